What follows belongs to an exercise in optimizing a design on an open flow for small area, a short achievable clock period and few clock cycles; a production flow would make more cautious choices. Only simulation tests tie the RTL to the original design; equivalence was not proved. Order is by start time. A run may have started before the one above it ended, and the first run may already hold edits. Not every run is shown, and edits may drop behaviour that the tests do not exercise. Power is estimated from default activity; no workload was simulated.

File: flow/config.mk
export PLATFORM = sky130hd
export DESIGN_NAME = ncb
export DESIGN_NICKNAME = ncb
export VERILOG_FILES = /design/flow/design.v
export SDC_FILE = /design/flow/constraint.sdc
export NUM_CORES = 4
export LEC_CHECK = 0
export CAP_MARGIN = 20
export CORE_MARGIN = 2
export CORE_UTILIZATION = 25
export PLACE_DENSITY = 0.35
export SLEW_MARGIN = 20
File: flow/constraint.sdc
create_clock -name core_clock -period 10.0 [get_ports {clk}]
set_input_delay 2.0000 -clock core_clock [delete_from_list [all_inputs] [get_ports {clk}]]
set_output_delay 2.0000 -clock core_clock [all_outputs]
set_load 0.01 [all_outputs]
File: flow/design.v
module ncb (
    input  wire         clk,
    input  wire         rst,
    input  wire         cmd_valid,
    input  wire [31:0]  cmd_word,
    output wire         cmd_ready,
    input  wire [5:0]   host_addr,
    input  wire         host_we,
    input  wire [7:0]   host_wdata,
    output reg  [7:0]   host_rdata,
    output wire [7:0]   status,
    output wire         tr_valid,
    output wire [6:0]   tr_sa,
    output wire [4:0]   tr_wlen,
    output wire [127:0] tr_wdata,
    output wire [4:0]   tr_rlen,
    input  wire         tr_done,
    input  wire         tr_err,
    input  wire [127:0] tr_rdata
);
    localparam [7:0] OP_NOP       = 8'h00, OP_CLRST     = 8'h01,
                     OP_XWR       = 8'h10, OP_XRD       = 8'h11,
                     OP_XCMD      = 8'h12, OP_XRDRAW    = 8'h13,
                     OP_BCDDEC    = 8'h20, OP_BCDENC    = 8'h21,
                     OP_TIMEDEC   = 8'h30, OP_TIMEENC   = 8'h31,
                     OP_CLKDEC    = 8'h32, OP_CLKENC    = 8'h33,
                     OP_DATEDEC   = 8'h34, OP_DATEENC   = 8'h35,
                     OP_AL1ENC    = 8'h36, OP_AL2ENC    = 8'h37,
                     OP_ALENTEST  = 8'h38, OP_ALENABLE  = 8'h39,
                     OP_ALDISABLE = 8'h3A, OP_ALFIRED   = 8'h3B,
                     OP_CRCINIT   = 8'h40, OP_CRCBYTE   = 8'h41,
                     OP_CRC8      = 8'h42, OP_CRCVFY    = 8'h43,
                     OP_FRMPAIR   = 8'h44, OP_FRMSER    = 8'h45;
    localparam [2:0] E_NONE = 3'd0, E_BUS = 3'd1, E_CHK = 3'd2,
                     E_VAL = 3'd3, E_ILL = 3'd4;
    function [7:0] dec;                   
        input [7:0] x;
        dec = {1'b0, x[7:4], 3'd0} + {3'd0, x[7:4], 1'b0} + {4'd0, x[3:0]};
    endfunction
    function mal;
        input [7:0] x;
        mal = (x[7:4] > 4'd9) || (x[3:0] > 4'd9);
    endfunction
    function [7:0] enc;                   
        input [6:0] v;
        integer k;
        reg [14:0] s;
        begin
            s = {8'd0, v};
            for (k = 0; k < 7; k = k + 1) begin
                if (s[10:7] >= 4'd5) s[10:7] = s[10:7] + 4'd3;
                if (s[14:11] >= 4'd5) s[14:11] = s[14:11] + 4'd3;
                s = s << 1;
            end
            enc = s[14:7];
        end
    endfunction
    function [7:0] crc_step;
        input [7:0] c;
        input [7:0] x;
        integer k;
        reg [7:0] r;
        begin
            r = c ^ x;
            for (k = 0; k < 8; k = k + 1)
                r = r[7] ? ((r << 1) ^ 8'h31) : (r << 1);
            crc_step = r;
        end
    endfunction
    integer i;
    reg [7:0]  B [0:15];
    reg [7:0]  V [0:7];
    reg [15:0] W0, W1;
    reg [31:0] SN;
    reg [7:0]  CRC;
    reg [2:0]  st_err;
    reg        st_mal, st_flag, st_fv0, st_fv1, st_stk;
    reg        xfer, crun;                
    reg [6:0]  t_sa;
    reg [4:0]  t_wlen, t_rlen;
    reg [7:0]  t_b0, t_b1;
    reg [7:0]  c_acc;
    reg [3:0]  c_ptr;
    reg [4:0]  c_cnt;
    reg        c_vfy;
    wire idle = !xfer && !crun;
    assign cmd_ready = idle;
    assign status    = {st_stk, st_fv1, st_fv0, st_flag, st_mal, st_err};
    wire take = idle && cmd_valid;                  
    wire hwr  = idle && !cmd_valid && host_we;      
    wire [31:0] w    = cmd_word;
    wire [7:0]  op   = w[31:24];
    wire [4:0]  f_n  = w[4:0];
    wire [7:0]  f_p  = w[15:8];
    wire [3:0]  f_vr = w[11:8];
    wire [3:0]  f_br = w[3:0];
    reg        op_known;
    reg [23:0] op_mask;
    always @* begin
        op_known = 1'b1;
        op_mask  = 24'hFFFFFF;
        case (op)
            OP_NOP, OP_CLRST, OP_CRCINIT:              op_mask = 24'hFFFFFF;
            OP_XWR, OP_XRD:                            op_mask = 24'h8000E0;
            OP_XCMD:                                   op_mask = 24'h800000;
            OP_XRDRAW:                                 op_mask = 24'h80FFE0;
            OP_BCDDEC, OP_BCDENC:                      op_mask = 24'hFFF0F0;
            OP_TIMEDEC, OP_TIMEENC, OP_CLKDEC, OP_CLKENC,
            OP_DATEDEC, OP_DATEENC, OP_CRCBYTE,
            OP_FRMPAIR, OP_FRMSER:                     op_mask = 24'hFFFFF0;
            OP_AL1ENC, OP_AL2ENC, OP_ALENTEST, OP_ALENABLE,
            OP_ALDISABLE, OP_ALFIRED, OP_CRC8, OP_CRCVFY: op_mask = 24'hFF00F0;
            default:                                   op_known = 1'b0;
        endcase
    end
    wire legal = op_known && ((w[23:0] & op_mask) == 24'd0);
    wire is_clrst = op == OP_CLRST;
    wire is_xwr   = op == OP_XWR;
    wire is_xrd   = op == OP_XRD;
    wire is_xcmd  = op == OP_XCMD;
    wire is_xraw  = op == OP_XRDRAW;
    wire is_bdec  = op == OP_BCDDEC;
    wire is_benc  = op == OP_BCDENC;
    wire is_tdec  = op == OP_TIMEDEC;
    wire is_tenc  = op == OP_TIMEENC;
    wire is_cdec  = op == OP_CLKDEC;
    wire is_cenc  = op == OP_CLKENC;
    wire is_ddec  = op == OP_DATEDEC;
    wire is_denc  = op == OP_DATEENC;
    wire is_al1   = op == OP_AL1ENC;
    wire is_al2   = op == OP_AL2ENC;
    wire is_alt   = op == OP_ALENTEST;
    wire is_ale   = op == OP_ALENABLE;
    wire is_ald   = op == OP_ALDISABLE;
    wire is_alf   = op == OP_ALFIRED;
    wire is_cinit = op == OP_CRCINIT;
    wire is_cbyte = op == OP_CRCBYTE;
    wire is_crc8  = op == OP_CRC8;
    wire is_cvfy  = op == OP_CRCVFY;
    wire is_fpair = op == OP_FRMPAIR;
    wire is_fser  = op == OP_FRMSER;
    wire is_frm   = is_fpair || is_fser;
    wire [3:0] sh = crun ? c_ptr : f_br;
    reg [7:0] ry [0:13];
    reg [7:0] rz [0:9];
    reg [7:0] ru [0:7];
    reg [7:0] fb [0:6];
    always @* begin
        for (i = 0; i < 14; i = i + 1)
            if (i < 8) ry[i] = sh[3] ? B[i + 8] : B[i];
            else       ry[i] = B[i];
        for (i = 0; i < 10; i = i + 1) rz[i] = sh[2] ? ry[i + 4] : ry[i];
        for (i = 0; i < 8;  i = i + 1) ru[i] = sh[1] ? rz[i + 2] : rz[i];
        for (i = 0; i < 7;  i = i + 1) fb[i] = sh[0] ? ru[i + 1] : ru[i];
    end
    wire [7:0] d0 = dec(fb[0]);
    wire [7:0] d1 = dec(fb[1]);
    wire [7:0] d3 = dec(fb[3]);
    wire [7:0] d4 = dec(fb[4]);
    wire [7:0] d6 = dec(fb[6]);
    wire [7:0] d2m = dec(fb[2] & 8'h7F);
    wire [7:0] d5m = dec(fb[5] & 8'h7F);
    wire [7:0] hb  = fb[2];
    wire [1:0] hhi = hb[6] ? {1'b0, hb[4]} : hb[5:4];
    wire [7:0] d2h = {1'b0, hhi, 3'd0} + {3'd0, hhi, 1'b0} + {4'd0, hb[3:0]} +
                     ((hb[6] && hb[5]) ? 8'd12 : 8'd0);
    wire m0 = mal(fb[0]), m1 = mal(fb[1]), m3 = mal(fb[3]), m4 = mal(fb[4]),
         m6 = mal(fb[6]);
    wire m2 = fb[2][3:0] > 4'd9;            
    wire m5 = fb[5][3:0] > 4'd9;
    wire [7:0] vsel = V[f_vr[2:0]];
    wire [7:0] ev0 = enc({1'b0, V[0][5:0]});
    wire [7:0] ev1 = enc({1'b0, V[1][5:0]});
    wire [7:0] ev2 = enc({2'b0, V[2][4:0]});
    wire [7:0] ev3 = {5'd0, V[3][2:0]};
    wire [7:0] ev4 = enc({2'b0, V[4][4:0]});
    wire [7:0] ev5 = enc({3'b0, V[5][3:0]});
    wire [7:0] ev6 = enc(is_benc ? vsel[6:0] : V[6][6:0]);    
    wire sec_ok  = V[0] <= 8'd59;
    wire min_ok  = V[1] <= 8'd59;
    wire hour_ok = V[2] <= 8'd23;
    wire wday_ok = V[3] >= 8'd1 && V[3] <= 8'd7;
    wire date_ok = V[4] >= 8'd1 && V[4] <= 8'd31;
    wire mon_ok  = V[5] >= 8'd1 && V[5] <= 8'd12;
    wire year_ok = V[6] <= 8'd99;
    wire al1_mode_ok = (f_p == 8'h0F) || (f_p == 8'h0E) || (f_p == 8'h0C) ||
                       (f_p == 8'h08) || (f_p == 8'h00) || (f_p == 8'h10);
    wire al2_mode_ok = (f_p == 8'h07) || (f_p == 8'h06) || (f_p == 8'h04) ||
                       (f_p == 8'h00) || (f_p == 8'h10);
    wire day_ok = f_p[4] ? wday_ok : date_ok;
    wire [6:0] eday = f_p[4] ? (ev3[6:0] | 7'h40) : ev4[6:0];
    wire       p1   = (f_p == 8'd1);
    wire [7:0] sel  = p1 ? 8'h01 : 8'h02;
    wire [8:0] crc8_end   = {5'd0, f_br} + {1'b0, f_p};
    wire       crc8_bad   = (f_p > 8'd16) || (crc8_end > 9'd16);
    wire       crcvfy_bad = (f_p > 8'd15) || (crc8_end > 9'd15);
    wire [7:0] c_in = crun ? c_acc : (is_cbyte ? CRC : 8'hFF);
    wire [7:0] c1 = crc_step(c_in, fb[0]);
    wire [7:0] c2 = crc_step(c1, fb[1]);
    wire [7:0] f1 = crc_step(crc_step(8'hFF, fb[3]), fb[4]);
    wire ok0 = (c2 == fb[2]);
    wire ok1 = (f1 == fb[5]);
    wire [4:0] c_rem  = crun ? c_cnt : f_p[4:0];
    wire       c_last = (c_rem <= 5'd2);
    wire [7:0] c_res  = (c_rem == 5'd1) ? c1 : c2;
    wire [7:0] c_nx   = (c_rem == 5'd1) ? fb[1] : fb[2];
    reg bad;
    always @* begin
        bad = 1'b0;
        case (op)
            OP_XWR:      bad = f_n > 5'd15;
            OP_XRD, OP_XRDRAW: bad = (f_n == 5'd0) || (f_n > 5'd16);
            OP_BCDDEC:   bad = f_vr > 4'd7;
            OP_BCDENC:   bad = f_vr > 4'd7 || vsel > 8'd99;
            OP_TIMEDEC:  bad = f_br > 4'd9;
            OP_TIMEENC:  bad = f_br > 4'd9 || !(sec_ok && min_ok && hour_ok && wday_ok &&
                                                date_ok && mon_ok && year_ok);
            OP_CLKDEC:   bad = f_br > 4'd13;
            OP_CLKENC:   bad = f_br > 4'd13 || !(sec_ok && min_ok && hour_ok);
            OP_DATEDEC:  bad = f_br > 4'd12;
            OP_DATEENC:  bad = f_br > 4'd12 || !(wday_ok && date_ok && mon_ok && year_ok);
            OP_AL1ENC:   bad = f_br > 4'd12 || !al1_mode_ok ||
                               !(sec_ok && min_ok && hour_ok && day_ok);
            OP_AL2ENC:   bad = f_br > 4'd13 || !al2_mode_ok || !(min_ok && hour_ok && day_ok);
            OP_CRC8:     bad = crc8_bad;
            OP_CRCVFY:   bad = crcvfy_bad;
            OP_FRMPAIR, OP_FRMSER: bad = f_br > 4'd10;
            default:     bad = 1'b0;
        endcase
    end
    wire go = legal && !bad;                        
    wire chk_err = is_frm && !(ok0 && ok1);
    wire [2:0] c_err = !legal ? E_ILL : bad ? E_VAL : chk_err ? E_CHK : E_NONE;
    wire x_go   = go && (is_xwr || is_xrd || is_xcmd || is_xraw);
    wire cr_go  = go && (is_crc8 || is_cvfy) && (f_p != 8'd0);
    reg [7:0] fe [0:6];
    reg [2:0] flen;
    always @* begin
        for (i = 0; i < 7; i = i + 1) fe[i] = 8'd0;
        flen = 3'd0;
        if (is_tenc || is_cenc) begin
            fe[0] = ev0; fe[1] = ev1; fe[2] = ev2;
        end else if (is_denc) begin
            fe[0] = ev3; fe[1] = ev4; fe[2] = ev5; fe[3] = ev6;
        end else if (is_al1) begin
            fe[0] = {f_p[0], ev0[6:0]}; fe[1] = {f_p[1], ev1[6:0]};
            fe[2] = {f_p[2], ev2[6:0]}; fe[3] = {f_p[3], eday};
        end else if (is_al2) begin
            fe[0] = {f_p[0], ev1[6:0]}; fe[1] = {f_p[1], ev2[6:0]};
            fe[2] = {f_p[2], eday};
        end else if (is_benc) begin
            fe[0] = ev6;
        end else if (is_ale) begin
            fe[0] = fb[0] | (p1 ? 8'h05 : 8'h02);
        end else begin
            fe[0] = fb[0] & ~sel;
        end
        if (is_tenc) begin
            fe[3] = ev3; fe[4] = ev4; fe[5] = ev5; fe[6] = ev6;
        end
        if (is_tenc)                  flen = 3'd7;
        else if (is_denc || is_al1)   flen = 3'd4;
        else if (is_cenc || is_al2)   flen = 3'd3;
        else if (is_benc || is_ale || is_ald || is_alf) flen = 3'd1;
    end
    wire fw = take && go && (flen != 3'd0);
    reg [7:0] g1 [0:7];
    reg [7:0] g2 [0:9];
    reg [7:0] g3 [0:13];
    reg [7:0] g4 [0:15];
    always @* begin
        for (i = 0; i < 8; i = i + 1)
            if (i == 0)      g1[i] = fe[0];
            else if (i == 7) g1[i] = fe[6];
            else             g1[i] = f_br[0] ? fe[i - 1] : fe[i];
        for (i = 0; i < 10; i = i + 1)
            if (i < 2)       g2[i] = g1[i];
            else if (i >= 8) g2[i] = g1[i - 2];
            else             g2[i] = f_br[1] ? g1[i - 2] : g1[i];
        for (i = 0; i < 14; i = i + 1)
            if (i < 4)        g3[i] = g2[i];
            else if (i >= 10) g3[i] = g2[i - 4];
            else              g3[i] = f_br[2] ? g2[i - 4] : g2[i];
        for (i = 0; i < 16; i = i + 1)
            if (i < 8)        g4[i] = g3[i];
            else if (i >= 14) g4[i] = g3[i - 8];
            else              g4[i] = f_br[3] ? g3[i - 8] : g3[i];
    end
    wire [4:0] fend = {1'b0, f_br} + {2'b0, flen};
    reg [15:0] fw_en;
    always @* begin
        for (i = 0; i < 16; i = i + 1)
            fw_en[i] = fw && (i[4:0] >= {1'b0, f_br}) && (i[4:0] < fend);
    end
    assign tr_valid = xfer;
    assign tr_sa    = t_sa;
    assign tr_wlen  = t_wlen;
    assign tr_rlen  = t_rlen;
    assign tr_wdata = {B[14], B[13], B[12], B[11], B[10], B[9], B[8], B[7],
                       B[6], B[5], B[4], B[3], B[2], B[1], t_b1, t_b0};
    wire rd_ok = xfer && tr_done && !tr_err;
    always @* begin
        host_rdata = 8'h00;
        if (host_addr < 6'h10)       host_rdata = B[host_addr[3:0]];
        else if (host_addr < 6'h18)  host_rdata = V[host_addr[2:0]];
        else case (host_addr)
            6'h18: host_rdata = W0[15:8];
            6'h19: host_rdata = W0[7:0];
            6'h1A: host_rdata = W1[15:8];
            6'h1B: host_rdata = W1[7:0];
            6'h1C: host_rdata = SN[31:24];
            6'h1D: host_rdata = SN[23:16];
            6'h1E: host_rdata = SN[15:8];
            6'h1F: host_rdata = SN[7:0];
            6'h20: host_rdata = CRC;
            6'h21: host_rdata = status;
            default: host_rdata = 8'h00;
        endcase
    end
    wire tdec_go = take && go && is_tdec;
    wire cdec_go = take && go && is_cdec;
    wire ddec_go = take && go && is_ddec;
    wire bdec_go = take && go && is_bdec;
    always @(posedge clk) begin
        if (rst) begin
            for (i = 0; i < 16; i = i + 1) B[i] <= 8'h00;
            for (i = 0; i < 8;  i = i + 1) V[i] <= 8'h00;
            W0 <= 16'h0000;  W1 <= 16'h0000;  SN <= 32'h0;  CRC <= 8'hFF;
            st_err <= 3'd0; st_mal <= 1'b0; st_flag <= 1'b0;
            st_fv0 <= 1'b0; st_fv1 <= 1'b0; st_stk <= 1'b0;
            xfer <= 1'b0; crun <= 1'b0;
        end else begin
            for (i = 0; i < 16; i = i + 1) begin
                if (hwr && host_addr == i)            B[i] <= host_wdata;
                else if (rd_ok && i < t_rlen)         B[i] <= tr_rdata[8*i +: 8];
                else if (fw_en[i])                    B[i] <= g4[i];
            end
            if (hwr && host_addr[5:3] == 3'b010) V[host_addr[2:0]] <= host_wdata;
            if (tdec_go || cdec_go) begin
                V[0] <= d0; V[1] <= d1; V[2] <= d2h;
            end
            if (tdec_go) begin
                V[3] <= d3; V[4] <= d4; V[5] <= d5m; V[6] <= d6;
            end
            if (ddec_go) begin
                V[3] <= d0; V[4] <= d1; V[5] <= d2m; V[6] <= d3;
            end
            if (bdec_go) V[f_vr[2:0]] <= d0;
            if (hwr && host_addr == 6'h20) CRC <= host_wdata;
            if (take && legal && is_cinit) CRC <= 8'hFF;
            if (take && legal && is_cbyte) CRC <= c1;
            if (take && go && (is_crc8 || is_cvfy)) begin
                if (f_p == 8'd0) CRC <= 8'hFF;
                else if (c_last) CRC <= c_res;
            end
            if (crun && c_last) CRC <= c_res;
            if (take && go && is_fpair && ok0) W0 <= {fb[0], fb[1]};
            if (take && go && is_fpair && ok1) W1 <= {fb[3], fb[4]};
            if (take && go && is_fser && ok0 && ok1) SN <= {fb[0], fb[1], fb[3], fb[4]};
            if (take) begin
                st_err <= c_err;
                st_mal <= go && ((is_tdec && (m0 | m1 | m2 | m3 | m4 | m5 | m6)) ||
                                 (is_cdec && (m0 | m1 | m2)) ||
                                 (is_ddec && (m0 | m1 | m2 | m3)) ||
                                 (is_bdec && m0));
                if (c_err != E_NONE) st_stk <= 1'b1;
                else if (is_clrst)   st_stk <= 1'b0;
                if (go && is_frm) begin
                    st_fv0 <= ok0;
                    st_fv1 <= ok1;
                end
                if (go && is_alt) st_flag <= fb[0][2] && ((fb[0] & sel) != 8'd0);
                if (go && is_alf) st_flag <= (fb[0] & sel) != 8'd0;
                if (go && is_cvfy) begin
                    if (f_p == 8'd0)  st_flag <= (fb[0] == 8'hFF);
                    else if (c_last)  st_flag <= (c_res == c_nx);
                end
            end
            if (crun && c_last && c_vfy) st_flag <= (c_res == c_nx);
            if (xfer && tr_done && tr_err) begin
                st_err <= E_BUS;
                st_stk <= 1'b1;
            end
            if (take && x_go) xfer <= 1'b1;
            if (xfer && tr_done) xfer <= 1'b0;
            if (take && cr_go && !c_last) crun <= 1'b1;
            if (crun && c_last) crun <= 1'b0;
        end
        if (take) begin
            t_sa   <= w[22:16];
            t_wlen <= is_xwr ? f_n + 5'd1 : is_xrd ? 5'd1 : is_xcmd ? 5'd2 : 5'd0;
            t_rlen <= (is_xrd || is_xraw) ? f_n : 5'd0;
            t_b0   <= w[15:8];
            t_b1   <= is_xcmd ? w[7:0] : B[0];
            c_vfy  <= is_cvfy;
        end
        if (take || crun) begin
            c_acc <= c2;
            c_ptr <= sh + 4'd2;
            c_cnt <= c_rem - 5'd2;
        end
    end
endmodule
File: flow/run.sh
#!/bin/bash
# synth_recipe.tcl (not shown) runs the flow's synth.tcl, then flattens the netlist and writes it again
# the make line also repeats each setting of config.mk as NAME=value (left out here)
make -C /OpenROAD-flow-scripts/flow DESIGN_CONFIG=/design/flow/config.mk WORK_HOME=/design/flow/orfs CLKGATE_MAP_FILE= SYNTH_SCRIPT=/design/flow/synth_recipe.tcl finish
==> key figures, run 1 <==
Synth
  • Number of synthesized flops with an enable pin: 115
  • FFs w/ async S/R, synth: 0%
  • Dominant cell type by area after synthesis: dfxtp_1
  • Synth top area share: 13.90%
  • Synth Net Count: 4068
  • Ys Warns: 11
  • Mapped Area: 30250 um2
  • Synth area leaders: dfxtp_1 (14%), edfxtp_1 (11%), mux2i_1 (9.2%)
  • Yosys cell types: 101
  • #FFs+latches synth: 325
  • Primary FF master, synth: dfxtp_1
  • Mapped Cells: 3775
  • Synth Area per Inst: 8.014 um2
  • Post-synthesis sequential area ratio: 25.31%

Drt
  • Routed len/inst: 36.64 um
  • Drt pass-1 iters: 9
  • Via/cell ratio: 5.984
  • DR DRC count: 0
  • Detailed Route WL: 211400 um
  • Post-route ant nets: 0
  • Via Count: 34530
  • First-iteration detailed-routing DRC count: 4959

Die
  • Row cnt: 127
  • Die area: 123800 um2
  • I/O pins: 343
  • Die Wd: 351.9 um
  • Core Region: 120000 um2
  • DIE HEIGHT: 351.9 um
  • Initial cell density of the core: 25.22%

Place
  • Final Wtd Congestion: 0.9764
  • Count of input and output buffers: 342
  • Detailed placer's ending HPWL: 166900 um

Pwr
  • Leakage: 14.13 nW
  • Power Total: 0.004385 W
  • PwrDens: 115.8 nW/um2
  • Worst vdd ir: 0.0001160 V

Setup path
  • Crit. Startpoint: cmd_word[30]
  • Crit path top cell by count: ha_1
  • Largest stage delay on the critical path: 0.79 ns
  • Reg2reg start: V[6][4]$_DFFE_PP_
  • Worst setup EP type: register
  • Req. time, crit path: 10.57 ns
  • Critical path class: input pin to register
  • Critical path's slowest cell: o31ai_1
  • Worst Path Arrival: 9.76 ns
  • Critical Path Fanout Max: 7
  • Startpoint types: input pin

CTS
  • CTS root buf: clkbuf_16
  • Worst skew pair latency: 0.65 ns
  • Cts repair resizes: 0
  • Reg clk slew, reported paths: 0.06 ns
  • # H-tree levels: 2
  • Hold_buf cts: 0
  • Clock Tree Buf Depth: 3
  • Clock sinks: 325
  • CTS Buf Count: 47
  • CTS tree: built
  • Setup Fix Bufs, Post-CTS: 0

STA
  • Layout Skew: 0.04636 ns
  • FMAX: 0.1088 GHz
  • Final TNS setup: 0 ns
  • Final Hold Viols: 0
  • Setup violators final: 0
  • Relative slew slack: 19.01%
  • Final worst path period share: 91.92%
  • Slew @ Worst Pin: 1.215 ns
  • Min Clock Period, post-route: 9.192 ns
  • RSZ-0062 raised after global routing: no
  • Max-slew violation count: 0

GRT
  • Largest net degree at the start of global routing: 78
  • Global-route usage over all layers: 33.00%
  • Initial antenna violation count: 10
  • Vias in the first global route: 32480
  • Grt ovf: 0
  • First-pass GRT wire length: 282800 um

Final layout
  • Share of cells above drive strength 1: 11.34%
  • Nets: 4412
  • Area Growth Syn to Fin: 25.23%

Worst hold path
  • Hold WC Path Type: register to register
  • Hold Startpoint: SN[20]$_SDFFE_PP0P_

Status
  • Status: complete, no violations

Run
  • Max Cap Viol: 0
-- worst max-delay path: cells and delay by family --
| kind | cells | cell delay, ns |
|---|---|---|
| buffers and inverters | 6 | 1.18 |
| and+or+nand+nor | 9 | 2.14 |
| xor gates and xnor gates | 1 | 0.19 |
| adders and majority gates | 6 | 1.34 |
| AOI/OAI and AO/OA | 10 | 2.35 |
| muxes | 2 | 0.53 |
-- power by group --
group	leakage, nW	internal (W)	switching, W
Combinational	10.5	0.000428	0.000805
Sequential	2.90	0.00141	0.0000312
Clock	0.713	0.000976	0.000734
-- synthesized netlist by cell type, types with 74 or more instances --
cell,number
clkbuf_1,205
xnor2_1,74
mux2i_1,278
edfxtp_1,115
nor3_1,113
inv_1,105
o21ai_0,210
a21oi_1,319
nor2_1,347
dfxtp_1,210
ha_1,95
nand2_1,476
-- placed cells by master, fill, tap and decap left out, types with 18 or more instances in the layout --
master and n:
o21ai_0 207, mux2_2 48, nand3_1 65, nor3_1 105
a21oi_1 318, and3_1 37, clkbuf_1 18, xor2_1 47
clkdlybuf4s50_1 332, ha_1 95, mux4_2 45, mux2i_1 277
buf_4 228, a22o_1 25, nand4_1 31, nor2b_1 30
nand2_1 476, a211oi_1 70, clkbuf_16 49, a22oi_1 70
nand2b_1 28, inv_1 103, o22ai_1 47, and2_1 23
a21o_1 36, edfxtp_1 115, a31oi_1 48, a222oi_1 68
dfxtp_1 209, xnor2_1 74, nor2_1 346, fa_1 18
a221oi_1 36, o21a_1 24, o211ai_1 28, or3_1 20
o31ai_1 35
-- routing by layer --
layer | up-vias | GRT usage [%] | share of wire, %
met2 | 1947 | 49.39 | 42
li1 | 14900 | - | -
met3 | 402 | 6.709 | 9.2
met5 | - | 0 | 0.019
met1 | 17280 | 45.37 | 43
met4 | 6 | 14.97 | 5.3
-- area by class of cell --
class / count / area [um2]
antenna: 4 / 10.01
clock buffer: 70 / 1335
clock inverter: 15 / 160.2
fill: 12820 / 82090
inverter: 112 / 421.7
multi-input combinational: 3061 / 21130
sequential: 325 / 7659
tap: 1612 / 2017
timing repair buffer: 572 / 5146
-- worst paths after layout --
check | endpoint | slack, ns | cells past startpoint
setup reg to reg | B[5][6]$_SDFFE_PP0P_ | 2.36 | 33
hold / removal | SN[20]$_SDFFE_PP0P_ | 0.46 | 2
setup / recovery | B[5][6]$_SDFFE_PP0P_ | 0.81 | 34
hold reg to reg | SN[20]$_SDFFE_PP0P_ | 0.46 | 2
-- sequential cells by signal (all words and copies together) (netlist names), 7 cells and up --
signal and cells:
c_acc 8, t_sa 7, B 128, t_b0 8, W1 16, V 64
CRC 8, SN 32, t_b1 8, W0 16
-- per-stage QoR --
stage	utilization (%)	setup slack (ns)	hold slack (ns)	instances	cell area (um2)
2_1_floorplan	-	1.201	0.4343	3775	30250
3_3_place_gp	30.29	0.2943	0.4446	5678	36330
5_1_grt	31.57	0.3103	0.4725	5767	37870
4_1_cts	31.55	0.8379	0.4578	5765	37850
3_5_place_dp	30.30	0.2154	0.4475	5680	36350
6_report	31.58	0.8084	0.4605	5771	37880
-- kinds of logic after synthesis --
kind of cell	Yosys count	synth area share (%)
adders and majority gates	113	5.120
and+or+nand+nor	1240	18.46
AOI/OAI and AO/OA	1188	26.30
buffers and inverters	389	5.153
xor gates and xnor gates	141	4.872
muxes	379	14.78
DFF	325	25.31
Testbench counts, summed over its fixed seeds: cycles 23,374.
==> inputs of run 2 (changes only) <==
--- a/flow/design.v
+++ b/flow/design.v
@@ -43,16 +43,13 @@
     endfunction
     function [7:0] enc;                   
         input [6:0] v;
-        integer k;
-        reg [14:0] s;
+        reg [3:0] t, k;
         begin
-            s = {8'd0, v};
-            for (k = 0; k < 7; k = k + 1) begin
-                if (s[10:7] >= 4'd5) s[10:7] = s[10:7] + 4'd3;
-                if (s[14:11] >= 4'd5) s[14:11] = s[14:11] + 4'd3;
-                s = s << 1;
-            end
-            enc = s[14:7];
+            t = (v >= 7'd90) ? 4'd9 : (v >= 7'd80) ? 4'd8 : (v >= 7'd70) ? 4'd7 :
+                (v >= 7'd60) ? 4'd6 : (v >= 7'd50) ? 4'd5 : (v >= 7'd40) ? 4'd4 :
+                (v >= 7'd30) ? 4'd3 : (v >= 7'd20) ? 4'd2 : (v >= 7'd10) ? 4'd1 : 4'd0;
+            k = {t[2:0], 1'b0} + {t[0], 3'b0};      
+            enc = {t, v[3:0] - k};
         end
     endfunction
     function [7:0] crc_step;
@@ -175,7 +172,8 @@
     wire [7:0] ev3 = {5'd0, V[3][2:0]};
     wire [7:0] ev4 = enc({2'b0, V[4][4:0]});
     wire [7:0] ev5 = enc({3'b0, V[5][3:0]});
-    wire [7:0] ev6 = enc(is_benc ? vsel[6:0] : V[6][6:0]);    
+    wire [7:0] ev6 = enc(V[6][6:0]);
+    wire [7:0] evs = enc(vsel[6:0]);                 
     wire sec_ok  = V[0] <= 8'd59;
     wire min_ok  = V[1] <= 8'd59;
     wire hour_ok = V[2] <= 8'd23;
@@ -195,11 +193,15 @@
     wire       crc8_bad   = (f_p > 8'd16) || (crc8_end > 9'd16);
     wire       crcvfy_bad = (f_p > 8'd15) || (crc8_end > 9'd15);
     wire [7:0] c_in = crun ? c_acc : (is_cbyte ? CRC : 8'hFF);
-    wire [7:0] c1 = crc_step(c_in, fb[0]);
-    wire [7:0] c2 = crc_step(c1, fb[1]);
-    wire [7:0] f1 = crc_step(crc_step(8'hFF, fb[3]), fb[4]);
-    wire ok0 = (c2 == fb[2]);
-    wire ok1 = (f1 == fb[5]);
+    wire [7:0] l1a  = crc_step(8'h00, fb[0]);
+    wire [7:0] l2a  = crc_step(l1a, fb[1]);
+    wire [7:0] l2b  = crc_step(crc_step(8'h00, fb[3]), fb[4]);
+    wire [7:0] k1   = crc_step(c_in, 8'h00);
+    wire [7:0] c1   = l1a ^ k1;
+    wire [7:0] c2   = l2a ^ crc_step(k1, 8'h00);
+    wire [7:0] kff  = crc_step(crc_step(8'hFF, 8'h00), 8'h00);
+    wire ok0 = ((l2a ^ fb[2]) == kff);
+    wire ok1 = ((l2b ^ fb[5]) == kff);
     wire [4:0] c_rem  = crun ? c_cnt : f_p[4:0];
     wire       c_last = (c_rem <= 5'd2);
     wire [7:0] c_res  = (c_rem == 5'd1) ? c1 : c2;
@@ -238,9 +240,7 @@
     always @* begin
         for (i = 0; i < 7; i = i + 1) fe[i] = 8'd0;
         flen = 3'd0;
-        if (is_tenc || is_cenc) begin
-            fe[0] = ev0; fe[1] = ev1; fe[2] = ev2;
-        end else if (is_denc) begin
+        if (is_denc) begin
             fe[0] = ev3; fe[1] = ev4; fe[2] = ev5; fe[3] = ev6;
         end else if (is_al1) begin
             fe[0] = {f_p[0], ev0[6:0]}; fe[1] = {f_p[1], ev1[6:0]};
@@ -248,22 +248,20 @@
         end else if (is_al2) begin
             fe[0] = {f_p[0], ev1[6:0]}; fe[1] = {f_p[1], ev2[6:0]};
             fe[2] = {f_p[2], eday};
-        end else if (is_benc) begin
-            fe[0] = ev6;
-        end else if (is_ale) begin
-            fe[0] = fb[0] | (p1 ? 8'h05 : 8'h02);
         end else begin
-            fe[0] = fb[0] & ~sel;
-        end
-        if (is_tenc) begin
+            fe[0] = ev0; fe[1] = ev1; fe[2] = ev2;
             fe[3] = ev3; fe[4] = ev4; fe[5] = ev5; fe[6] = ev6;
         end
         if (is_tenc)                  flen = 3'd7;
         else if (is_denc || is_al1)   flen = 3'd4;
         else if (is_cenc || is_al2)   flen = 3'd3;
-        else if (is_benc || is_ale || is_ald || is_alf) flen = 3'd1;
     end
     wire fw = take && go && (flen != 3'd0);
+    wire       sb_cmd = take && go && (is_benc || is_ale || is_ald || is_alf);
+    wire [3:0] sb_a   = take ? f_br : host_addr[3:0];
+    wire [7:0] sb     = !take ? host_wdata : is_benc ? evs :
+                        is_ale ? (fb[0] | (p1 ? 8'h05 : 8'h02)) : (fb[0] & ~sel);
+    wire       sb_go  = sb_cmd || (hwr && host_addr[5:4] == 2'b00);
     reg [7:0] g1 [0:7];
     reg [7:0] g2 [0:9];
     reg [7:0] g3 [0:13];
@@ -331,7 +329,7 @@
             xfer <= 1'b0; crun <= 1'b0;
         end else begin
             for (i = 0; i < 16; i = i + 1) begin
-                if (hwr && host_addr == i)            B[i] <= host_wdata;
+                if (sb_go && sb_a == i)               B[i] <= sb;
                 else if (rd_ok && i < t_rlen)         B[i] <= tr_rdata[8*i +: 8];
                 else if (fw_en[i])                    B[i] <= g4[i];
             end
--- a/flow/config.mk
+++ b/flow/config.mk
@@ -9,4 +9,5 @@
 export CORE_MARGIN = 2
 export CORE_UTILIZATION = 25
 export PLACE_DENSITY = 0.35
+export SETUP_SLACK_MARGIN = 4.5
 export SLEW_MARGIN = 20
==> key figures, run 2 <==
Synth
  • Top cells by count, synth: nor2_1 (488), nand2_1 (395), a21oi_1 (278)
  • FFs w/ async S/R, synth: 0%
  • Dominant cell type by area after synthesis: dfxtp_1
  • Synth top area share: 13.27%
  • Mapped Cells: 3876
  • Synth Net Count: 4169
  • Yosys cell types: 113
  • Mapped Area: 31690 um2
  • #FFs+latches synth: 325
  • Ys Warns: 11
  • Synth Area per Inst: 8.175 um2
  • Synth area leaders: dfxtp_1 (13%), edfxtp_1 (11%), mux2i_1 (8.1%)
  • Primary FF master, synth: dfxtp_1
  • Count leader, synth: nor2_1
  • Number of synthesized flops with an enable pin: 115
  • Post-synthesis sequential area ratio: 24.16%

Final layout
  • Most common cell after layout, fill and taps aside: nor2_1
  • Area Growth Syn to Fin: 50.79%
  • Max FFs per register: 128
  • Biggest register: B
  • Biggest regs: B (128), V (64), SN (32)
  • Commonest non-fill, non-tap cells in the layout: nor2_1 (426), nand2_1 (363), buf_4 (345)
  • Nets: 4827
  • Filler cells: 12910
  • Share of cells above drive strength 1: 31.03%

CTS
  • # H-tree levels: 2
  • CTS Buf Count: 43
  • CTS tree: built
  • CTS root buf: clkbuf_16
  • Clock sinks: 325
  • Reg clk slew, reported paths: 0.06 ns
  • Worst skew pair latency: 0.64 ns
  • Clock Tree Buf Depth: 3

STA
  • Final TNS setup: 0 ns
  • Slew @ Worst Pin: 1.237 ns
  • Relative slew slack: 16.64%
  • Layout Skew: 0.03818 ns
  • Setup violators final: 0
  • Max-slew violation count: 0
  • Final worst path period share: 59.78%
  • Min Clock Period, post-route: 5.978 ns
  • Final Hold Viols: 0
  • RSZ-0062 raised after global routing: yes
  • Setup WS post-layout: 4.022 ns
  • FMAX: 0.1673 GHz

Drt
  • Detailed Route WL: 229300 um
  • Via Count: 37280
  • First-iteration detailed-routing DRC count: 4945
  • Post-route ant nets: 0
  • Via/cell ratio: 5.997
  • Drt pass-1 iters: 6
  • DR DRC count: 0
  • Routed len/inst: 36.89 um

Setup path
  • Critical Path Fanout Max: 7
  • Largest stage delay on the critical path: 0.52 ns
  • Startpoint types: input pin
  • Crit path top cell by count: buf_12
  • Critical-path cell list: buf_16 > buf_12 > buf_12 > buf_6 > mux4_2 > mux2i_4 > o2111a_1 > a22oi_2 > buf_2
  • Worst Path Buf+Inv: 5
  • Req. time, crit path: 8.00 ns
  • Worst setup EP type: primary output
  • Critical path's slowest cell: mux4_2
  • CP top delay family: multiplexers
  • Critical path class: input pin to primary output
  • Worst Path Arrival: 3.98 ns

Die
  • Core Region: 125700 um2
  • Row cnt: 130
  • Die Wd: 360.0 um
  • Initial cell density of the core: 25.20%
  • DIE HEIGHT: 360.0 um
  • Die area: 129600 um2
  • I/O pins: 343

GRT
  • Grt ovf: 0
  • Initial antenna violation count: 9
  • Largest net degree at the start of global routing: 81
  • First-pass GRT wire length: 301400 um
  • Global-route usage over all layers: 33.26%
  • Vias in the first global route: 34520

Place
  • Detailed placer's ending HPWL: 170300 um
  • Count of input and output buffers: 342
  • Dpl ws: 1.828 ns
  • Final Wtd Congestion: 0.9730

Pwr
  • P_int: 0.003042 W
  • Leakage: 18.16 nW
  • Worst vdd ir: 0.0001170 V
  • Switching Share: 37.29%
  • Switch Pwr: 0.001809 W
  • Seq pwr share: 30.2%
  • Combinational share of power: 36.1%
  • PwrDens: 101.5 nW/um2
  • Clock power share: 33.7%

Status
  • Status: complete, no violations

Worst hold path
  • Hold WC Path Type: register to register

Run
  • Max Cap Viol: 0
run 2: through the flow:
| stage | hold slack [ns] | area [um2] | util [%] | cells | total power, W |
|---|---|---|---|---|---|
| floorplan | 0.4376 | 32930 | - | 3876 | 0.002222 |
| global placement | 0.4501 | 37680 | 29.97 | 5704 | 0.002810 |
| detailed placement | 0.4530 | 37710 | 29.99 | 5705 | 0.002801 |
| CTS | 0.4614 | 43620 | 34.69 | 5995 | 0.004654 |
| global route | 0.4932 | 47780 | 38.00 | 6216 | 0.004961 |
| finish | 0.4632 | 47780 | 38.00 | 6217 | 0.004851 |
run 2: what timing repair did:
item                       CTS  global route
setup endpoints to repair  352           338
pin swaps                   99           201
hold endpoints to repair     0             0
hold buffers                 0             0
setup buffers              182           198
resized for setup          515           460
cloned                      31            23
run 2: area by class of cell:
cell class	instances	area (um2)	area share (%)
multi-input cells	3142	26480	55.42
repair buffers	876	9462	19.80
flip-flops and latches	325	7659	16.03
well taps	1650	2064	4.321
clock buffers	55	1181	2.472
inverters	142	635.6	1.330
clock inverters	22	262.8	0.5499
repair inverters	4	32.53	0.06808
diodes	1	2.502	0.005237
run 2: worst register-to-register path, stage by stage, from the launching register on:
cell      delay, ns
dfxtp_2        0.57
buf_4          0.48
mux2i_4        0.45
buf_6          0.17
buf_4          0.20
o41ai_2        0.16
a311oi_2       0.42
a211o_4        0.31
buf_12         0.16
xor2_4         0.17
xnor3_2        0.47
xnor3_1        0.39
or2_1          0.24
mux2i_2        0.21
nand2_1        0.12
or3_4          0.47
buf_16         0.17
mux2i_2        0.16
nor2_1         0.07
run 2: layer usage:
layer	vias up	global-route usage, %	share of wire (%)
met4	6	14.61	5.9
met5	-	0	0.012
met3	498	6.663	9.4
li1	15710	-	-
met1	18770	46.22	43
met2	2297	49.51	42
run 2: worst paths after layout:
check / from / endpoint / slack (ns) / depth (start not counted)
min: SN[10]$_SDFFE_PP0P_ / SN[10]$_SDFFE_PP0P_ / 0.46 / 2
max: host_addr[0] / host_rdata[5] / 4.02 / 9
min reg2reg: SN[10]$_SDFFE_PP0P_ / SN[10]$_SDFFE_PP0P_ / 0.46 / 2
max reg2reg: crun$_SDFFE_PP0P_ / W0[4]$_SDFFE_PP0P_ / 4.49 / 18
run 2: logic make-up (layout without fill, tap and decap cells):
logic type | count (synthesis) | count (layout) | synth area share [%]
and+or+nand+nor | 1284 | 1290 | 18.17
AOI/OAI and AO/OA | 1098 | 1103 | 23.22
buffers and inverters | 425 | 1099 | 5.757
muxes | 413 | 418 | 16.80
DFF | 325 | 325 | 24.16
xor gates and xnor gates | 215 | 215 | 6.870
adders and majority gates | 116 | 116 | 5.007
other | 0 | 1 | 0
run 2: power by group through the flow:
stage | logic, W | registers, W | clock network [W]
after floorplan | 0.000763 | 0.00146 | 0
after global placement | 0.00132 | 0.00149 | 0
after detailed placement | 0.00131 | 0.00149 | 0
after CTS | 0.00153 | 0.00146 | 0.00166
after global routing | 0.00179 | 0.00147 | 0.00170
final | 0.00175 | 0.00147 | 0.00164
Testbench counts for the RTL of run 2, summed over its fixed seeds: cycles 23,374.
==> inputs of run 3 (changes only) <==
--- a/flow/config.mk
+++ b/flow/config.mk
@@ -7,7 +7,7 @@
 export LEC_CHECK = 0
 export CAP_MARGIN = 20
 export CORE_MARGIN = 2
-export CORE_UTILIZATION = 25
-export PLACE_DENSITY = 0.35
+export CORE_UTILIZATION = 45
+export PLACE_DENSITY = 0.6
 export SETUP_SLACK_MARGIN = 4.5
 export SLEW_MARGIN = 20
==> key figures, run 3 <==
Pwr
  • Switching Share: 36.17%
  • PwrDens: 105.5 nW/um2
  • Clock power share: 34.4%
  • Combinational share of power: 34.7%
  • Switch Pwr: 0.001707 W
  • Leakage: 17.14 nW
  • P_int: 0.003012 W
  • Worst vdd ir: 0.0001235 V
  • Seq pwr share: 30.9%

Synth
  • Top cells by count, synth: nor2_1 (488), nand2_1 (395), a21oi_1 (278)
  • Synth top area share: 13.27%
  • Main combinational cell family by area after synthesis: compound AO/OA/AOI/OAI gates
  • Count leader, synth: nor2_1
  • Dominant cell type by area after synthesis: dfxtp_1
  • #FFs+latches synth: 325
  • Number of synthesized flops with an enable pin: 115
  • Post-synthesis compound-gate area fraction: 23.22%
  • Ys Warns: 11
  • Mux contribution to synthesized area: 16.80%
  • XOR/XNOR Fraction of Synth Area: 6.870%
  • Synth Area per Inst: 8.175 um2
  • Primary FF master, synth: dfxtp_1
  • Adder-cell share of the synthesized area: 5.007%
  • Synth Net Count: 4169
  • Mapped Cells: 3876
  • Mapped Area: 31690 um2
  • Yosys cell types: 113
  • FFs w/ async S/R, synth: 0%
  • Post-synthesis sequential area ratio: 24.16%
  • Simple-Gate Fraction of Synth Area: 18.17%
  • Synth area leaders: dfxtp_1 (13%), edfxtp_1 (11%), mux2i_1 (8.1%)

Drt
  • DR DRC count: 0
  • Via/cell ratio: 6.971
  • Via Count: 37460
  • Detailed Route WL: 190700 um
  • Drt pass-1 iters: 10
  • Routed len/inst: 35.48 um
  • Post-route ant nets: 0
  • First-iteration detailed-routing DRC count: 6262

Die
  • Row cnt: 97
  • Initial cell density of the core: 45.33%
  • Core Region: 69910 um2
  • DIE HEIGHT: 269.4 um
  • Die Wd: 269.4 um
  • Die area: 72560 um2
  • I/O pins: 343

Setup path
  • Startpoint types: input pin
  • Critical path class: input pin to primary output
  • Critical path's slowest cell: o22ai_2
  • Largest stage delay on the critical path: 0.33 ns
  • Crit path top cell by count: buf_16
  • Worst Path Arrival: 3.92 ns
  • Critical-path cell list: buf_16 > buf_16 > buf_12 > nand2b_1 > nor2_1 > a311oi_2 > a31oi_1 > o22ai_2 > a22oi_2 > clkdlybuf4s15_2
  • Critical Path Fanout Max: 6
  • Req. time, crit path: 8.00 ns
  • Worst setup EP type: primary output

Place
  • Final Wtd Congestion: 1.050
  • Count of input and output buffers: 342
  • DP Area: 36520 um2
  • Detailed placer's ending HPWL: 137700 um

CTS
  • CTS Buf Count: 42
  • CTS root buf: clkbuf_16
  • CTS tree: built
  • Reg clk slew, reported paths: 0.06 ns
  • # H-tree levels: 2
  • Clock Tree Buf Depth: 3
  • Clock sinks: 325
  • Worst skew pair latency: 0.62 ns

Final layout
  • Max FFs per register: 128
  • Filler cells: 5927
  • Area of the multi-input gates: 25890 um2
  • Area Growth Syn to Fin: 41.09%
  • Share of cells above drive strength 1: 27.18%
  • Final non-filler cell area: 44710 um2
  • Biggest regs: B (128), V (64), SN (32)
  • Sequential cell area: 7659 um2
  • Commonest non-fill, non-tap cells in the layout: nor2_1 (433), nand2_1 (363), clkdlybuf4s50_1 (312)
  • Nets: 4694
  • Most common cell after layout, fill and taps aside: nor2_1
  • Biggest register: B

GRT
  • Global-route usage over all layers: 49.59%
  • Vias in the first global route: 34830
  • Grt ovf: 0
  • Largest net degree at the start of global routing: 94
  • Initial antenna violation count: 2
  • First-pass GRT wire length: 259600 um

STA
  • Slew @ Worst Pin: 1.283 ns
  • Max-slew violation count: 0
  • Final Hold Viols: 0
  • Setup violators final: 0
  • RSZ-0062 raised after global routing: yes
  • Final worst path period share: 59.19%
  • Relative slew slack: 14.47%
  • FMAX: 0.1689 GHz
  • Layout Skew: 0.02052 ns
  • Min Clock Period, post-route: 5.919 ns
  • Final TNS setup: 0 ns

Status
  • Status: complete, no violations

Worst hold path
  • Hold WC Path Type: register to register

Run
  • Max Cap Viol: 0
[run 3: cell counts after synthesis]
No cell type changed its count.
[run 3: final cells by class]
class	instances	area share [%]
Sequential cell	325	17.13
Timing Repair inverter	3	0.05877
Antenna cell	4	0.02239
Inverter	142	1.369
Timing Repair Buffer	752	17.76
Clock buffer	56	2.706
Tap cell	940	2.631
Multi-Input combinational cell	3135	57.90
Clock inverter	17	0.4198
[run 3: kinds of logic after synthesis]
kind of cell             after synthesis
multiplexers                         413
flip-flops                           325
AND/OR/NAND/NOR                     1284
buffers and inverters                425
XOR/XNOR                             215
adder cells (fa/ha/maj)              116
AO/OA/AOI/OAI                       1098
[run 3: power groups by stage]
stage          clock network (W)  registers (W)  logic, W
5_1_grt                  0.00165        0.00146   0.00167
4_1_cts                  0.00161        0.00146   0.00145
3_5_place_dp                   0        0.00148   0.00120
3_3_place_gp                   0        0.00148   0.00120
2_1_floorplan                  0        0.00146  0.000763
6_report                 0.00162        0.00146   0.00164
[run 3: repair_timing]
action                                  in CTS  in global routing
hold buffers                                 0                  0
pin swaps                                  105                118
resized for setup                          503                304
endpoints found under the setup margin     352                332
cloned                                      25                  9
setup buffers                              180                117
[run 3: final timing paths]
kind         depth (start not counted)             endpoint          startpoint  slack [ns]
max reg2reg                         18  st_stk$_SDFFE_PP0P_   crun$_SDFFE_PP0P_        4.46
min reg2reg                          2   SN[9]$_SDFFE_PP0P_  SN[9]$_SDFFE_PP0P_        0.46
min                                  2   SN[9]$_SDFFE_PP0P_  SN[9]$_SDFFE_PP0P_        0.46
max                                 10        host_rdata[4]        host_addr[2]        4.08
[run 3: layer usage]
layer | track usage, % | wire length (um)
met3 | 14.20 | 26900
met5 | 0 | 16
met4 | 37.12 | 18650
met2 | 71.03 | 76510
met1 | 63.21 | 68600
[run 3: worst max-delay path, delay by kind of cell]
kind                   cells  cell delay, ns
AOI/OAI and AO/OA          4            0.88
buffers and inverters      4            0.64
and+or+nand+nor            2            0.39
[run 3: per-stage QoR]
stage	worst slack (ns)	std cells	util, %	total power, W	hold slack [ns]
after floorplan	4.002	3876	-	0.002222	0.4376
after global placement	1.972	4965	52.24	0.002683	0.4478
after detailed placement	1.820	4965	52.24	0.002684	0.4552
after CTS	4.168	5243	60.33	0.004512	0.4634
after global routing	4.096	5370	63.94	0.004787	0.4716
final	4.081	5374	63.95	0.004719	0.4644
==> inputs of run 4 (changes only) <==
--- a/flow/design.v
+++ b/flow/design.v
@@ -73,13 +73,14 @@
     reg [2:0]  st_err;
     reg        st_mal, st_flag, st_fv0, st_fv1, st_stk;
     reg        xfer, crun;                
-    reg [6:0]  t_sa;
-    reg [4:0]  t_wlen, t_rlen;
-    reg [7:0]  t_b0, t_b1;
-    reg [7:0]  c_acc;
-    reg [3:0]  c_ptr;
-    reg [4:0]  c_cnt;
-    reg        c_vfy;
+    reg [6:0]  r_sa;
+    reg [4:0]  t_wlen, r_n;
+    reg [7:0]  r_a, t_b1;
+    wire [7:0] c_acc = r_a;
+    wire [3:0] c_ptr = r_sa[3:0];
+    wire [4:0] c_cnt = r_n;
+    wire       c_vfy = r_sa[4];
+    wire [4:0] t_rlen = r_n;
     wire idle = !xfer && !crun;
     assign cmd_ready = idle;
     assign status    = {st_stk, st_fv1, st_fv0, st_flag, st_mal, st_err};
@@ -233,7 +234,8 @@
     wire go = legal && !bad;                        
     wire chk_err = is_frm && !(ok0 && ok1);
     wire [2:0] c_err = !legal ? E_ILL : bad ? E_VAL : chk_err ? E_CHK : E_NONE;
-    wire x_go   = go && (is_xwr || is_xrd || is_xcmd || is_xraw);
+    wire is_xop = is_xwr || is_xrd || is_xcmd || is_xraw;
+    wire x_go   = go && is_xop;
     wire cr_go  = go && (is_crc8 || is_cvfy) && (f_p != 8'd0);
     reg [7:0] fe [0:6];
     reg [2:0] flen;
@@ -291,11 +293,11 @@
             fw_en[i] = fw && (i[4:0] >= {1'b0, f_br}) && (i[4:0] < fend);
     end
     assign tr_valid = xfer;
-    assign tr_sa    = t_sa;
+    assign tr_sa    = r_sa;
     assign tr_wlen  = t_wlen;
     assign tr_rlen  = t_rlen;
     assign tr_wdata = {B[14], B[13], B[12], B[11], B[10], B[9], B[8], B[7],
-                       B[6], B[5], B[4], B[3], B[2], B[1], t_b1, t_b0};
+                       B[6], B[5], B[4], B[3], B[2], B[1], t_b1, r_a};
     wire rd_ok = xfer && tr_done && !tr_err;
     always @* begin
         host_rdata = 8'h00;
@@ -385,17 +387,18 @@
             if (crun && c_last) crun <= 1'b0;
         end
         if (take) begin
-            t_sa   <= w[22:16];
             t_wlen <= is_xwr ? f_n + 5'd1 : is_xrd ? 5'd1 : is_xcmd ? 5'd2 : 5'd0;
-            t_rlen <= (is_xrd || is_xraw) ? f_n : 5'd0;
-            t_b0   <= w[15:8];
             t_b1   <= is_xcmd ? w[7:0] : B[0];
-            c_vfy  <= is_cvfy;
         end
-        if (take || crun) begin
-            c_acc <= c2;
-            c_ptr <= sh + 4'd2;
-            c_cnt <= c_rem - 5'd2;
+        if (take && is_xop) begin
+            r_sa <= w[22:16];
+            r_n  <= (is_xrd || is_xraw) ? f_n : 5'd0;
+            r_a  <= w[15:8];
+        end else if (take || crun) begin
+            r_sa[3:0] <= sh + 4'd2;
+            r_sa[4]   <= crun ? c_vfy : is_cvfy;
+            r_n       <= c_rem - 5'd2;
+            r_a       <= c2;
         end
     end
 endmodule
==> flow/flow/run.sh (new file) <==
#!/bin/bash
# The standard layout, with the port buffers that ORFS inserts during global
# placement made from the smallest plain buffer (buf_1) instead of ORFS's
# default pick; the resizer still upsizes any of them that timing needs.
set -euo pipefail
export BUFFER_PORTS_ARGS="-buffer_cell sky130_fd_sc_hd__buf_1"
bash standard.sh > standard.log 2>&1
==> flow/standard.sh (new file) <==
#!/bin/bash
# synth_recipe.tcl (not shown) runs the flow's synth.tcl, then flattens the netlist and writes it again
# the make line also repeats each setting of config.mk as NAME=value (left out here)
make -C /OpenROAD-flow-scripts/flow DESIGN_CONFIG=/design/flow/config.mk WORK_HOME=/design/flow/orfs CLKGATE_MAP_FILE= SYNTH_SCRIPT=/design/flow/synth_recipe.tcl "${@:-finish}"
--- a/flow/config.mk
+++ b/flow/config.mk
@@ -7,7 +7,7 @@
 export LEC_CHECK = 0
 export CAP_MARGIN = 20
 export CORE_MARGIN = 2
-export CORE_UTILIZATION = 45
-export PLACE_DENSITY = 0.6
-export SETUP_SLACK_MARGIN = 4.5
+export CORE_UTILIZATION = 25
+export PLACE_DENSITY = 0.35
+export SETUP_SLACK_MARGIN = 4.0
 export SLEW_MARGIN = 20
removed: flow/run.sh
==> key figures, run 4 <==
Final layout
  • Share of cells above drive strength 1: 19.13%
  • Biggest regs: B (128), V (64), SN (32)
  • Commonest non-fill, non-tap cells in the layout: nor2_1 (435), nand2_1 (419), buf_1 (324)
  • Most common cell after layout, fill and taps aside: nor2_1
  • Biggest register: B
  • Area Growth Syn to Fin: 28.48%
  • Final Util: 32.48%
  • Nets: 4667
  • Max FFs per register: 128

Place
  • Detailed placer's ending HPWL: 174600 um
  • Final Wtd Congestion: 1.020
  • Count of input and output buffers: 342
  • Dpl ws: 1.496 ns

Synth
  • Post-synthesis sequential area ratio: 23.07%
  • Ys Warns: 11
  • FFs w/ async S/R, synth: 0%
  • Post-synthesis compound-gate area fraction: 25.84%
  • Yosys cell types: 105
  • Mux contribution to synthesized area: 13.33%
  • Simple-Gate Fraction of Synth Area: 19.84%
  • Count leader, synth: nor2_1
  • Mapped Area: 30850 um2
  • Top cells by count, synth: nor2_1 (464), nand2_1 (441), a21oi_1 (278)
  • Dominant cell type by area after synthesis: dfxtp_1
  • Mapped Cells: 3942
  • Primary FF master, synth: dfxtp_1
  • XOR/XNOR Fraction of Synth Area: 7.131%
  • #FFs+latches synth: 307
  • Synth Net Count: 4234
  • Synth Area per Inst: 7.825 um2
  • Main combinational cell family by area after synthesis: compound AO/OA/AOI/OAI gates
  • Number of synthesized flops with an enable pin: 97
  • Adder-cell share of the synthesized area: 5.046%
  • Synth area leaders: dfxtp_1 (14%), edfxtp_1 (9.4%), mux2i_1 (7.0%)
  • Synth top area share: 13.63%

Die
  • Core Region: 122000 um2
  • Die Wd: 355.3 um
  • DIE HEIGHT: 355.3 um
  • I/O pins: 343
  • Row cnt: 128
  • Initial cell density of the core: 25.28%
  • Die area: 126200 um2

CTS
  • # H-tree levels: 2
  • Hold_buf cts: 0
  • CTS root buf: clkbuf_16
  • CTS tree: built
  • Clock sinks: 307
  • Clock Tree Buf Depth: 3
  • CTS Buf Count: 43
  • Reg clk slew, reported paths: 0.06 ns
  • Worst skew pair latency: 0.64 ns

Drt
  • Detailed Route WL: 228200 um
  • Post-route ant nets: 0
  • Via/cell ratio: 6.078
  • Drt pass-1 iters: 6
  • Via Count: 36670
  • DR DRC count: 0
  • Routed len/inst: 37.82 um
  • First-iteration detailed-routing DRC count: 4604

GRT
  • Largest net degree at the start of global routing: 81
  • Grt ovf: 0
  • Initial antenna violation count: 8
  • First-pass GRT wire length: 301200 um
  • Vias in the first global route: 33970
  • Global-route usage over all layers: 34.41%

Pwr
  • Combinational share of power: 37.2%
  • Worst vdd ir: 0.00009991 V
  • PwrDens: 122.6 nW/um2
  • P_int: 0.002919 W
  • Leakage: 14.69 nW
  • Clock power share: 33.8%
  • Seq pwr share: 29.0%
  • Switching Share: 39.93%
  • Switch Pwr: 0.001940 W

STA
  • Min Clock Period, post-route: 6.006 ns
  • Setup violators final: 0
  • Relative slew slack: 8.128%
  • Layout Skew: 0.05013 ns
  • FMAX: 0.1665 GHz
  • RSZ-0062 raised after global routing: yes
  • Final TNS setup: 0 ns
  • Final Hold Viols: 0
  • Slew @ Worst Pin: 1.365 ns
  • Setup WS post-layout: 3.994 ns
  • Final worst path period share: 60.06%
  • Max-slew violation count: 0

Setup path
  • Critical Path Fanout Max: 14
  • Worst Path Arrival: 4.01 ns
  • Req. time, crit path: 8.00 ns
  • Critical path class: input pin to primary output
  • Worst setup EP type: primary output
  • Startpoint types: input pin

Run
  • Max Cap Viol: 0

Worst hold path
  • Hold WC Path Type: register to register

Status
  • Status: complete, no violations
[run 4: changes by cell type in the layout (fill, tap and decap cells not counted), sizes merged, moves of 21 or more]
cell / previous run / this run
nor2: 488 / 465
buf: 408 / 667
nor3: 76 / 115
mux4: 83 / 58
nand2b: 58 / 22
clkdlybuf4s50: 312 / 0
o21ai: 215 / 262
inv: 143 / 122
nand2: 399 / 442
mux2i: 262 / 221
nand4: 19 / 45
[run 4: per-layer routing]
layer,routed length [um],global-route usage [%]
met3,20320,6.831
met2,96430,52.00
met5,26,0
met1,93970,45.27
met4,17470,20.36
[run 4: logic make-up after synthesis]
| logic type | count (synthesis) |
|---|---|
| and+or+nand+nor | 1359 |
| AOI/OAI and AO/OA | 1198 |
| buffers and inverters | 427 |
| muxes | 329 |
| DFF | 307 |
| xor gates and xnor gates | 208 |
| adders and majority gates | 114 |
[run 4: repair_timing]
item	in CTS	in global routing
cloned	12	10
hold endpoints to repair	0	0
setup buffers	73	79
gates resized for setup	266	171
setup endpoints to repair	349	321
pin swaps	35	33
[run 4: worst paths after layout]
check | from | endpoint | slack, ns | cells after the start
worst max register to register | crun$_SDFFE_PP0P_ | SN[0]$_SDFFE_PP0P_ | 4.28 | 18
worst min register to register | SN[23]$_SDFFE_PP0P_ | SN[23]$_SDFFE_PP0P_ | 0.48 | 2
worst max-delay path | host_addr[0] | host_rdata[4] | 3.99 | 11
worst min-delay path | SN[23]$_SDFFE_PP0P_ | SN[23]$_SDFFE_PP0P_ | 0.48 | 2
[run 4: critical path, cell delays in order]
cell	delay (ns)
buf_8	0.19
buf_16	0.21
buf_4	0.17
and2_4	0.23
nand3_1	0.09
o211ai_1	0.12
a21oi_1	0.09
o211ai_1	0.17
o21ai_2	0.21
a22oi_2	0.28
buf_2	0.20
[run 4: power by group through the flow]
stage / combinational, W / clock, W / sequential [W]
after detailed placement: 0.00153 / 0 / 0.00143
final: 0.00181 / 0.00164 / 0.00141
after global routing: 0.00187 / 0.00168 / 0.00141
after floorplan: 0.000893 / 0 / 0.00140
after global placement: 0.00153 / 0 / 0.00143
after CTS: 0.00168 / 0.00165 / 0.00141
[run 4: area by class of cell]
class                           instances  area (um2)
Antenna cell                            3       7.507
Tap cell                             1625        2033
Inverter                              120       484.2
Multi-Input combinational cell       3217       23780
Timing Repair inverter                  1       6.256
Timing Repair Buffer                  685        4790
Fill cell                           13260       82410
Sequential cell                       307        7118
Clock inverter                         16       173.9
Clock buffer                           60        1244
[run 4: stage by stage]
stage                     std cells  total power (W)  hold slack [ns]  cell area, um2
after floorplan                3942         0.002289           0.4415           31040
after global placement         5777         0.002968           0.4581           34430
after detailed placement       5781         0.002961           0.4656           34510
after CTS                      5942         0.004735           0.4760           38010
after global routing           6031         0.004963           0.5073           39620
final                          6034         0.004859           0.4779           39630
Testbench counts for the RTL of run 4, summed over its fixed seeds: cycles 23,374.
==> inputs of run 5 (changes only) <==
--- a/flow/design.v
+++ b/flow/design.v
@@ -52,6 +52,27 @@
             enc = {t, v[3:0] - k};
         end
     endfunction
+    function [4:0] lim16;                 
+        input [3:0] b;
+        integer k;
+        begin
+            lim16 = 5'd16;
+            for (k = 1; k < 16; k = k + 1)
+                if (b == k) lim16 = 16 - k;
+        end
+    endfunction
+    function gt5;                         
+        input [4:0] a;
+        input [4:0] b;
+        integer k;
+        reg g;
+        begin
+            g = 1'b0;
+            for (k = 0; k < 5; k = k + 1)
+                g = (a[k] & ~b[k]) | ((a[k] | ~b[k]) & g);
+            gt5 = g;
+        end
+    endfunction
     function [7:0] crc_step;
         input [7:0] c;
         input [7:0] x;
@@ -190,9 +211,10 @@
     wire [6:0] eday = f_p[4] ? (ev3[6:0] | 7'h40) : ev4[6:0];
     wire       p1   = (f_p == 8'd1);
     wire [7:0] sel  = p1 ? 8'h01 : 8'h02;
-    wire [8:0] crc8_end   = {5'd0, f_br} + {1'b0, f_p};
-    wire       crc8_bad   = (f_p > 8'd16) || (crc8_end > 9'd16);
-    wire       crcvfy_bad = (f_p > 8'd15) || (crc8_end > 9'd15);
+    wire [4:0] lim8 = lim16(f_br);
+    wire [4:0] limv = {1'b0, ~f_br};
+    wire       crc8_bad   = (f_p[7:5] != 3'd0) || gt5(f_p[4:0], lim8);
+    wire       crcvfy_bad = (f_p[7:5] != 3'd0) || gt5(f_p[4:0], limv);
     wire [7:0] c_in = crun ? c_acc : (is_cbyte ? CRC : 8'hFF);
     wire [7:0] l1a  = crc_step(8'h00, fb[0]);
     wire [7:0] l2a  = crc_step(l1a, fb[1]);
@@ -286,12 +308,10 @@
             else if (i >= 14) g4[i] = g3[i - 8];
             else              g4[i] = f_br[3] ? g3[i - 8] : g3[i];
     end
-    wire [4:0] fend = {1'b0, f_br} + {2'b0, flen};
-    reg [15:0] fw_en;
-    always @* begin
-        for (i = 0; i < 16; i = i + 1)
-            fw_en[i] = fw && (i[4:0] >= {1'b0, f_br}) && (i[4:0] < fend);
-    end
+    wire [6:0]  fpat  = is_tenc ? 7'h7F : (is_denc || is_al1) ? 7'h0F :
+                        (is_cenc || is_al2) ? 7'h07 : 7'h00;
+    wire [22:0] fwin  = {16'd0, fpat} << f_br;
+    wire [15:0] fw_en = (take && go) ? fwin[15:0] : 16'd0;
     assign tr_valid = xfer;
     assign tr_sa    = r_sa;
     assign tr_wlen  = t_wlen;
@@ -299,24 +319,25 @@
     assign tr_wdata = {B[14], B[13], B[12], B[11], B[10], B[9], B[8], B[7],
                        B[6], B[5], B[4], B[3], B[2], B[1], t_b1, r_a};
     wire rd_ok = xfer && tr_done && !tr_err;
-    always @* begin
-        host_rdata = 8'h00;
-        if (host_addr < 6'h10)       host_rdata = B[host_addr[3:0]];
-        else if (host_addr < 6'h18)  host_rdata = V[host_addr[2:0]];
-        else case (host_addr)
-            6'h18: host_rdata = W0[15:8];
-            6'h19: host_rdata = W0[7:0];
-            6'h1A: host_rdata = W1[15:8];
-            6'h1B: host_rdata = W1[7:0];
-            6'h1C: host_rdata = SN[31:24];
-            6'h1D: host_rdata = SN[23:16];
-            6'h1E: host_rdata = SN[15:8];
-            6'h1F: host_rdata = SN[7:0];
-            6'h20: host_rdata = CRC;
-            6'h21: host_rdata = status;
-            default: host_rdata = 8'h00;
-        endcase
-    end
+    function [7:0] sel4;
+        input [1:0] s;
+        input [7:0] a, b, c, d;
+        sel4 = s[1] ? (s[0] ? d : c) : (s[0] ? b : a);
+    endfunction
+    wire [1:0] ha0 = host_addr[1:0], ha1 = host_addr[3:2], ha2 = host_addr[5:4];
+    wire [7:0] hg_b0 = sel4(ha0, B[0],  B[1],  B[2],  B[3]);
+    wire [7:0] hg_b1 = sel4(ha0, B[4],  B[5],  B[6],  B[7]);
+    wire [7:0] hg_b2 = sel4(ha0, B[8],  B[9],  B[10], B[11]);
+    wire [7:0] hg_b3 = sel4(ha0, B[12], B[13], B[14], B[15]);
+    wire [7:0] hg_v0 = sel4(ha0, V[0],  V[1],  V[2],  V[3]);
+    wire [7:0] hg_v1 = sel4(ha0, V[4],  V[5],  V[6],  V[7]);
+    wire [7:0] hg_w  = sel4(ha0, W0[15:8], W0[7:0], W1[15:8], W1[7:0]);
+    wire [7:0] hg_s  = sel4(ha0, SN[31:24], SN[23:16], SN[15:8], SN[7:0]);
+    wire [7:0] hg_c  = sel4(ha0, CRC, status, 8'h00, 8'h00);
+    wire [7:0] hh_b  = sel4(ha1, hg_b0, hg_b1, hg_b2, hg_b3);
+    wire [7:0] hh_v  = sel4(ha1, hg_v0, hg_v1, hg_w, hg_s);
+    wire [7:0] hh_c  = sel4(ha1, hg_c, 8'h00, 8'h00, 8'h00);
+    always @* host_rdata = sel4(ha2, hh_b, hh_v, hh_c, 8'h00);
     wire tdec_go = take && go && is_tdec;
     wire cdec_go = take && go && is_cdec;
     wire ddec_go = take && go && is_ddec;
--- a/flow/config.mk
+++ b/flow/config.mk
@@ -5,9 +5,10 @@
 export SDC_FILE = /design/flow/constraint.sdc
 export NUM_CORES = 4
 export LEC_CHECK = 0
+export ABC_AREA = 1
 export CAP_MARGIN = 20
 export CORE_MARGIN = 2
 export CORE_UTILIZATION = 25
 export PLACE_DENSITY = 0.35
-export SETUP_SLACK_MARGIN = 4.0
+export SETUP_SLACK_MARGIN = 4.2
 export SLEW_MARGIN = 20
==> key figures, run 5 <==
Status
  • Status: complete, no violations

CTS
  • Clock sinks: 307
  • # H-tree levels: 2
  • Worst skew pair latency: 0.65 ns
  • Clock Tree Buf Depth: 3
  • CTS tree: built
  • Reg clk slew, reported paths: 0.05 ns
  • CTS root buf: clkbuf_16
  • CTS Buf Count: 45

Pwr
  • P_int: 0.002821 W
  • Seq pwr share: 27.3%
  • Clock power share: 34.0%
  • Switch Pwr: 0.002155 W
  • Combinational share of power: 38.7%
  • Leakage: 16.62 nW
  • PwrDens: 126.4 nW/um2
  • Switching Share: 43.31%
  • Worst vdd ir: 0.0001076 V

Synth
  • Primary FF master, synth: dfxtp_1
  • Mapped Area: 31960 um2
  • Top cells by count, synth: nand2_1 (1532), o21ai_0 (709), inv_1 (506)
  • Yosys cell types: 74
  • Dominant cell type by area after synthesis: nand2_1
  • Mapped Cells: 5430
  • Post-synthesis sequential area ratio: 22.27%
  • Number of synthesized flops with an enable pin: 97
  • Synth Area per Inst: 5.886 um2
  • FFs w/ async S/R, synth: 0%
  • Ys Warns: 11
  • Count leader, synth: nand2_1
  • Synth top area share: 17.99%
  • Synth area leaders: nand2_1 (18%), dfxtp_1 (13%), o21ai_0 (11%)
  • #FFs+latches synth: 307
  • Synth Net Count: 5716

GRT
  • First-pass GRT wire length: 315700 um
  • Global-route usage over all layers: 34.35%
  • Initial antenna violation count: 15
  • Vias in the first global route: 38310
  • Largest net degree at the start of global routing: 72
  • Grt ovf: 0

Die
  • Die Wd: 361.6 um
  • Core Region: 127200 um2
  • DIE HEIGHT: 361.6 um
  • Row cnt: 131
  • Die area: 130700 um2
  • I/O pins: 343
  • Initial cell density of the core: 25.13%

STA
  • Final worst path period share: 58.48%
  • Final Hold Viols: 0
  • Final TNS setup: 0 ns
  • Min Clock Period, post-route: 5.848 ns
  • Layout Skew: 0.02648 ns
  • Slew @ Worst Pin: 1.153 ns
  • Relative slew slack: 22.97%
  • Max-slew violation count: 0
  • FMAX: 0.1710 GHz
  • Setup WS post-layout: 4.152 ns
  • Setup violators final: 0
  • RSZ-0062 raised after global routing: yes
  • Worst hold slack: 0.4568 ns

Final layout
  • Commonest non-fill, non-tap cells in the layout: nand2_1 (1457), o21ai_0 (638), inv_1 (493)
  • Share of cells above drive strength 1: 11.97%
  • Nets: 6048
  • Area Growth Syn to Fin: 23.22%
  • Biggest register: B
  • Biggest regs: B (128), V (64), SN (32)
  • Most common cell after layout, fill and taps aside: nand2_1
  • Max FFs per register: 128
  • Final Util: 30.96%

Place
  • Detailed placer's ending HPWL: 182400 um
  • Count of input and output buffers: 342
  • Dpl ws: 1.482 ns
  • Final Wtd Congestion: 1.041

Drt
  • DR DRC count: 0
  • Post-route ant nets: 0
  • First-iteration detailed-routing DRC count: 5445
  • Drt pass-1 iters: 6
  • Detailed Route WL: 235600 um
  • Routed len/inst: 31.56 um
  • Via/cell ratio: 5.584
  • Via Count: 41690

Setup path
  • Critical path class: input pin to primary output
  • Startpoint types: input pin
  • Req. time, crit path: 8.00 ns
  • Worst Path Arrival: 3.85 ns
  • Crit. Startpoint: host_addr[0]
  • Critical Path Fanout Max: 21
  • Reg2reg start: crun$_SDFFE_PP0P_
  • Worst setup EP type: primary output

Run
  • Max Cap Viol: 0

Worst hold path
  • Hold Startpoint: SN[30]$_SDFFE_PP0P_
  • Hold WC Path Type: register to register
## run 5: area by class of cell
type,count,area (um2)
timing repair buffer,567,3786
clock inverter,17,158.9
timing repair inverter,5,43.79
fill,14650,87810
inverter,549,2185
antenna,5,12.51
tap,1662,2079
clock buffer,66,1348
multi-input combinational,4287,22650
sequential,307,7117
## run 5: worst paths after layout
path | end | slack, ns | depth (start not counted)
min reg2reg | SN[30]$_SDFFE_PP0P_ | 0.46 | 2
min | SN[30]$_SDFFE_PP0P_ | 0.46 | 2
max | host_rdata[5] | 4.15 | 8
max reg2reg | V[3][6]$_DFFE_PP_ | 4.58 | 22
## run 5: what timing repair did
action                     4_1_cts  5_1_grt
setup endpoints to repair      350      325
setup buffers                   43       35
resized for setup              244      236
pin swaps                       21       34
hold buffers                     0        0
cloned                          19        8
## run 5: logic make-up after synthesis
| kind of cell | synth area share, % |
|---|---|
| DFF | 22.27 |
| muxes | 0.2544 |
| buffers and inverters | 10.81 |
| and+or+nand+nor | 34.80 |
| xor gates and xnor gates | 2.670 |
| adders and majority gates | 4.525 |
| AOI/OAI and AO/OA | 24.67 |
## run 5: critical path, cell delays in order
cell,delay (ns)
clkbuf_16,0.18
inv_6,0.15
o21ai_0,0.46
nand3_1,0.13
nand3_1,0.17
nand2_4,0.13
a221o_1,0.39
buf_1,0.16
## run 5: layer usage
| layer | global-route usage [%] | routed length (um) |
|---|---|---|
| met1 | 45.22 | 98710 |
| met2 | 54.29 | 102400 |
| met3 | 3.813 | 17920 |
| met4 | 19.83 | 16540 |
| met5 | 0 | 10 |
## run 5: per-stage QoR
stage	power, W	instances	instance area [um2]
6_report	0.004977	7465	39380
5_1_grt	0.005146	7460	39370
4_1_cts	0.004864	7417	38080
3_5_place_dp	0.003074	7272	35030
3_3_place_gp	0.003085	7272	35030
2_1_floorplan	0.002341	5430	31990
## run 5: power groups by stage
stage / combinational (W) / sequential (W) / clock [W]
6_report: 0.00193 / 0.00136 / 0.00169
5_1_grt: 0.00203 / 0.00136 / 0.00175
4_1_cts: 0.00180 / 0.00136 / 0.00171
3_5_place_dp: 0.00169 / 0.00138 / 0
3_3_place_gp: 0.00170 / 0.00138 / 0
2_1_floorplan: 0.000974 / 0.00137 / 0
Testbench counts for the RTL of run 5, summed over its fixed seeds: cycles 23,374.
==> inputs of run 6 (changes only) <==
--- a/flow/config.mk
+++ b/flow/config.mk
@@ -8,7 +8,7 @@
 export ABC_AREA = 1
 export CAP_MARGIN = 20
 export CORE_MARGIN = 2
-export CORE_UTILIZATION = 25
-export PLACE_DENSITY = 0.35
+export CORE_UTILIZATION = 40
+export PLACE_DENSITY = 0.55
 export SETUP_SLACK_MARGIN = 4.2
 export SLEW_MARGIN = 20
==> key figures, run 6 <==
Worst hold path
  • Hold Path Depth: 2
  • Hold EP: SN[31]$_SDFFE_PP0P_
  • Hold WC Path Type: register to register
  • Hold Startpoint: SN[31]$_SDFFE_PP0P_

STA
  • RSZ-0062 raised after global routing: yes
  • Final worst path period share: 59.00%
  • Setup violators final: 0
  • Relative slew slack: 22.91%
  • Final TNS setup: 0 ns
  • Min Clock Period, post-route: 5.900 ns
  • FMAX: 0.1695 GHz
  • Max-slew violation count: 0
  • Final Hold Viols: 0
  • Slew @ Worst Pin: 1.144 ns
  • Layout Skew: 0.05546 ns
  • Setup WS post-layout: 4.100 ns

Drt
  • Routed len/inst: 29.98 um
  • DR DRC count: 0
  • First-iteration detailed-routing DRC count: 6477
  • Post-route ant nets: 0
  • Met1 wire length: 75010 um
  • Met2 Wirelength: 84620 um
  • DR top layer: met5
  • Via/cell ratio: 6.151
  • Detailed Route WL: 204400 um
  • Via Count: 41940
  • Met3 wire length: 25580 um
  • Drt pass-1 iters: 7

Synth
  • FFs w/ async S/R, synth: 0%
  • #FFs+latches synth: 307
  • Synth area leaders: nand2_1 (18%), dfxtp_1 (13%), o21ai_0 (11%)
  • Count leader, synth: nand2_1
  • Synth Area per Inst: 5.886 um2
  • Ys Warns: 11
  • Mapped Cells: 5430
  • Number of synthesized flops with an enable pin: 97
  • Post-synthesis sequential area ratio: 22.27%
  • Yosys cell types: 74
  • Synth top area share: 17.99%
  • Dominant cell type by area after synthesis: nand2_1
  • Primary FF master, synth: dfxtp_1
  • Synth Net Count: 5716
  • Top cells by count, synth: nand2_1 (1532), o21ai_0 (709), inv_1 (506)
  • Mapped Area: 31960 um2

Final layout
  • Biggest register: B
  • Share of cells above drive strength 1: 10.65%
  • Nets: 6020
  • Most common cell after layout, fill and taps aside: nand2_1
  • Final non-filler cell area: 38030 um2
  • Biggest regs: B (128), V (64), SN (32)
  • Filler cells: 8616
  • Commonest non-fill, non-tap cells in the layout: nand2_1 (1481), o21ai_0 (620), inv_1 (495)
  • Area Growth Syn to Fin: 18.99%
  • Max FFs per register: 128

CTS
  • Clock Tree Buf Depth: 3
  • Clock sinks: 307
  • # H-tree levels: 2
  • CTS root buf: clkbuf_16
  • Worst skew pair latency: 0.61 ns
  • CTS tree: built
  • Hold_buf cts: 0
  • Reg clk slew, reported paths: 0.06 ns
  • CTS Buf Count: 41

Setup path
  • Critical path class: input pin to primary output
  • Largest stage delay on the critical path: 0.25 ns
  • Critical path's slowest cell: a21oi_2
  • Worst Path Arrival: 3.90 ns
  • CP top delay family: buffers and inverters
  • Reg-to-Reg End: SN[9]$_SDFFE_PP0P_
  • Reg-to-reg slack, setup: 4.48 ns
  • FF-to-FF path depth: 30
  • Critical Path Fanout Max: 18
  • Worst setup EP type: primary output
  • Critical-path cell list: clkbuf_16 > buf_16 > buf_12 > buf_16 > buf_4 > o21ai_0 > o221ai_1 > nand3_1 > a21oi_2 > a221o_1 > clkbuf_2
  • Startpoint types: input pin
  • Req. time, crit path: 8.00 ns
  • Reg2reg start: crun$_SDFFE_PP0P_
  • Worst Path Buf+Inv: 6
  • Crit path top cell by count: buf_16

Place
  • Detailed placer's ending HPWL: 155300 um
  • Final Wtd Congestion: 1.093
  • Count of input and output buffers: 342
  • DP Area: 33860 um2
  • Dpl ws: 2.153 ns

Pwr
  • PwrDens: 122.5 nW/um2
  • Power Total: 0.004658 W
  • Leakage: 16.34 nW
  • Worst vdd ir: 0.0001083 V

Die
  • Initial cell density of the core: 40.46%
  • Die Wd: 286.7 um
  • Row cnt: 103
  • Core Region: 79000 um2
  • Die area: 82190 um2
  • I/O pins: 343
  • DIE HEIGHT: 286.7 um

Status
  • Status: complete, no violations

Run
  • Max Cap Viol: 0

GRT
  • Largest net degree at the start of global routing: 94
  • Initial antenna violation count: 8
  • Vias in the first global route: 37060
  • Global-route usage over all layers: 46.82%
  • First-pass GRT wire length: 274900 um
  • Grt ovf: 0
## run 6: changes by cell type in the layout (fill, tap and decap cells not counted), sizes merged, moves of 2 or more
cell | previous run | this run
clkinvlp | 9 | 6
clkinv | 18 | 23
clkbuf | 79 | 86
buf | 551 | 512
nand2 | 1585 | 1587
inv | 543 | 536
## run 6: worst register-to-register path: cells and delay by family, from the launching register on
kind                   cells  cell delay (ns)
AND/OR/NAND/NOR           19             2.84
AO/OA/AOI/OAI              2             0.29
buffers and inverters      9             1.98
flip-flops                 1             0.31
## run 6: how the worst max path moves through the flow
stage | endpoint | slack (ns) | start | depth (start not counted)
after CTS | st_stk$_SDFFE_PP0P_ | 4.09 | cmd_word[3] | 32
after global routing | host_rdata[7] | 4.13 | host_addr[0] | 11
final | host_rdata[7] | 4.10 | host_addr[0] | 11
after detailed placement | SN[27]$_SDFFE_PP0P_ | 2.15 | cmd_word[3] | 31
after global placement | SN[31]$_SDFFE_PP0P_ | 2.21 | cmd_word[3] | 31
after floorplan | V[3][0]$_DFFE_PP_ | 4.25 | cmd_word[0] | 26
## run 6: metal layers
metal,vias to the layer above,global-route usage (%)
met5,-,0.8140
met4,6,34.58
met3,714,12.11
met2,3106,70.01
met1,19350,57.87
li1,18770,-
## run 6: logic make-up (layout without fill, tap and decap cells)
logic type      count (synthesis)  after routing  share of synthesized area [%]
compound gates               1420           1420                          24.67
mux                             8              8                         0.2544
other cells                     0              5                              0
buf+inv                       844           1168                          10.81
xor+xnor                       91             91                          2.670
flops                         307            307                          22.27
fa+ha+maj                     106            106                          4.525
simple gates                 2654           2664                          34.80
## run 6: timing repair
action / CTS / global route
setup buffers: 29 / 71
gates cloned: 14 / 20
endpoints found under the setup margin: 349 / 327
gates resized for setup: 207 / 220
pin swaps: 19 / 38
## run 6: stage by stage
step | hold WS [ns] | utilization, % | cells
2_1_floorplan | 0.4297 | - | 5430
3_3_place_gp | 0.4407 | 42.86 | 6607
3_5_place_dp | 0.4475 | 42.86 | 6607
4_1_cts | 0.4553 | 46.01 | 6723
5_1_grt | 0.4717 | 48.13 | 6814
6_report | 0.4550 | 48.14 | 6819
## run 6: area by class of cell
cell class / instances / area (um2) / area share, %
diodes: 5 / 12.51 / 0.03290
clock buffers: 60 / 1149 / 3.020
clock inverters: 13 / 127.6 / 0.3355
inverters: 549 / 2177 / 5.724
multi-input cells: 4289 / 22440 / 59.00
flip-flops and latches: 307 / 7117 / 18.71
well taps: 1050 / 1314 / 3.454
repair buffers: 542 / 3671 / 9.652
repair inverters: 4 / 27.53 / 0.07237
## run 6: report_power, final
group / total [W] / internal, W / switching [W] / leakage (nW)
Sequential: 0.00136 / 0.00132 / 0.0000381 / 2.70
Combinational: 0.00182 / 0.000506 / 0.00131 / 13.0
Clock: 0.00148 / 0.000827 / 0.000654 / 0.622
==> inputs of run 7 (changes only) <==
--- a/flow/config.mk
+++ b/flow/config.mk
@@ -8,7 +8,7 @@
 export ABC_AREA = 1
 export CAP_MARGIN = 20
 export CORE_MARGIN = 2
-export CORE_UTILIZATION = 40
-export PLACE_DENSITY = 0.55
-export SETUP_SLACK_MARGIN = 4.2
+export CORE_UTILIZATION = 25
+export PLACE_DENSITY = 0.35
+export SETUP_SLACK_MARGIN = 4.4
 export SLEW_MARGIN = 20
==> key figures, run 7 <==
Synth
  • Top cells by count, synth: nand2_1 (1532), o21ai_0 (709), inv_1 (506)
  • Number of synthesized flops with an enable pin: 97
  • Yosys cell types: 74
  • Primary FF master, synth: dfxtp_1
  • Mapped Area: 31960 um2
  • Adder-cell share of the synthesized area: 4.525%
  • FFs w/ async S/R, synth: 0%
  • Dominant cell type by area after synthesis: nand2_1
  • Synth top area share: 17.99%
  • Main combinational cell family by area after synthesis: simple AND/OR/NAND/NOR gates
  • #FFs+latches synth: 307
  • Synth area leaders: nand2_1 (18%), dfxtp_1 (13%), o21ai_0 (11%)
  • Synth Net Count: 5716
  • Mux contribution to synthesized area: 0.2544%
  • XOR/XNOR Fraction of Synth Area: 2.670%
  • Post-synthesis compound-gate area fraction: 24.67%
  • Simple-Gate Fraction of Synth Area: 34.80%
  • Count leader, synth: nand2_1
  • Synth Area per Inst: 5.886 um2
  • Mapped Cells: 5430
  • Ys Warns: 11
  • Post-synthesis sequential area ratio: 22.27%

STA
  • Min Clock Period, post-route: 5.710 ns
  • Final Hold Viols: 0
  • FMAX: 0.1751 GHz
  • RSZ-0062 raised after global routing: yes
  • Slew @ Worst Pin: 1.138 ns
  • Final TNS setup: 0 ns
  • Layout Skew: 0.04623 ns
  • Relative slew slack: 23.97%
  • Final worst path period share: 57.10%
  • Max-slew violation count: 0
  • Setup violators final: 0

Setup path
  • Worst Path Arrival: 3.71 ns
  • Startpoint types: input pin
  • Critical Path Fanout Max: 9
  • Worst setup EP type: primary output
  • Req. time, crit path: 8.00 ns
  • Critical path class: input pin to primary output

Final layout
  • Biggest regs: B (128), V (64), SN (32)
  • Final Util: 32.87%
  • Filler cells: 14580
  • Share of cells above drive strength 1: 16.21%
  • Area Growth Syn to Fin: 30.81%
  • Most common cell after layout, fill and taps aside: nand2_1
  • Nets: 6163
  • Biggest register: B
  • Max FFs per register: 128
  • Commonest non-fill, non-tap cells in the layout: nand2_1 (1417), o21ai_0 (558), inv_1 (490)

GRT
  • Initial antenna violation count: 18
  • Global route hottest layer: met2
  • Vias in the first global route: 39410
  • First-pass GRT wire length: 327200 um
  • Largest net degree at the start of global routing: 77
  • Grt ovf: 0
  • M1 GR Usage: 46.40%
  • Met3 Usage GRT: 5.409%
  • Global-route usage over all layers: 35.68%
  • Met2 Use GR: 55.18%

Die
  • Initial cell density of the core: 25.13%
  • Core Region: 127200 um2
  • Die area: 130700 um2
  • Row cnt: 131
  • Die Wd: 361.6 um
  • I/O pins: 343
  • DIE HEIGHT: 361.6 um

Run
  • Max Cap Viol: 0

CTS
  • Clock sinks: 307
  • Clock Tree Buf Depth: 3
  • CTS tree: built
  • CTS Buf Count: 46
  • CTS root buf: clkbuf_16
  • Reg clk slew, reported paths: 0.06 ns
  • # H-tree levels: 2
  • Worst skew pair latency: 0.67 ns
  • Hold_buf cts: 0

Place
  • Count of input and output buffers: 342
  • Final Wtd Congestion: 1.033
  • Detailed placer's ending HPWL: 181600 um

Drt
  • Via Count: 42530
  • Via/cell ratio: 5.615
  • Routed len/inst: 32.26 um
  • DR DRC count: 0
  • First-iteration detailed-routing DRC count: 5351
  • Drt pass-1 iters: 7
  • Detailed Route WL: 244400 um
  • Post-route ant nets: 0

Pwr
  • PwrDens: 123.1 nW/um2
  • Worst vdd ir: 0.00008727 V
  • Leakage: 17.66 nW
  • Power Total: 0.005147 W

Worst hold path
  • Hold WC Path Type: register to register

Status
  • Status: complete, no violations
run 7: repair_timing:
action | CTS | global route
cloned | 44 | 10
setup buffers | 121 | 78
endpoints found under the setup margin | 350 | 332
gates resized for setup | 492 | 294
pin swaps | 57 | 77
run 7: area by class of cell:
class                      count  area [um2]  share of cell area (%)
antenna                        3       7.507                 0.01795
clock buffer                  60        1296                   3.100
sequential                   307        7117                   17.02
clock inverter                21       181.4                  0.4339
inverter                     549        2213                   5.294
timing repair buffer         670        5194                   12.42
multi-input combinational   4294       23630                   56.51
tap                         1662        2079                   4.974
timing repair inverter         9       93.84                  0.2244
run 7: report_power, final:
part / total, W / leakage (nW) / internal [W] / switching [W]
Sequential: 0.00136 / 2.70 / 0.00132 / 0.0000387
Clock: 0.00170 / 0.726 / 0.000962 / 0.000741
Combinational: 0.00209 / 14.2 / 0.000619 / 0.00147
Total: 0.00515 / 17.7 / 0.00290 / 0.00225
run 7: final timing paths:
| kind | from | to | slack [ns] | cells past startpoint |
|---|---|---|---|---|
| worst min-delay path | SN[31]$_SDFFE_PP0P_ | SN[31]$_SDFFE_PP0P_ | 0.46 | 2 |
| worst max-delay path | host_addr[1] | host_rdata[4] | 4.29 | 10 |
| worst max register to register | crun$_SDFFE_PP0P_ | V[2][5]$_DFFE_PP_ | 4.62 | 20 |
| worst min register to register | SN[31]$_SDFFE_PP0P_ | SN[31]$_SDFFE_PP0P_ | 0.46 | 2 |
run 7: critical path, cell delays in order:
cell	delay, ns
buf_16	0.15
inv_16	0.12
buf_16	0.16
a21oi_1	0.05
o21ai_1	0.16
nand3_1	0.15
nand3_2	0.14
nand2_4	0.12
a221o_1	0.44
buf_1	0.16
run 7: cell families after synthesis:
kind of cell	count (synthesis)
and+or+nand+nor	2654
AOI/OAI and AO/OA	1420
buffers and inverters	844
DFF	307
adders and majority gates	106
xor gates and xnor gates	91
muxes	8
run 7: through the flow:
step,std cells,hold WS [ns],instance area (um2),setup WS [ns]
final,7575,0.4580,41810,4.290
after global routing,7573,0.4781,41810,4.276
after CTS,7483,0.4584,39920,4.338
after detailed placement,7237,0.4501,34820,1.589
after global placement,7237,0.4429,34820,1.539
after floorplan,5430,0.4297,32040,4.372
run 7: layer usage:
layer  share of wire (%)  up-vias
li1                    -    19090
met1                  42    20600
met2                  43     2309
met3                 7.8      521
met4                 7.3        8
met5               0.021        -
==> inputs of run 8 (changes only) <==
--- a/flow/design.v
+++ b/flow/design.v
@@ -342,6 +342,48 @@
     wire cdec_go = take && go && is_cdec;
     wire ddec_go = take && go && is_ddec;
     wire bdec_go = take && go && is_bdec;
+    reg [7:0] v_host, v_bcd;
+    reg [7:0] v_we;
+    reg [7:0] v_wd [0:7];
+    wire      tc_go = tdec_go || cdec_go;
+    always @* begin
+        for (i = 0; i < 8; i = i + 1) begin
+            v_host[i] = hwr && (host_addr == 6'h10 + i);
+            v_bcd[i]  = bdec_go && (f_vr[2:0] == i);
+        end
+        v_we[0] = v_host[0] || v_bcd[0] || tc_go;
+        v_wd[0] = ({8{v_host[0]}} & host_wdata) | ({8{v_bcd[0] || tc_go}} & d0);
+        v_we[1] = v_host[1] || v_bcd[1] || tc_go;
+        v_wd[1] = ({8{v_host[1]}} & host_wdata) | ({8{v_bcd[1]}} & d0) | ({8{tc_go}} & d1);
+        v_we[2] = v_host[2] || v_bcd[2] || tc_go;
+        v_wd[2] = ({8{v_host[2]}} & host_wdata) | ({8{v_bcd[2]}} & d0) | ({8{tc_go}} & d2h);
+        v_we[3] = v_host[3] || v_bcd[3] || tdec_go || ddec_go;
+        v_wd[3] = ({8{v_host[3]}} & host_wdata) | ({8{v_bcd[3] || ddec_go}} & d0) |
+                  ({8{tdec_go}} & d3);
+        v_we[4] = v_host[4] || v_bcd[4] || tdec_go || ddec_go;
+        v_wd[4] = ({8{v_host[4]}} & host_wdata) | ({8{v_bcd[4]}} & d0) |
+                  ({8{ddec_go}} & d1) | ({8{tdec_go}} & d4);
+        v_we[5] = v_host[5] || v_bcd[5] || tdec_go || ddec_go;
+        v_wd[5] = ({8{v_host[5]}} & host_wdata) | ({8{v_bcd[5]}} & d0) |
+                  ({8{ddec_go}} & d2m) | ({8{tdec_go}} & d5m);
+        v_we[6] = v_host[6] || v_bcd[6] || tdec_go || ddec_go;
+        v_wd[6] = ({8{v_host[6]}} & host_wdata) | ({8{v_bcd[6]}} & d0) |
+                  ({8{ddec_go}} & d3) | ({8{tdec_go}} & d6);
+        v_we[7] = v_host[7] || v_bcd[7];
+        v_wd[7] = ({8{v_host[7]}} & host_wdata) | ({8{v_bcd[7]}} & d0);
+    end
+    reg [15:0] b_sb, b_tr;
+    reg [15:0] b_we;
+    reg [7:0]  b_wd [0:15];
+    always @* begin
+        for (i = 0; i < 16; i = i + 1) begin
+            b_sb[i] = sb_go && (sb_a == i);
+            b_tr[i] = rd_ok && (i < t_rlen);
+            b_we[i] = b_sb[i] || b_tr[i] || fw_en[i];
+            b_wd[i] = ({8{b_sb[i]}} & sb) | ({8{b_tr[i]}} & tr_rdata[8*i +: 8]) |
+                      ({8{fw_en[i]}} & g4[i]);
+        end
+    end
     always @(posedge clk) begin
         if (rst) begin
             for (i = 0; i < 16; i = i + 1) B[i] <= 8'h00;
@@ -352,21 +394,10 @@
             xfer <= 1'b0; crun <= 1'b0;
         end else begin
             for (i = 0; i < 16; i = i + 1) begin
-                if (sb_go && sb_a == i)               B[i] <= sb;
-                else if (rd_ok && i < t_rlen)         B[i] <= tr_rdata[8*i +: 8];
-                else if (fw_en[i])                    B[i] <= g4[i];
+                if (b_we[i]) B[i] <= b_wd[i];
             end
-            if (hwr && host_addr[5:3] == 3'b010) V[host_addr[2:0]] <= host_wdata;
-            if (tdec_go || cdec_go) begin
-                V[0] <= d0; V[1] <= d1; V[2] <= d2h;
-            end
-            if (tdec_go) begin
-                V[3] <= d3; V[4] <= d4; V[5] <= d5m; V[6] <= d6;
-            end
-            if (ddec_go) begin
-                V[3] <= d0; V[4] <= d1; V[5] <= d2m; V[6] <= d3;
-            end
-            if (bdec_go) V[f_vr[2:0]] <= d0;
+            for (i = 0; i < 8; i = i + 1)
+                if (v_we[i]) V[i] <= v_wd[i];
             if (hwr && host_addr == 6'h20) CRC <= host_wdata;
             if (take && legal && is_cinit) CRC <= 8'hFF;
             if (take && legal && is_cbyte) CRC <= c1;
--- a/flow/config.mk
+++ b/flow/config.mk
@@ -8,7 +8,7 @@
 export ABC_AREA = 1
 export CAP_MARGIN = 20
 export CORE_MARGIN = 2
-export CORE_UTILIZATION = 25
-export PLACE_DENSITY = 0.35
-export SETUP_SLACK_MARGIN = 4.4
+export CORE_UTILIZATION = 40
+export PLACE_DENSITY = 0.55
+export SETUP_SLACK_MARGIN = 4.2
 export SLEW_MARGIN = 20
==> key figures, run 8 <==
Final layout
  • Commonest non-fill, non-tap cells in the layout: nand2_1 (1209), inv_1 (583), o21ai_0 (431)
  • Area Growth Syn to Fin: 23.44%
  • Final Util: 49.90%
  • Biggest regs: B (128), V (64), SN (32)
  • Nets: 5683
  • Max FFs per register: 128
  • Share of cells above drive strength 1: 12.49%
  • Most common cell after layout, fill and taps aside: nand2_1
  • Biggest register: B
  • Filler cells: 7901

Setup path
  • Startpoint types: input pin
  • Worst setup EP type: primary output
  • FF-to-FF path depth: 22
  • Worst Path Arrival: 4.10 ns
  • Largest stage delay on the critical path: 0.35 ns
  • Critical Path Fanout Max: 7
  • Critical path's slowest cell: a221o_1
  • Critical-path cell list: buf_12 > inv_6 > nor2_4 > bufinv_16 > buf_16 > o22ai_4 > a21oi_2 > o211ai_1 > o311ai_1 > a31oi_1 > a221o_1 > buf_2
  • Critical path class: input pin to primary output
  • Req. time, crit path: 8.00 ns

GRT
  • Grt ovf: 0
  • Vias in the first global route: 36950
  • Global-route usage over all layers: 50.47%
  • Largest net degree at the start of global routing: 92
  • Initial antenna violation count: 19
  • First-pass GRT wire length: 279800 um

CTS
  • Clock sinks: 307
  • # H-tree levels: 2
  • CTS Buf Count: 39
  • CTS tree: built
  • Reg clk slew, reported paths: 0.06 ns
  • Worst skew pair latency: 0.62 ns
  • Clock Tree Buf Depth: 3
  • CTS root buf: clkbuf_16
  • Hold_buf cts: 0

Synth
  • Yosys cell types: 71
  • Post-synthesis sequential area ratio: 21.52%
  • Synth top area share: 18.23%
  • Count leader, synth: nand2_1
  • Synth Area per Inst: 5.997 um2
  • Dominant cell type by area after synthesis: dfxtp_1
  • Synth area leaders: dfxtp_1 (18%), nand2_1 (16%), o21ai_0 (8.2%)
  • Synth Net Count: 5301
  • Primary FF master, synth: dfxtp_1
  • Top cells by count, synth: nand2_1 (1257), inv_1 (598), o21ai_0 (496)
  • Number of synthesized flops with an enable pin: 33
  • Mapped Cells: 5018
  • FFs w/ async S/R, synth: 0%
  • Ys Warns: 14
  • #FFs+latches synth: 307
  • Mapped Area: 30100 um2

Run
  • Max Cap Viol: 0

Place
  • Detailed placer's ending HPWL: 155300 um
  • Final Wtd Congestion: 1.077
  • Count of input and output buffers: 342

STA
  • Relative slew slack: 19.50%
  • Max-slew violation count: 0
  • Final worst path period share: 60.97%
  • Final TNS setup: 0 ns
  • Layout Skew: 0.03234 ns
  • Slew @ Worst Pin: 1.195 ns
  • FMAX: 0.1640 GHz
  • Final Hold Viols: 0
  • Min Clock Period, post-route: 6.097 ns
  • RSZ-0062 raised after global routing: yes
  • Setup violators final: 0

Drt
  • DR DRC count: 0
  • Post-route ant nets: 0
  • Via Count: 41820
  • Detailed Route WL: 207200 um
  • Routed len/inst: 32.33 um
  • First-iteration detailed-routing DRC count: 6862
  • Drt pass-1 iters: 10
  • Via/cell ratio: 6.526

Die
  • Row cnt: 100
  • Die Wd: 278.3 um
  • DIE HEIGHT: 278.3 um
  • Initial cell density of the core: 40.43%
  • Core Region: 74450 um2
  • I/O pins: 343
  • Die area: 77450 um2

Worst hold path
  • Hold Path Depth: 2
  • Hold WC Path Type: register to register

Status
  • Status: complete, no violations

Pwr
  • Worst vdd ir: 0.0001145 V
  • PwrDens: 118.0 nW/um2
  • Leakage: 14.82 nW
-- run 8: repair_timing --
action	4_1_cts	5_1_grt
pin swaps	33	46
resized for setup	239	290
cloned	22	10
hold endpoints to repair	0	0
setup buffers	47	76
endpoints found under the setup margin	287	276
-- run 8: cell families after synthesis --
group           count (synthesis)  synth area share, %
xor+xnor                      107                3.434
simple gates                 2188                30.35
compound gates               1419                27.88
buf+inv                       890                12.01
mux                             4               0.1330
fa+ha+maj                     103                4.681
flops                         307                21.52
-- run 8: layout make-up --
class	instances	area [um2]	share of cell area [%]
Tap cell	969	1212	3.264
Multi-Input combinational cell	3832	21570	58.08
Antenna cell	11	27.53	0.07410
Clock inverter	19	230.2	0.6197
Clock buffer	51	1092	2.940
Timing Repair inverter	5	51.30	0.1381
Sequential cell	307	6476	17.43
Timing Repair Buffer	576	3926	10.57
Inverter	639	2557	6.884
-- run 8: per-stage QoR --
| stage | hold WS [ns] | instance area (um2) | power, W | setup WS (ns) | instances |
|---|---|---|---|---|---|
| after floorplan | 0.4237 | 30100 | 0.002074 | 4.226 | 5018 |
| after global placement | 0.4337 | 32190 | 0.002570 | 1.389 | 6172 |
| after detailed placement | 0.4392 | 32200 | 0.002567 | 1.500 | 6172 |
| after CTS | 0.4483 | 35220 | 0.004173 | 4.038 | 6311 |
| after global routing | 0.4582 | 37130 | 0.004470 | 3.961 | 6400 |
| final | 0.4507 | 37150 | 0.004382 | 3.903 | 6409 |
-- run 8: critical path: cells and delay by family --
family,cells,cell delay (ns)
buffers and inverters,5,0.77
AO/OA/AOI/OAI,6,1.15
AND/OR/NAND/NOR,1,0.16
-- run 8: layer usage --
metal  global-route usage [%]  vias to the layer above  routed length (um)
li1                         -                    17870                   -
met1                    63.16                    19390               76640
met2                    69.26                     3544               79770
met3                    18.74                     1003               29920
met4                    39.38                       16               20660
met5                   0.2502                        -                 219
-- run 8: power breakdown --
group | switching (W) | internal (W)
sequential | 0.0000226 | 0.00127
clock | 0.000689 | 0.000878
combinational | 0.00108 | 0.000446
-- run 8: final timing paths --
| kind | from | endpoint | slack (ns) |
|---|---|---|---|
| setup / recovery | host_addr[1] | host_rdata[0] | 3.90 |
| hold / removal | SN[3]$_SDFFE_PP0P_ | SN[3]$_SDFFE_PP0P_ | 0.45 |
| setup reg to reg | crun$_SDFFE_PP0P_ | st_mal$_SDFFE_PP0P_ | 4.33 |
| hold reg to reg | SN[3]$_SDFFE_PP0P_ | SN[3]$_SDFFE_PP0P_ | 0.45 |
Testbench counts for the RTL of run 8, summed over its fixed seeds: cycles 23,374.
==> inputs of run 9 (changes only) <==
--- a/flow/config.mk
+++ b/flow/config.mk
@@ -8,7 +8,7 @@
 export ABC_AREA = 1
 export CAP_MARGIN = 20
 export CORE_MARGIN = 2
-export CORE_UTILIZATION = 40
-export PLACE_DENSITY = 0.55
+export CORE_UTILIZATION = 25
+export PLACE_DENSITY = 0.35
 export SETUP_SLACK_MARGIN = 4.2
 export SLEW_MARGIN = 20
==> key figures, run 9 <==
Place
  • Dpl ws: 1.872 ns
  • DP Area: 33260 um2
  • Detailed placer's ending HPWL: 183700 um
  • Final Wtd Congestion: 1.027
  • Count of input and output buffers: 342

Synth
  • Post-synthesis sequential area ratio: 21.52%
  • Dominant cell type by area after synthesis: dfxtp_1
  • Mapped Area: 30100 um2
  • Synth area leaders: dfxtp_1 (18%), nand2_1 (16%), o21ai_0 (8.2%)
  • Synth Net Count: 5301
  • Mapped Cells: 5018
  • Synth top area share: 18.23%
  • Count leader, synth: nand2_1
  • FFs w/ async S/R, synth: 0%
  • Synth Area per Inst: 5.997 um2
  • Number of synthesized flops with an enable pin: 33
  • Primary FF master, synth: dfxtp_1
  • Top cells by count, synth: nand2_1 (1257), inv_1 (598), o21ai_0 (496)
  • Ys Warns: 14
  • #FFs+latches synth: 307
  • Yosys cell types: 71

Die
  • Die area: 123200 um2
  • Row cnt: 127
  • DIE HEIGHT: 351.0 um
  • Initial cell density of the core: 25.15%
  • Core Region: 119700 um2
  • Die Wd: 351.0 um
  • I/O pins: 343

Final layout
  • Most common cell after layout, fill and taps aside: nand2_1
  • Area Growth Syn to Fin: 28.95%
  • Max FFs per register: 128
  • Final non-filler cell area: 38810 um2
  • Nets: 5723
  • Commonest non-fill, non-tap cells in the layout: nand2_1 (1215), inv_1 (575), o21ai_0 (425)
  • Biggest regs: B (128), V (64), SN (32)
  • Biggest register: B
  • Share of cells above drive strength 1: 14.01%

Drt
  • Via Count: 41200
  • Post-route ant nets: 0
  • Detailed Route WL: 236500 um
  • Via/cell ratio: 5.813
  • DR DRC count: 0
  • First-iteration detailed-routing DRC count: 5675
  • Routed len/inst: 33.37 um
  • Drt pass-1 iters: 7

CTS
  • # H-tree levels: 2
  • Worst skew pair latency: 0.65 ns
  • Reg clk slew, reported paths: 0.06 ns
  • Clock Tree Buf Depth: 3
  • CTS Buf Count: 44
  • CTS root buf: clkbuf_16
  • Clock sinks: 307
  • CTS tree: built

STA
  • Final Hold Viols: 0
  • Slew @ Worst Pin: 1.195 ns
  • Worst hold slack: 0.4490 ns
  • Setup violators final: 0
  • RSZ-0062 raised after global routing: yes
  • Setup WS post-layout: 3.984 ns
  • Layout Skew: 0.03737 ns
  • Max-slew violation count: 0
  • Final TNS setup: 0 ns
  • Final worst path period share: 60.16%
  • Min Clock Period, post-route: 6.016 ns
  • FMAX: 0.1662 GHz
  • Relative slew slack: 19.70%

GRT
  • Grt ovf: 0
  • Met2 Use GR: 54.58%
  • Initial antenna violation count: 12
  • First-pass GRT wire length: 312500 um
  • Global-route usage over all layers: 36.63%
  • Largest net degree at the start of global routing: 79
  • Vias in the first global route: 37320
  • M1 GR Usage: 50.69%
  • Met3 Usage GRT: 7.007%
  • Global route hottest layer: met2

Pwr
  • Worst vdd ir: 0.0001285 V
  • PwrDens: 118.1 nW/um2
  • Leakage: 15.25 nW
  • Power Total: 0.004583 W

Run
  • Max Cap Viol: 0

Setup path
  • Startpoint types: input pin
  • Critical path class: input pin to primary output
  • Req. time, crit path: 8.00 ns
  • Worst setup EP type: primary output
  • Worst Path Arrival: 4.02 ns
  • Critical Path Fanout Max: 6

Status
  • Status: complete, no violations

Worst hold path
  • Hold WC Path Type: register to register
[run 9: cell counts after synthesis]
Identical to the previous run, type by type.
[run 9: layout make-up]
cell class                 count  area (um2)
antenna                        2       5.005
clock buffer                  65        1323
clock inverter                15       191.4
fill                       13590       80850
inverter                     639        2591
multi-input combinational   3830       21790
sequential                   307        6476
tap                         1612        2017
timing repair buffer         615        4388
timing repair inverter         3       28.78
[run 9: what timing repair did]
| item | 4_1_cts | 5_1_grt |
|---|---|---|
| pin swaps | 44 | 60 |
| cloned | 15 | 14 |
| setup endpoints to repair | 287 | 280 |
| gates resized for setup | 362 | 265 |
| hold buffers | 0 | 0 |
| setup buffers | 71 | 56 |
[run 9: where the power goes]
group | switching, W | internal [W]
registers | 0.0000239 | 0.00127
logic | 0.00113 | 0.000448
clock network | 0.000714 | 0.000998
total | 0.00187 | 0.00272
[run 9: per-stage QoR]
stage	util [%]	std cells
after detailed placement	27.80	6850
after global placement	27.80	6850
after global routing	32.43	7086
after CTS	30.94	7016
final	32.43	7088
after floorplan	-	5018
[run 9: cells by family (layout without fill, tap and decap cells)]
group                    after synthesis  after routing  synth area share (%)
flip-flops                           307            307                 21.52
AO/OA/AOI/OAI                       1419           1421                 27.88
XOR/XNOR                             107            107                 3.434
other                                  0              2                     0
multiplexers                           4              4                0.1330
AND/OR/NAND/NOR                     2188           2195                 30.35
buffers and inverters                890           1337                 12.01
adder cells (fa/ha/maj)              103            103                 4.681
[run 9: worst paths after layout]
path	from	slack (ns)	end	cells after the start
max	host_addr[0]	3.98	host_rdata[6]	12
min	SN[21]$_SDFFE_PP0P_	0.45	SN[21]$_SDFFE_PP0P_	2
max reg2reg	crun$_SDFFE_PP0P_	4.46	SN[13]$_SDFFE_PP0P_	27
min reg2reg	SN[21]$_SDFFE_PP0P_	0.45	SN[21]$_SDFFE_PP0P_	2
[run 9: metal layers]
layer	routed length (um)	share of wire [%]
met3	23720	10
met2	97990	41
met5	49	0.021
met1	100900	43
met4	13830	5.8
[run 9: worst max-delay path, stage by stage]
cell and delay (ns):
buf_16 0.13, clkinv_8 0.05, nor2_4 0.05, inv_8 0.11, buf_12 0.14, buf_16 0.16, buf_4 0.12, o22ai_1 0.06
o21ai_0 0.49, a31oi_1 0.17, a221o_1 0.35, buf_2 0.16
==> inputs of run 10 (changes only) <==
--- a/flow/config.mk
+++ b/flow/config.mk
@@ -8,7 +8,7 @@
 export ABC_AREA = 1
 export CAP_MARGIN = 20
 export CORE_MARGIN = 2
-export CORE_UTILIZATION = 25
-export PLACE_DENSITY = 0.35
-export SETUP_SLACK_MARGIN = 4.2
+export CORE_UTILIZATION = 30
+export PLACE_DENSITY = 0.4
+export SETUP_SLACK_MARGIN = 4.3
 export SLEW_MARGIN = 20
==> key figures, run 10 <==
Status
  • Status: complete, no violations

Setup path
  • Critical path class: input pin to primary output
  • Reg2reg start: crun$_SDFFE_PP0P_
  • Critical Path Fanout Max: 7
  • Req. time, crit path: 8.00 ns
  • Worst Path Arrival: 4.03 ns
  • FF-to-FF path depth: 21
  • Reg-to-reg slack, setup: 4.57 ns
  • Worst setup EP type: primary output
  • Reg-to-Reg End: V[6][6]$_SDFFE_PP0P_
  • Startpoint types: input pin

Place
  • Dpl ws: 1.940 ns
  • Final Wtd Congestion: 1.045
  • Detailed placer's ending HPWL: 177400 um
  • DP Area: 32760 um2
  • Count of input and output buffers: 342

Drt
  • Routed len/inst: 33.81 um
  • Via/cell ratio: 6.123
  • Drt pass-1 iters: 7
  • DR DRC count: 0
  • First-iteration detailed-routing DRC count: 6417
  • Via Count: 41710
  • Detailed Route WL: 230200 um
  • Post-route ant nets: 0

Final layout
  • Max FFs per register: 128
  • Share of cells above drive strength 1: 15.98%
  • Nets: 5758
  • Biggest register: B
  • Filler cells: 11130
  • Most common cell after layout, fill and taps aside: nand2_1
  • Commonest non-fill, non-tap cells in the layout: nand2_1 (1175), inv_1 (569), o21ai_0 (411)
  • Biggest regs: B (128), V (64), SN (32)
  • Area Growth Syn to Fin: 29.71%
  • Final non-filler cell area: 39040 um2

Synth
  • Mapped Area: 30100 um2
  • Ys Warns: 14
  • Count leader, synth: nand2_1
  • Synth top area share: 18.23%
  • Primary FF master, synth: dfxtp_1
  • FFs w/ async S/R, synth: 0%
  • Simple-Gate Fraction of Synth Area: 30.35%
  • Yosys cell types: 71
  • Mux contribution to synthesized area: 0.1330%
  • Synth Area per Inst: 5.997 um2
  • Post-synthesis compound-gate area fraction: 27.88%
  • Post-synthesis sequential area ratio: 21.52%
  • Synth Net Count: 5301
  • Dominant cell type by area after synthesis: dfxtp_1
  • Adder-cell share of the synthesized area: 4.681%
  • Number of synthesized flops with an enable pin: 33
  • Synth area leaders: dfxtp_1 (18%), nand2_1 (16%), o21ai_0 (8.2%)
  • Top cells by count, synth: nand2_1 (1257), inv_1 (598), o21ai_0 (496)
  • Mapped Cells: 5018
  • XOR/XNOR Fraction of Synth Area: 3.434%
  • Main combinational cell family by area after synthesis: simple AND/OR/NAND/NOR gates
  • #FFs+latches synth: 307

STA
  • Final Hold Viols: 0
  • Final worst path period share: 60.34%
  • FMAX: 0.1657 GHz
  • Max-slew violation count: 0
  • Final TNS setup: 0 ns
  • Setup violators final: 0
  • RSZ-0062 raised after global routing: yes
  • Min Clock Period, post-route: 6.034 ns
  • Slew @ Worst Pin: 1.198 ns
  • Layout Skew: 0.03398 ns
  • Relative slew slack: 19.92%
  • Setup WS post-layout: 3.966 ns

CTS
  • # H-tree levels: 2
  • CTS Buf Count: 42
  • Worst skew pair latency: 0.64 ns
  • CTS tree: built
  • Clock sinks: 307
  • Clock Tree Buf Depth: 3
  • CTS root buf: clkbuf_16
  • Reg clk slew, reported paths: 0.06 ns

Die
  • Die Wd: 320.7 um
  • I/O pins: 343
  • Row cnt: 116
  • Core Region: 99710 um2
  • Initial cell density of the core: 30.18%
  • DIE HEIGHT: 320.7 um
  • Die area: 102900 um2

Worst hold path
  • Hold EP: SN[21]$_SDFFE_PP0P_
  • Hold WC Path Type: register to register
  • Hold Path Depth: 2
  • Hold Startpoint: SN[21]$_SDFFE_PP0P_

GRT
  • Largest net degree at the start of global routing: 93
  • Grt ovf: 0
  • Vias in the first global route: 37330
  • Initial antenna violation count: 15
  • First-pass GRT wire length: 304500 um
  • Global-route usage over all layers: 42.34%

Pwr
  • PwrDens: 115.0 nW/um2
  • Power Total: 0.004488 W
  • Worst vdd ir: 0.0001164 V
  • Leakage: 15.33 nW

Run
  • Max Cap Viol: 0
==> run 10: cell count changes in the layout (fill, tap and decap cells not counted), sizes merged, moves of 4 or more <==
cell and delta:
buf +35, clkbuf -9, clkinvlp +9, diode +4
nand2 +4
==> run 10: final cells by class <==
cell class                 count  area, um2  share of cell area, %
timing repair buffer         649       4695                  12.03
tap                         1298       1624                  4.160
timing repair inverter         5      38.79                0.09936
clock buffer                  56       1185                  3.035
clock inverter                20      181.4                 0.4647
antenna                        6      15.01                0.03846
inverter                     639       2591                  6.638
multi-input combinational   3831      22230                  56.95
sequential                   307       6476                  16.59
==> run 10: power by group <==
part	internal [W]	leakage (nW)	switching (W)
combinational	0.000474	12.1	0.00113
clock	0.000888	0.667	0.000704
sequential	0.00127	2.54	0.0000262
total	0.00263	15.3	0.00186
==> run 10: kinds of logic (layout without fill, tap and decap cells) <==
logic type | after synthesis | count (layout)
AND/OR/NAND/NOR | 2188 | 2197
AO/OA/AOI/OAI | 1419 | 1420
buffers and inverters | 890 | 1369
flip-flops | 307 | 307
XOR/XNOR | 107 | 107
adder cells (fa/ha/maj) | 103 | 103
multiplexers | 4 | 4
other | 0 | 6
==> run 10: worst max path at each step <==
| stage | start | end | slack (ns) | cells after the start |
|---|---|---|---|---|
| floorplan | cmd_word[0] | V[6][6]$_SDFFE_PP0P_ | 4.29 | 21 |
| global placement | cmd_word[3] | W1[8]$_SDFFE_PP0P_ | 1.95 | 27 |
| detailed placement | cmd_word[3] | W1[4]$_SDFFE_PP0P_ | 1.94 | 27 |
| CTS | host_addr[0] | host_rdata[6] | 4.00 | 14 |
| global route | host_addr[1] | host_rdata[6] | 3.98 | 11 |
| finish | host_addr[1] | host_rdata[6] | 3.97 | 11 |
==> run 10: layer usage <==
metal	vias up	GRT usage, %	wire length (um)
li1	18030	-	-
met1	20270	57.60	95560
met2	2834	60.13	91810
met3	560	12.71	28670
met4	8	20.97	14170
met5	-	0	45
==> run 10: what timing repair did <==
item,4_1_cts,5_1_grt
resized for setup,370,366
hold buffers,0,0
endpoints found under the setup margin,287,275
cloned,16,15
hold endpoints to repair,0,0
pin swaps,50,82
setup buffers,71,103
==> run 10: worst max-delay path: stages <==
cell	delay, ns
buf_12	0.12
nor2_4	0.13
buf_12	0.15
clkinv_16	0.08
buf_12	0.15
buf_16	0.16
o211ai_1	0.20
o211ai_1	0.25
a31oi_4	0.33
a221o_1	0.26
buf_2	0.17
==> run 10: stage by stage <==
step	hold slack, ns	instances	util (%)
2_1_floorplan	0.4237	5018	-
3_3_place_gp	0.4364	6522	32.85
3_5_place_dp	0.4428	6523	32.86
4_1_cts	0.4520	6686	36.57
5_1_grt	0.4638	6805	39.14
6_report	0.4497	6811	39.15

-- afterwards: timing with drivers on the ports --
No port has a modelled driver above. Below, the same layouts with a new extraction and two added sets of constraints.
Step 1, drivers: a clkbuf_16 drives clk and a buf_2 each remaining input, both assumed.
Step 2 times the ports against the registers' clock, not the clock port: input delays grow and output delays shrink by t, the midpoint of the rising clock arrivals with the driver on.
Three values: ideal ports, drivers, drivers and shift; two values: the first two.
run	t, ns	setup WS [ns]	hold slack, ns
run 1	0.701	0.808 / 0.828 / 0.127	0.460 / 0.460 / 0.460
run 2	0.701	4.022 / 3.876 / 3.424	0.463 / 0.463 / 0.463
run 3	0.681	4.081 / 3.811 / 3.342	0.464 / 0.464 / 0.464
run 4	0.692	3.994 / 3.944 / 3.303	0.478 / 0.478 / 0.478
run 5	0.716	4.152 / 3.788 / 3.484	0.457 / 0.457 / 0.457
run 6	0.657	4.100 / 3.976 / 3.577	0.455 / 0.455 / 0.455
run 7	0.717	4.290 / 3.974 / 3.383	0.458 / 0.458 / 0.458
run 8	0.673	3.903 / 3.841 / 3.466	0.451 / 0.451 / 0.451
run 9	0.713	3.984 / 3.915 / 3.593	0.449 / 0.449 / 0.449
run 10	0.699	3.966 / 3.904 / 3.612	0.450 / 0.450 / 0.450
After both steps every run listed still meets setup and hold. For run 7, which loses most, drivers alone change the setup slack by -0.316 ns; drivers and shift together by -0.907 ns.
